Source: an optimization exercise on an open RTL-to-GDS flow (aim: small area). Production flows keep margins and buffers that such runs may drop. At most, simulation tests tie the RTL to the original design; equivalence was not proved. Order is by start time. A run may have started before the one above it ended, and the first run may already hold edits. Not every run is shown, and edits may drop behaviour that the tests do not exercise. Only the layout flow was run in run 1; the RTL was not checked for function there.

File: design/flow/design.v
module xcrc (
    input             clk,
    input             rst,           
    input             h_we,
    input             h_re,
    input      [9:0]  h_addr,
    input      [31:0] h_wdata,
    output reg [31:0] h_rdata,
    input             sp_cfgerr,
    input      [31:0] sp_cfginfo,
    output reg        sp_req,
    output     [1:0]  sp_op,         
    output     [7:0]  sp_txd,
    output            sp_txv,
    output            sp_txlast,
    input             sp_txrdy,
    input             sp_rsp,
    input      [1:0]  sp_rsp_kind,   
    input      [31:0] sp_rsp_data
);
    localparam S_IDLE  = 3'd0;
    localparam S_FLUSH = 3'd1;
    localparam S_BUILD = 3'd2;
    localparam S_TX    = 3'd3;
    localparam S_ACK   = 3'd4;
    localparam S_RXD   = 3'd5;
    localparam S_RXC0  = 3'd6;
    localparam S_RXC1  = 3'd7;
    localparam F_NONE = 2'd0;
    localparam F_IO   = 2'd1;
    localparam F_NACK = 2'd2;
    localparam F_BAD  = 2'd3;
    localparam C_OK      = 4'd0;
    localparam C_IO      = 4'd1;
    localparam C_CONFIG  = 4'd2;
    localparam C_WIDTH   = 4'd3;
    localparam C_EXHAUST = 4'd4;
    localparam C_ILLEGAL = 4'd5;
    localparam K_OK  = 2'd0;
    localparam K_TMO = 2'd1;
    localparam K_IOE = 2'd2;
    function [15:0] crc_step(input [15:0] c, input [7:0] b);
        integer t;
        reg [15:0] x;
        begin
            x = c ^ {b, 8'h00};
            for (t = 0; t < 8; t = t + 1)
                x = x[15] ? ((x << 1) ^ 16'h1021) : (x << 1);
            crc_step = x;
        end
    endfunction
    reg        st_busy, st_done, st_rvalid, st_ovr;
    reg [3:0]  st_code;
    reg [7:0]  st_attempts;
    reg [7:0]  cfg_addr;
    reg [7:0]  cfg_tries;
    reg        cfg_ioretry;
    reg [15:0] crc;
    reg [31:0] data;
    reg [31:0] bytes;
    reg [31:0] errinfo;
    reg [6:0]  txlen;
    reg [31:0] fval  [0:15];
    reg [7:0]  fwid  [0:15];
    reg [31:0] res   [0:15];
    reg [31:0] stg   [0:15];
    reg [7:0]  txbuf [0:67];
    reg [2:0]  seq;
    reg        op_rd;        
    reg [7:0]  kc;
    reg [4:0]  nf;
    reg [4:0]  fi;           
    reg [1:0]  fj;           
    reg [2:0]  bph;          
    reg [31:0] rxb;
    reg [7:0]  rxhi;
    reg        tof;
    reg [1:0]  lastfail;
    reg [31:0] lastinfo;
    reg [6:0]  txptr;
    integer q;
    assign sp_op     = (seq == S_FLUSH) ? 2'd0 : (seq == S_TX) ? 2'd1 : 2'd2;
    assign sp_txv    = sp_req && (seq == S_TX) && (txptr < txlen);
    assign sp_txd    = sp_txv ? txbuf[txptr] : 8'h00;
    assign sp_txlast = sp_txv && (txptr == txlen - 7'd1);
    wire [7:0] w_opc = h_wdata[31:24];
    wire [7:0] w_kc  = h_wdata[23:16];
    wire [2:0] w_rsv = h_wdata[15:13];
    wire [4:0] w_n   = h_wdata[12:8];
    wire [7:0] w_imm = h_wdata[7:0];
    wire       w_nokn = (w_kc == 8'd0) && (w_n == 5'd0);
    wire d_clr   = (w_opc == 8'h01) && w_nokn && (w_imm == 8'd0);
    wire d_feed  = (w_opc == 8'h02) && w_nokn;
    wire d_feedb = (w_opc == 8'h03) && w_nokn && (w_imm <= 8'd4);
    wire d_codec = ((w_opc == 8'h10) || (w_opc == 8'h11) || (w_opc == 8'h12) ||
                    (w_opc == 8'h18) || (w_opc == 8'h19) || (w_opc == 8'h1A)) &&
                   w_nokn && (w_imm == 8'd0);
    wire d_xwr   = (w_opc == 8'h20) && (w_n <= 5'd16) && (w_imm == 8'd0);
    wire d_xrd   = (w_opc == 8'h21) && (w_n <= 5'd16) && (w_imm == 8'd0);
    wire d_legal = (w_rsv == 3'd0) && (d_clr || d_feed || d_feedb || d_codec || d_xwr || d_xrd);
    reg        wbad;
    reg [4:0]  wbad_i;
    always @(*) begin
        wbad   = 1'b0;
        wbad_i = 5'd0;
        for (q = 15; q >= 0; q = q - 1)
            if ((q < w_n) && !(fwid[q] == 8'd1 || fwid[q] == 8'd2 || fwid[q] == 8'd4)) begin
                wbad   = 1'b1;
                wbad_i = q[4:0];
            end
    end
    reg [15:0] feedb_crc;
    always @(*) begin
        feedb_crc = crc;
        for (q = 0; q < 4; q = q + 1)
            if (q < w_imm)
                feedb_crc = crc_step(feedb_crc, bytes[8*q +: 8]);
    end
    wire [31:0] cur_val = fval[fi[3:0]];
    wire [7:0]  cur_wid = fwid[fi[3:0]];
    reg  [7:0]  cur_byte;
    always @(*) begin
        case (cur_wid)
            8'd1:    cur_byte = cur_val[7:0];
            8'd2:    cur_byte = (fj == 2'd0) ? cur_val[15:8] : cur_val[7:0];
            default: case (fj)
                         2'd0: cur_byte = cur_val[31:24];
                         2'd1: cur_byte = cur_val[23:16];
                         2'd2: cur_byte = cur_val[15:8];
                         default: cur_byte = cur_val[7:0];
                     endcase
        endcase
    end
    wire last_byte_of_field = ({6'd0, fj} == cur_wid - 8'd1);
    wire [7:0]  rx_x    = (sp_rsp_kind == K_OK) ? sp_rsp_data[7:0] : 8'h00;
    wire        rx_tmo  = (sp_rsp_kind == K_TMO);
    wire        rx_ioe  = (sp_rsp_kind == K_IOE);
    reg [31:0] rd_val;
    always @(*) begin
        rd_val = 32'd0;
        case (h_addr)
            10'd1: rd_val = {16'd0, st_attempts, st_code, st_ovr, st_rvalid, st_done, st_busy};
            10'd2: rd_val = {15'd0, cfg_ioretry, cfg_tries, cfg_addr};
            10'd3: rd_val = {16'd0, crc};
            10'd4: rd_val = data;
            10'd5: rd_val = bytes;
            10'd6: rd_val = errinfo;
            10'd7: rd_val = {25'd0, txlen};
            default: begin
                if (h_addr >= 10'd16 && h_addr < 10'd32)
                    rd_val = fval[h_addr[3:0]];
                else if (h_addr >= 10'd32 && h_addr < 10'd48)
                    rd_val = {24'd0, fwid[h_addr[3:0]]};
                else if (h_addr >= 10'd48 && h_addr < 10'd64)
                    rd_val = res[h_addr[3:0]];
                else if (h_addr >= 10'd64 && h_addr <= 10'd80)
                    rd_val = {txbuf[(h_addr - 10'd64) * 4 + 3], txbuf[(h_addr - 10'd64) * 4 + 2],
                              txbuf[(h_addr - 10'd64) * 4 + 1], txbuf[(h_addr - 10'd64) * 4]};
            end
        endcase
    end
    always @(posedge clk) begin
        if (rst)
            h_rdata <= 32'd0;
        else if (h_re)
            h_rdata <= rd_val;
    end
    reg        fail;         
    reg [1:0]  fail_kind;
    reg [31:0] fail_info;
    reg        fin;          
    reg [15:0] crc_n;
    reg [15:0] rxcrc;
    reg        tof_n;
    always @(posedge clk) begin
        if (rst) begin
            st_busy     <= 1'b0;
            st_done     <= 1'b0;
            st_rvalid   <= 1'b0;
            st_ovr      <= 1'b0;
            st_code     <= 4'd0;
            st_attempts <= 8'd0;
            cfg_addr    <= 8'h00;
            cfg_tries   <= 8'h01;
            cfg_ioretry <= 1'b0;
            crc         <= 16'd0;
            data        <= 32'd0;
            bytes       <= 32'd0;
            errinfo     <= 32'd0;
            txlen       <= 7'd0;
            for (q = 0; q < 16; q = q + 1) begin
                fval[q] <= 32'd0;
                fwid[q] <= 8'd0;
                res[q]  <= 32'd0;
            end
            for (q = 0; q < 68; q = q + 1)
                txbuf[q] <= 8'd0;
            seq         <= S_IDLE;
            sp_req      <= 1'b0;
            lastfail    <= F_NONE;
            lastinfo    <= 32'd0;
        end else begin
            fail      = 1'b0;
            fail_kind = F_NONE;
            fail_info = 32'd0;
            fin       = 1'b0;
            rxcrc     = 16'd0;
            tof_n     = 1'b0;
            if (h_we) begin
                if (h_addr == 10'd1) begin
                    if (h_wdata[3])
                        st_ovr <= 1'b0;
                end else if (st_busy) begin
                    st_ovr <= 1'b1;
                end else begin
                    case (h_addr)
                        10'd0: begin
                            st_done     <= 1'b1;
                            st_code     <= C_OK;
                            st_attempts <= 8'd0;
                            errinfo     <= 32'd0;
                            if (!d_legal) begin
                                st_code <= C_ILLEGAL;
                                errinfo <= h_wdata;
                            end else if (d_clr) begin
                                crc <= 16'd0;
                            end else if (d_feed) begin
                                crc <= crc_step(crc, w_imm);
                            end else if (d_feedb) begin
                                crc <= feedb_crc;
                            end else if (d_codec) begin
                                case (w_opc)
                                    8'h10: bytes <= {24'd0, data[7:0]};
                                    8'h11: bytes <= {16'd0, data[7:0], data[15:8]};
                                    8'h12: bytes <= {data[7:0], data[15:8], data[23:16], data[31:24]};
                                    8'h18: data  <= {24'd0, bytes[7:0]};
                                    8'h19: data  <= {16'd0, bytes[7:0], bytes[15:8]};
                                    default: data <= {bytes[7:0], bytes[15:8], bytes[23:16], bytes[31:24]};
                                endcase
                            end else begin
                                if (d_xrd)
                                    st_rvalid <= 1'b0;
                                op_rd    <= d_xrd;
                                kc       <= w_kc;
                                nf       <= w_n;
                                lastfail <= F_NONE;
                                lastinfo <= 32'd0;
                                if (wbad) begin
                                    st_code <= C_WIDTH;
                                    errinfo <= {19'd0, wbad_i, fwid[wbad_i[3:0]]};
                                end else if (sp_cfgerr) begin
                                    st_code <= C_CONFIG;
                                    errinfo <= sp_cfginfo;
                                end else if (cfg_tries == 8'd0) begin
                                    st_code <= C_EXHAUST;
                                end else begin
                                    st_done     <= 1'b0;
                                    st_busy     <= 1'b1;
                                    st_attempts <= 8'd1;
                                    crc         <= 16'd0;
                                    txlen       <= 7'd0;
                                    tof         <= 1'b0;
                                    seq         <= S_FLUSH;
                                end
                            end
                        end
                        10'd2: begin
                            cfg_addr    <= h_wdata[7:0];
                            cfg_tries   <= h_wdata[15:8];
                            cfg_ioretry <= h_wdata[16];
                        end
                        10'd4: data  <= h_wdata;
                        10'd5: bytes <= h_wdata;
                        default: begin
                            if (h_addr >= 10'd16 && h_addr < 10'd32)
                                fval[h_addr[3:0]] <= h_wdata;
                            else if (h_addr >= 10'd32 && h_addr < 10'd48)
                                fwid[h_addr[3:0]] <= h_wdata[7:0];
                        end
                    endcase
                end
            end
            if (seq == S_BUILD) begin
                if (op_rd) begin
                    txbuf[0] <= cfg_addr;
                    txbuf[1] <= kc;
                    txlen    <= 7'd2;
                    crc      <= crc_step(crc_step(16'd0, cfg_addr), kc);
                    seq      <= S_TX;
                    txptr    <= 7'd0;
                end else begin
                    case (bph)
                        3'd0: begin
                            txbuf[txlen] <= cfg_addr;
                            txlen        <= txlen + 7'd1;
                            crc          <= crc_step(crc, cfg_addr);
                            bph          <= 3'd1;
                        end
                        3'd1: begin
                            txbuf[txlen] <= kc;
                            txlen        <= txlen + 7'd1;
                            crc          <= crc_step(crc, kc);
                            bph          <= (nf == 5'd0) ? 3'd3 : 3'd2;
                            fi           <= 5'd0;
                            fj           <= 2'd0;
                        end
                        3'd2: begin
                            txbuf[txlen] <= cur_byte;
                            txlen        <= txlen + 7'd1;
                            crc          <= crc_step(crc, cur_byte);
                            if (last_byte_of_field) begin
                                fj <= 2'd0;
                                fi <= fi + 5'd1;
                                if (fi == nf - 5'd1)
                                    bph <= 3'd3;
                            end else begin
                                fj <= fj + 2'd1;
                            end
                        end
                        3'd3: begin
                            txbuf[txlen] <= crc[15:8];
                            txlen        <= txlen + 7'd1;
                            bph          <= 3'd4;
                        end
                        default: begin
                            txbuf[txlen] <= crc[7:0];
                            txlen        <= txlen + 7'd1;
                            seq          <= S_TX;
                            txptr        <= 7'd0;
                        end
                    endcase
                end
            end else if (seq != S_IDLE) begin
                if (!sp_req) begin
                    sp_req <= 1'b1;
                end else begin
                    if (seq == S_TX && sp_txv && sp_txrdy)
                        txptr <= txptr + 7'd1;
                    if (sp_rsp) begin
                        sp_req <= 1'b0;
                        if (rx_ioe) begin
                            fail      = 1'b1;
                            fail_kind = F_IO;
                            fail_info = sp_rsp_data;
                        end else begin
                            case (seq)
                                S_FLUSH: begin
                                    seq <= S_BUILD;
                                    bph <= 3'd0;
                                end
                                S_TX: begin
                                    if (!op_rd) begin
                                        seq <= S_ACK;
                                    end else begin
                                        seq <= (nf == 5'd0) ? S_RXC0 : S_RXD;
                                        fi  <= 5'd0;
                                        fj  <= 2'd0;
                                        rxb <= 32'd0;
                                    end
                                end
                                S_ACK: begin
                                    if (rx_tmo) begin
                                        fail      = 1'b1;
                                        fail_kind = F_NACK;
                                        fail_info = 32'h00000200;
                                    end else if (sp_rsp_data[7:0] == 8'hFF) begin
                                        fin = 1'b1;
                                    end else begin
                                        fail      = 1'b1;
                                        fail_kind = F_NACK;
                                        fail_info = {24'h000001, sp_rsp_data[7:0]};
                                    end
                                end
                                S_RXD: begin
                                    crc <= crc_step(crc, rx_x);
                                    if (rx_tmo)
                                        tof <= 1'b1;
                                    if (last_byte_of_field) begin
                                        stg[fi[3:0]] <= {rxb[23:0], rx_x};
                                        rxb <= 32'd0;
                                        fj  <= 2'd0;
                                        fi  <= fi + 5'd1;
                                        if (fi == nf - 5'd1)
                                            seq <= S_RXC0;
                                    end else begin
                                        rxb <= {rxb[23:0], rx_x};
                                        fj  <= fj + 2'd1;
                                    end
                                end
                                S_RXC0: begin
                                    rxhi <= rx_x;
                                    if (rx_tmo)
                                        tof <= 1'b1;
                                    seq <= S_RXC1;
                                end
                                default: begin  
                                    rxcrc = {rxhi, rx_x};
                                    tof_n = tof | rx_tmo;
                                    if (rxcrc == crc && !tof_n) begin
                                        for (q = 0; q < 16; q = q + 1)
                                            if (q < nf)
                                                res[q] <= stg[q];
                                        st_rvalid <= 1'b1;
                                        fin = 1'b1;
                                    end else begin
                                        fail      = 1'b1;
                                        fail_kind = F_BAD;
                                        fail_info = {rxcrc, crc};
                                    end
                                end
                            endcase
                        end
                    end
                end
            end
            if (fin) begin
                st_busy <= 1'b0;
                st_done <= 1'b1;
                st_code <= C_OK;
                seq     <= S_IDLE;
            end else if (fail) begin
                lastfail <= fail_kind;
                lastinfo <= fail_info;
                if ((fail_kind == F_IO && !cfg_ioretry) || (st_attempts == cfg_tries)) begin
                    st_busy <= 1'b0;
                    st_done <= 1'b1;
                    st_code <= (fail_kind == F_IO) ? C_IO : C_EXHAUST;
                    errinfo <= fail_info;
                    seq     <= S_IDLE;
                end else begin
                    st_attempts <= st_attempts + 8'd1;
                    crc         <= 16'd0;
                    txlen       <= 7'd0;
                    tof         <= 1'b0;
                    seq         <= S_FLUSH;
                end
            end
        end
    end
endmodule
File: design/flow/run.sh
#!/bin/bash
# synth_recipe.tcl (not shown) runs the flow's synth.tcl, then flattens the netlist and writes it again
# the make line also repeats each setting of config.mk as NAME=value (left out here)
make -C /OpenROAD-flow-scripts/flow DESIGN_CONFIG=/design/flow/config.mk WORK_HOME=/design/flow/orfs CLKGATE_MAP_FILE= SYNTH_SCRIPT=/design/flow/synth_recipe.tcl finish
File: design/flow/config.mk
export PLATFORM = sky130hd
export DESIGN_NAME = xcrc
export DESIGN_NICKNAME = xcrc
export VERILOG_FILES = /design/flow/design.v
export SDC_FILE = /design/flow/constraint.sdc
export NUM_CORES = 4
export LEC_CHECK = 0
export CAP_MARGIN = 20
export CORE_MARGIN = 2
export CORE_UTILIZATION = 30
export SLEW_MARGIN = 20
File: design/flow/constraint.sdc
create_clock -name core_clock -period 10.0 [get_ports {clk}]
set_input_delay 2.0000 -clock core_clock [delete_from_list [all_inputs] [get_ports {clk}]]
set_output_delay 2.0000 -clock core_clock [all_outputs]
set_load 0.01 [all_outputs]
==> run notes, run 1 <==
- Cells after Synth: 11030
- Synth area leader: edfxtp_1
- First drt pass iteration count: 8
- Bufs on Longest Clock Path: 4
- Number of remaining DRC errors: 0
- Worst-margin pin slew: 1.294 ns
- Tcrit/Tclk final: 77.97%
- First-pass GRT wire length: 786.2 mm
- Hold_buf cts: 0
- P&R area growth vs syn: 14.23%
- Die Ht: 690.7 um
- Setup Fix Bufs, Post-CTS: 0
- RePlAce Congestion: 1.021
- Crit path cell chain: buf_12 > buf_4 > mux4_2 > mux4_2 > mux4_2 > mux2i_1 > buf_4 > nor2_1 > clkdlybuf4s50_1
- Ranking of synthesized cells by area: edfxtp_1, mux4_2, dfxtp_1
- HPWL Detailed: 378.4 mm
- Global route overflow: 0
- Largest net degree at the start of global routing: 157
- Seq/Total Area, Yosys: 57.61%
- FF+latch count, synth: 2951
- Die Span X: 690.7 um
- H-tree Lvls: 5
- Clock root cell: clkbuf_16
- Min cycle time layout: 7.797 ns
- Max Cap Violations: 0
- Final WL: 570.2 mm
- Die ar.: 0.4771 sq mm
- Nets: 11040
- Unique cell type count in the Yosys netlist: 96
- Crit path capture type: primary output
- Slew Limit Fails: 0
- Yosys warns: 2
- Slew headroom: 13.71%
- Final std cells w/o fill: 17400
- CTS resizes: 0
- Clk latency of the worst-skew pair: 0.97 ns
- Avg Cell Area, Syn: 12.83 sq um
- Initial Util: 30.07%
- Final Setup Violations: 0
- Worst r2r path cells: 13
- IO Pins: 160
- TritonCTS buffer count: 319
- Vias in the first global route: 97050
- Clock transition at path regs: 0.06 ns
- Setup Crit Path Kind: flop to primary output
- Clock skew: 0.07760 ns
- Initial antenna violation count: 51
- Mapped Area: 0.1415 sq mm
- Final hold viol count: 0
- Outcome: timing/DRC/antenna clean
- Hold path depth: 2
- DRT iter0 DRCs: 17180
- Max incr delay on CP: 0.83 ns
- CTS tree: done
- Max Clock Freq: 128.3 MHz
- Slowest cell on the critical path: dfxtp_4
- Post-synth top flop: edfxtp_1
- Cell mode on critical path: mux4_2
- Crit-path max FO: 85
- WL/cell: 32.76 um
- Layout cell share with drive strength beyond 1: 18.45%
- Final ANT Viol Nets: 0
- Vias: 103500
- Unrepaired setup endpoints after global routing: false
- Fraction of registers with async set/reset: 0%
- Core footprint: 0.4704 sq mm
- Post-synth EDFFs: 2240
- Port Buffers: 159
- Inst Count DP: 16800
- Rows: 252
- Setup tns final: 0 ns
- Syn_nets: 11170
- Yosys top cell area share: 47.55%
- CP required: 8.00 ns
- Gr usage total: 22.98%
- HP Class: flop to flop
- CTS Sinks: 2951
- Data arrival, critical path: 5.80 ns
- Vias per inst: 5.948
- Startpoint Class: flop
-- layout make-up --
cell class | instances | area [sq um]
diodes | 18 | 45.04
clock buffers | 432 | 8859
clock inverters | 151 | 1649
fillers | 45670 | 308800
inverters | 74 | 280.3
multi-input cells | 7066 | 57160
flip-flops and latches | 2951 | 81530
well taps | 6223 | 7786
repair buffers | 488 | 4303
-- synth_stat cells, drive strengths merged, types with 22 or more instances --
library cell / instances
edfxtp: 2240
nand2: 1584
nor2: 1106
mux4: 1044
a21oi: 823
clkbuf: 762
dfxtp: 711
and2: 481
a22oi: 272
o21ai: 199
nor3: 194
buf: 177
xnor2: 177
nand3: 148
mux2i: 121
a221oi: 101
xor2: 100
a211oi: 73
inv: 70
and3: 64
nand4: 59
a22o: 47
o211ai: 36
o221ai: 33
a222oi: 27
nand2b: 26
nor4: 26
o22ai: 26
ha: 25
mux2: 24
a31oi: 23
nor2b: 22
-- through the flow --
stage / cell area [sq um] / hold WS [ns] / util [%] / setup slack [ns]
floorplan: 141500 / 0.4101 / - / 2.557
global placement: 150700 / 0.4373 / 32.04 / 1.934
detailed placement: 151000 / 0.4442 / 32.09 / 1.871
CTS: 161500 / 0.4510 / 34.33 / 2.018
global route: 161600 / 0.4655 / 34.34 / 1.907
finish: 161600 / 0.4515 / 34.35 / 2.203
-- cells in the final DEF, fill, tap and decap left out, drive strengths merged, types with 27 or more instances in the layout --
| cell type | synthesis | routed |
|---|---|---|
| mux2i | 121 | 121 |
| a221oi | 101 | 101 |
| a21oi | 823 | 823 |
| nand2 | 1584 | 1584 |
| a211oi | 73 | 73 |
| xnor2 | 177 | 177 |
| a222oi | 27 | 27 |
| clkdlybuf4s50 | 0 | 147 |
| and2 | 481 | 481 |
| xor2 | 100 | 100 |
| clkinv | 4 | 111 |
| dfxtp | 711 | 711 |
| bufinv | 0 | 27 |
| a22oi | 272 | 272 |
| a22o | 47 | 47 |
| nor3 | 194 | 194 |
| and3 | 64 | 64 |
| buf | 177 | 341 |
| clkbuf | 762 | 432 |
| o211ai | 36 | 36 |
| mux4 | 1044 | 1044 |
| nor2 | 1106 | 1106 |
| nand3 | 148 | 148 |
| o21ai | 199 | 199 |
| o221ai | 33 | 33 |
| inv | 70 | 81 |
| edfxtp | 2240 | 2240 |
| nand4 | 59 | 59 |
-- worst max-delay path: cells and delay by family (launching register included) --
kind                   cells  cell delay, ns
multiplexers               4            2.09
buffers and inverters      4            1.71
AND/OR/NAND/NOR            1            0.06
flip-flops                 1            0.83
-- worst paths after layout --
check              from            end  slack [ns]
max                flop      sp_txd[4]        2.20
min          res[9][26]     res[9][26]        0.45
max reg2reg        flop  txbuf[113][4]        3.70
min reg2reg  res[9][26]     res[9][26]        0.45
-- state kept, by name (all words and copies together), names as in the netlist, 2 cells and up, named ones only --
register,cells
nf,5
fj,2
stg,512
txptr,7
kc,8
fval,512
fwid,128
data,32
rxb,24
h_rdata,32
rxhi,8
cfg_tries,8
seq,3
txlen,7
crc,16
txbuf,1024
st_attempts,8
bph,3
cfg_addr,8
errinfo,32
bytes,32
fi,5
st_code,4
res,512
-- kinds of logic (layout without fill, tap and decap cells) --
kind of cell / after synthesis / count (layout) / synth area share, %
compound gates: 1772 / 1772 / 7.885
fa+ha+maj: 25 / 25 / 0.2211
xor+xnor: 298 / 298 / 2.130
other cells: 0 / 18 / 0
buf+inv: 1013 / 1145 / 2.738
simple gates: 3782 / 3782 / 11.75
flops: 2951 / 2951 / 57.61
mux: 1189 / 1189 / 17.67
-- layer usage --
layer  track usage [%]  part of all wire, %  up-vias
li1                  -                    -    41380
met1             29.96                   37    52940
met2             34.46                   43     7665
met5                 0                0.034        -
met3             6.865                   13     1499
met4             12.12                  6.6       30
Power of run 1 is not shown: the default activity estimate is doubtful for this run.
==> run 2, diff against run 1 <==
==> design/flow/design.v (replaced) <==
module xcrc (
    input             clk,
    input             rst,           
    input             h_we,
    input             h_re,
    input      [9:0]  h_addr,
    input      [31:0] h_wdata,
    output reg [31:0] h_rdata,
    input             sp_cfgerr,
    input      [31:0] sp_cfginfo,
    output reg        sp_req,
    output     [1:0]  sp_op,         
    output     [7:0]  sp_txd,
    output            sp_txv,
    output            sp_txlast,
    input             sp_txrdy,
    input             sp_rsp,
    input      [1:0]  sp_rsp_kind,   
    input      [31:0] sp_rsp_data
);
    localparam S_IDLE  = 4'd0;
    localparam S_FLUSH = 4'd1;
    localparam S_BUILD = 4'd2;    
    localparam S_INS   = 4'd3;    
    localparam S_TX    = 4'd4;
    localparam S_ACK   = 4'd5;
    localparam S_RXD   = 4'd6;
    localparam S_STG   = 4'd7;    
    localparam S_RXC0  = 4'd8;
    localparam S_RXC1  = 4'd9;
    localparam S_COPY  = 4'd10;   
    localparam C_OK      = 4'd0;
    localparam C_IO      = 4'd1;
    localparam C_CONFIG  = 4'd2;
    localparam C_WIDTH   = 4'd3;
    localparam C_EXHAUST = 4'd4;
    localparam C_ILLEGAL = 4'd5;
    localparam K_OK  = 2'd0;
    localparam K_TMO = 2'd1;
    localparam K_IOE = 2'd2;
    function [15:0] crc_step(input [15:0] c, input [7:0] b);
        integer t;
        reg [15:0] x;
        begin
            x = c ^ {b, 8'h00};
            for (t = 0; t < 8; t = t + 1)
                x = x[15] ? ((x << 1) ^ 16'h1021) : (x << 1);
            crc_step = x;
        end
    endfunction
    reg        st_busy, st_done, st_rvalid, st_ovr;
    reg [3:0]  st_code;
    reg [7:0]  st_attempts;
    reg [7:0]  cfg_addr;
    reg [7:0]  cfg_tries;
    reg        cfg_ioretry;
    reg [15:0] crc;
    reg [31:0] data;
    reg [31:0] bytes;
    reg [31:0] errinfo;      
    reg [6:0]  txlen;
    reg [31:0] fval  [0:15];
    reg [7:0]  fwid  [0:15];
    reg [31:0] rr [0:15];    
    reg [31:0] sr [0:15];    
    reg [31:0] tr [0:16];    
    reg [3:0]  pl_r;         
    reg [4:0]  pl_t;         
    reg [4:0]  res_hwm;      
    reg [6:0]  tx_hwm;       
    reg [3:0]  seq;
    reg        op_rd;        
    reg [7:0]  kc;
    reg [4:0]  nf;
    reg [4:0]  fi;           
    reg [1:0]  fj;           
    reg [2:0]  bph;          
    reg [1:0]  ln;           
    reg        tof;
    integer q;
    wire [6:0] ptr = {fi, fj};
    wire [4:0] tw_log = st_busy ? ptr[6:2] : h_addr[4:0];
    wire [5:0] tw_d   = {1'b0, tw_log} - {1'b0, pl_t};
    wire [4:0] tw_phy = tw_d[5] ? tw_d[4:0] + 5'd17 : tw_d[4:0];
    wire [31:0] tw    = tr[tw_phy];
    assign sp_op     = (seq == S_FLUSH) ? 2'd0 : (seq == S_TX) ? 2'd1 : 2'd2;
    assign sp_txv    = sp_req && (seq == S_TX) && (ptr < txlen);
    assign sp_txd    = tw[8*fj +: 8];
    assign sp_txlast = (ptr == txlen - 7'd1);
    wire [7:0] w_opc = h_wdata[31:24];
    wire [7:0] w_kc  = h_wdata[23:16];
    wire [2:0] w_rsv = h_wdata[15:13];
    wire [4:0] w_n   = h_wdata[12:8];
    wire [7:0] w_imm = h_wdata[7:0];
    wire       w_nokn = (w_kc == 8'd0) && (w_n == 5'd0);
    wire d_clr   = (w_opc == 8'h01) && w_nokn && (w_imm == 8'd0);
    wire d_feed  = (w_opc == 8'h02) && w_nokn;
    wire d_feedb = (w_opc == 8'h03) && w_nokn && (w_imm <= 8'd4);
    wire d_codec = ((w_opc == 8'h10) || (w_opc == 8'h11) || (w_opc == 8'h12) ||
                    (w_opc == 8'h18) || (w_opc == 8'h19) || (w_opc == 8'h1A)) &&
                   w_nokn && (w_imm == 8'd0);
    wire d_xwr   = (w_opc == 8'h20) && (w_n <= 5'd16) && (w_imm == 8'd0);
    wire d_xrd   = (w_opc == 8'h21) && (w_n <= 5'd16) && (w_imm == 8'd0);
    wire d_legal = (w_rsv == 3'd0) && (d_clr || d_feed || d_feedb || d_codec || d_xwr || d_xrd);
    reg        wbad;
    reg [3:0]  wbad_i;
    always @(*) begin
        wbad   = 1'b0;
        wbad_i = 4'd0;
        for (q = 15; q >= 0; q = q - 1)
            if ((q < w_n) && !(fwid[q] == 8'd1 || fwid[q] == 8'd2 || fwid[q] == 8'd4)) begin
                wbad   = 1'b1;
                wbad_i = q[3:0];
            end
    end
    wire [3:0] fw_idx = h_re ? h_addr[3:0] : wbad_i;
    wire [7:0] fw_rd  = fwid[fw_idx];
    wire [7:0] cw   = fwid[fi[3:0]];
    wire       cw1  = cw[0];
    wire       cw2  = cw[1];
    wire       last_byte_of_field = cw1 ? 1'b1 : cw2 ? (fj == 2'd1) : (fj == 2'd3);
    wire [1:0] lane = cw1 ? 2'd0 : cw2 ? {1'b0, ~fj[0]} : ~fj;
    wire [31:0] cur_val  = fval[fi[3:0]];
    wire [7:0]  cur_byte = cur_val[8*lane +: 8];
    reg  [7:0] bbyte;
    always @(*) begin
        case (bph)
            3'd0:    bbyte = cfg_addr;
            3'd1:    bbyte = kc;
            3'd2:    bbyte = cur_byte;
            3'd3:    bbyte = crc[15:8];
            default: bbyte = crc[7:0];
        endcase
    end
    wire [7:0]  rx_x    = (sp_rsp_kind == K_OK) ? sp_rsp_data[7:0] : 8'h00;
    wire        rx_tmo  = (sp_rsp_kind == K_TMO);
    wire        rx_ioe  = (sp_rsp_kind == K_IOE);
    wire [7:0]  c_b1 = (seq == S_IDLE) ? (d_feed ? w_imm : bytes[7:0]) :
                       (seq == S_BUILD) ? bbyte : rx_x;
    wire [15:0] c_s1 = crc_step(crc, c_b1);
    wire [15:0] c_s2 = crc_step(c_s1, bytes[15:8]);
    wire [15:0] c_s3 = crc_step(c_s2, bytes[23:16]);
    wire [15:0] c_s4 = crc_step(c_s3, bytes[31:24]);
    reg  [15:0] feedb_crc;
    always @(*) begin
        case (w_imm[2:0])
            3'd0:    feedb_crc = crc;
            3'd1:    feedb_crc = c_s1;
            3'd2:    feedb_crc = c_s2;
            3'd3:    feedb_crc = c_s3;
            default: feedb_crc = c_s4;
        endcase
    end
    wire [3:0]  rr_phy = h_addr[3:0] - pl_r;
    wire [31:0] rr_rd  = rr[rr_phy];
    wire        rr_ok  = {1'b0, h_addr[3:0]} < res_hwm;
    wire        tb_lt  = h_addr[4:0] < tx_hwm[6:2];
    wire        tb_eq  = h_addr[4:0] == tx_hwm[6:2];
    wire [3:0]  tb_ok  = {4{tb_lt}} | ({4{tb_eq}} & {1'b0, tx_hwm[1:0] > 2'd2,
                                                     tx_hwm[1:0] > 2'd1, tx_hwm[1:0] > 2'd0});
    wire [31:0] tb_rd  = tw & {{8{tb_ok[3]}}, {8{tb_ok[2]}}, {8{tb_ok[1]}}, {8{tb_ok[0]}}};
    reg [31:0] rd_val;
    always @(*) begin
        rd_val = 32'd0;
        case (h_addr)
            10'd1: rd_val = {16'd0, st_attempts, st_code, st_ovr, st_rvalid, st_done, st_busy};
            10'd2: rd_val = {15'd0, cfg_ioretry, cfg_tries, cfg_addr};
            10'd3: rd_val = {16'd0, crc};
            10'd4: rd_val = data;
            10'd5: rd_val = bytes;
            10'd6: rd_val = st_busy ? 32'd0 : errinfo;
            10'd7: rd_val = {25'd0, txlen};
            default: begin
                if (h_addr >= 10'd16 && h_addr < 10'd32)
                    rd_val = fval[h_addr[3:0]];
                else if (h_addr >= 10'd32 && h_addr < 10'd48)
                    rd_val = {24'd0, fw_rd};
                else if (h_addr >= 10'd48 && h_addr < 10'd64)
                    rd_val = rr_ok ? rr_rd : 32'd0;
                else if (h_addr >= 10'd64 && h_addr <= 10'd80)
                    rd_val = tb_rd;
            end
        endcase
    end
    always @(posedge clk)
        h_rdata <= rd_val;
    wire [6:0]  tl_m1   = txlen - 7'd1;
    wire        t_ins   = (seq == S_INS) && (ln == 2'd0) && (pl_t == tl_m1[6:2]);
    wire [3:0]  t_lanes = {tl_m1[1:0] == 2'd3, tl_m1[1:0] >= 2'd2, tl_m1[1:0] >= 2'd1, 1'b1};
    wire [31:0] t_new;
    genvar g;
    generate
        for (g = 0; g < 4; g = g + 1) begin : tlane
            assign t_new[8*g +: 8] = (t_ins && t_lanes[g]) ? errinfo[8*g +: 8] : tr[0][8*g +: 8];
        end
    endgenerate
    wire s_ins  = (seq == S_STG) && (pl_r == fi[3:0]);
    wire r_copy = (seq == S_COPY) && ({1'b0, pl_r} < nf);
    always @(posedge clk) begin
        for (q = 0; q < 16; q = q + 1) tr[q] <= tr[q + 1];
        tr[16] <= t_new;
        for (q = 0; q < 15; q = q + 1) begin
            sr[q] <= sr[q + 1];
            rr[q] <= rr[q + 1];
        end
        sr[15] <= s_ins ? errinfo : sr[0];
        rr[15] <= r_copy ? sr[0] : rr[0];
    end
    always @(posedge clk) begin
        if (rst) begin
            pl_r <= 4'd0;
            pl_t <= 5'd0;
        end else begin
            pl_r <= pl_r + 4'd1;
            pl_t <= (pl_t == 5'd16) ? 5'd0 : pl_t + 5'd1;
        end
    end
    reg        fail;         
    reg        fail_io;
    reg [31:0] fail_info;
    reg        fin;          
    reg [15:0] rxcrc;
    reg        tof_n;
    wire [31:0] f_wd   = h_wdata & {32{~rst}};
    wire        f_we   = h_we && !st_busy;
    always @(posedge clk) begin
        for (q = 0; q < 16; q = q + 1) begin
            if (rst || (f_we && h_addr == 10'd16 + q))
                fval[q] <= f_wd;
            if (rst || (f_we && h_addr == 10'd32 + q))
                fwid[q] <= f_wd[7:0];
        end
    end
    always @(posedge clk) begin
        if (rst) begin
            st_busy     <= 1'b0;
            st_done     <= 1'b0;
            st_rvalid   <= 1'b0;
            st_ovr      <= 1'b0;
            st_code     <= 4'd0;
            st_attempts <= 8'd0;
            cfg_addr    <= 8'h00;
            cfg_tries   <= 8'h01;
            cfg_ioretry <= 1'b0;
            crc         <= 16'd0;
            data        <= 32'd0;
            bytes       <= 32'd0;
            errinfo     <= 32'd0;
            txlen       <= 7'd0;
            res_hwm     <= 5'd0;
            tx_hwm      <= 7'd0;
            seq         <= S_IDLE;
            sp_req      <= 1'b0;
        end else begin
            fail      = 1'b0;
            fail_io   = 1'b0;
            fail_info = 32'd0;
            fin       = 1'b0;
            rxcrc     = 16'd0;
            tof_n     = 1'b0;
            if (h_we) begin
                if (h_addr == 10'd1) begin
                    if (h_wdata[3])
                        st_ovr <= 1'b0;
                end else if (st_busy) begin
                    st_ovr <= 1'b1;
                end else begin
                    case (h_addr)
                        10'd0: begin
                            st_done     <= 1'b1;
                            st_code     <= C_OK;
                            st_attempts <= 8'd0;
                            errinfo     <= 32'd0;
                            if (!d_legal) begin
                                st_code <= C_ILLEGAL;
                                errinfo <= h_wdata;
                            end else if (d_clr) begin
                                crc <= 16'd0;
                            end else if (d_feed) begin
                                crc <= c_s1;
                            end else if (d_feedb) begin
                                crc <= feedb_crc;
                            end else if (d_codec) begin
                                case (w_opc)
                                    8'h10: bytes <= {24'd0, data[7:0]};
                                    8'h11: bytes <= {16'd0, data[7:0], data[15:8]};
                                    8'h12: bytes <= {data[7:0], data[15:8], data[23:16], data[31:24]};
                                    8'h18: data  <= {24'd0, bytes[7:0]};
                                    8'h19: data  <= {16'd0, bytes[7:0], bytes[15:8]};
                                    default: data <= {bytes[7:0], bytes[15:8], bytes[23:16], bytes[31:24]};
                                endcase
                            end else begin
                                if (d_xrd)
                                    st_rvalid <= 1'b0;
                                op_rd <= d_xrd;
                                kc    <= w_kc;
                                nf    <= w_n;
                                if (wbad) begin
                                    st_code <= C_WIDTH;
                                    errinfo <= {19'd0, 1'b0, wbad_i, fw_rd};
                                end else if (sp_cfgerr) begin
                                    st_code <= C_CONFIG;
                                    errinfo <= sp_cfginfo;
                                end else if (cfg_tries == 8'd0) begin
                                    st_code <= C_EXHAUST;
                                end else begin
                                    st_done     <= 1'b0;
                                    st_busy     <= 1'b1;
                                    st_attempts <= 8'd1;
                                    crc         <= 16'd0;
                                    txlen       <= 7'd0;
                                    tof         <= 1'b0;
                                    seq         <= S_FLUSH;
                                end
                            end
                        end
                        10'd2: begin
                            cfg_addr    <= h_wdata[7:0];
                            cfg_tries   <= h_wdata[15:8];
                            cfg_ioretry <= h_wdata[16];
                        end
                        10'd4: data  <= h_wdata;
                        10'd5: bytes <= h_wdata;
                        default: ;
                    endcase
                end
            end
            case (seq)
                S_BUILD: begin
                    errinfo <= {bbyte, errinfo[31:8]};
                    ln      <= ln + 2'd1;
                    txlen   <= txlen + 7'd1;
                    if (bph < 3'd3)
                        crc <= c_s1;
                    if (ln == 2'd3)
                        seq <= S_INS;
                    case (bph)
                        3'd0: bph <= 3'd1;
                        3'd1: begin
                            fi <= 5'd0;
                            fj <= 2'd0;
                            if (op_rd) begin
                                bph <= 3'd5;
                                seq <= S_INS;
                            end else begin
                                bph <= (nf == 5'd0) ? 3'd3 : 3'd2;
                            end
                        end
                        3'd2: begin
                            if (last_byte_of_field) begin
                                fj <= 2'd0;
                                fi <= fi + 5'd1;
                                if (fi == nf - 5'd1)
                                    bph <= 3'd3;
                            end else begin
                                fj <= fj + 2'd1;
                            end
                        end
                        3'd3: bph <= 3'd4;
                        default: begin
                            bph <= 3'd5;
                            seq <= S_INS;
                        end
                    endcase
                end
                S_INS: begin
                    if (ln != 2'd0) begin
                        errinfo <= {8'h00, errinfo[31:8]};
                        ln      <= ln + 2'd1;
                    end else if (t_ins) begin
                        if (txlen > tx_hwm)
                            tx_hwm <= txlen;
                        if (bph == 3'd5) begin
                            seq <= S_TX;
                            fi  <= 5'd0;
                            fj  <= 2'd0;
                        end else begin
                            seq <= S_BUILD;
                        end
                    end
                end
                S_STG: begin
                    if (s_ins) begin
                        fi <= fi + 5'd1;
                        seq <= (fi == nf - 5'd1) ? S_RXC0 : S_RXD;
                    end
                end
                S_COPY: begin
                    fi <= fi + 5'd1;
                    if (fi[3:0] == 4'd15) begin
                        if (nf > res_hwm)
                            res_hwm <= nf;
                        st_rvalid <= 1'b1;
                        fin = 1'b1;
                    end
                end
                S_IDLE: ;
                default: begin
                    if (!sp_req) begin
                        sp_req <= 1'b1;
                    end else begin
                        if (seq == S_TX && sp_txv && sp_txrdy)
                            {fi, fj} <= ptr + 7'd1;
                        if (sp_rsp) begin
                            sp_req <= 1'b0;
                            if (rx_ioe) begin
                                fail      = 1'b1;
                                fail_io   = 1'b1;
                                fail_info = sp_rsp_data;
                            end else begin
                                case (seq)
                                    S_FLUSH: begin
                                        seq <= S_BUILD;
                                        bph <= 3'd0;
                                        ln  <= 2'd0;
                                    end
                                    S_TX: begin
                                        fi <= 5'd0;
                                        fj <= 2'd0;
                                        if (!op_rd)
                                            seq <= S_ACK;
                                        else
                                            seq <= (nf == 5'd0) ? S_RXC0 : S_RXD;
                                    end
                                    S_ACK: begin
                                        if (rx_tmo) begin
                                            fail      = 1'b1;
                                            fail_info = 32'h00000200;
                                        end else if (sp_rsp_data[7:0] == 8'hFF) begin
                                            fin = 1'b1;
                                        end else begin
                                            fail      = 1'b1;
                                            fail_info = {24'h000001, sp_rsp_data[7:0]};
                                        end
                                    end
                                    S_RXD: begin
                                        crc <= c_s1;
                                        if (rx_tmo)
                                            tof <= 1'b1;
                                        errinfo <= (fj == 2'd0) ? {24'd0, rx_x} : {errinfo[23:0], rx_x};
                                        if (last_byte_of_field) begin
                                            fj  <= 2'd0;
                                            seq <= S_STG;
                                        end else begin
                                            fj <= fj + 2'd1;
                                        end
                                    end
                                    S_RXC0: begin
                                        errinfo[31:24] <= rx_x;
                                        if (rx_tmo)
                                            tof <= 1'b1;
                                        seq <= S_RXC1;
                                    end
                                    default: begin  
                                        rxcrc = {errinfo[31:24], rx_x};
                                        tof_n = tof | rx_tmo;
                                        if (rxcrc == crc && !tof_n) begin
                                            fi  <= 5'd0;
                                            seq <= S_COPY;
                                        end else begin
                                            fail      = 1'b1;
                                            fail_info = {rxcrc, crc};
                                        end
                                    end
                                endcase
                            end
                        end
                    end
                end
            endcase
            if (fin) begin
                st_busy <= 1'b0;
                st_done <= 1'b1;
                st_code <= C_OK;
                errinfo <= 32'd0;
                seq     <= S_IDLE;
            end else if (fail) begin
                errinfo <= fail_info;
                if ((fail_io && !cfg_ioretry) || (st_attempts == cfg_tries)) begin
                    st_busy <= 1'b0;
                    st_done <= 1'b1;
                    st_code <= fail_io ? C_IO : C_EXHAUST;
                    seq     <= S_IDLE;
                end else begin
                    st_attempts <= st_attempts + 8'd1;
                    crc         <= 16'd0;
                    txlen       <= 7'd0;
                    tof         <= 1'b0;
                    seq         <= S_FLUSH;
                end
            end
        end
    end
endmodule
==> run notes, run 2 <==
- CTS tree: done
- Core footprint: 0.2886 sq mm (-39%)
- Post-synth EDFFs: 667 (-70%)
- Final ANT Viol Nets: 0 (unchanged)
- Post-synthesis simple-gate area fraction: 8.940% (-2.8 points)
- Largest family of logic cells by synthesized area: compound AO/OA/AOI/OAI gates
- Syn_nets: 7578 (-32%)
- Data arrival, critical path: 7.71 ns (+1.91 ns)
- Global route overflow: 0 (unchanged)
- Die Span X: 543.2 um (-21%)
- Final Setup Violations: 0 (unchanged)
- Vias in the first global route: 65880 (-32%)
- Setup tns final: 0 ns (unchanged)
- Cells after Synth: 7405 (-33%)
- RePlAce Congestion: 1.024 (+0.27%)
- Adder-cell area share of the yosys netlist: 0.8607% (+0.64 points)
- Die Ht: 543.2 um (-21%)
- TritonCTS buffer count: 246 (-23%)
- Slew Limit Fails: 0 (unchanged)
- H-tree Lvls: 4 (-1)
- P&R area growth vs syn: 18.55%
- Nets: 7821 (-29%)
- Clock transition at path regs: 0.06 ns (about the same)
- Most frequent cells in the layout: dfxtp_1, edfxtp_1, a22oi_1
- Layout cell share with drive strength beyond 1: 13.19% (-5.3 points)
- Clock skew: 0.09025 ns (+0.01266 ns)
- DRT iter0 DRCs: 10740 (-37%)
- Worst-margin pin slew: 1.300 ns (+0.005876 ns)
- Fraction of registers with async set/reset: 0% (unchanged)
- Min cycle time layout: 9.713 ns (+1.915 ns)
- Rows: 197 (-22%)
- CP required: 8.00 ns (about the same)
- Initial Util: 30.22% (+0.15 points)
- Largest net degree at the start of global routing: 81 (-48%)
- Clk latency of the worst-skew pair: 0.94 ns (-0.03 ns)
- Ranking of synthesized cells by area: dfxtp_1, edfxtp_1, a22oi_1
- Mapped Area: 0.08722 sq mm (-38%)
- XOR/XNOR share of the synthesized area: 2.618% (+0.49 points)
- IO Pins: 160 (unchanged)
- CTS Sinks: 2445 (-17%)
- Bufs on Longest Clock Path: 4 (unchanged)
- First-pass GRT wire length: 525.8 mm (-33%)
- Unrepaired setup endpoints after global routing: false
- Reg with most FFs: tr
- Startpoint Class: primary input
- Max Clock Freq: 103.0 MHz (-20%)
- Outcome: timing/DRC/antenna clean
- Crit path capture type: primary output
- Final hold viol count: 0 (unchanged)
- Commonest non-fill, non-tap cell in the layout: dfxtp_1
- Initial antenna violation count: 49 (-3.9%)
- Avg Cell Area, Syn: 11.78 sq um (-8.2%)
- Seq/Total Area, Yosys: 63.77% (+6.2 points)
- Crit-path max FO: 10 (-88%)
- Setup Crit Path Kind: primary input to primary output
- Largest register FFs: 544 (-47%)
- Slew headroom: 12.91% (-0.80 points)
- Commonest cells in the netlist: dfxtp_1, edfxtp_1, a22oi_1, nand2_1, nor2_1
- Die ar.: 0.2951 sq mm (-38%)
- Port Buffers: 159 (unchanged)
- FF+latch count, synth: 2445 (-17%)
- Post-synth top flop: dfxtp_1
- Mux cell area share after synthesis: 2.918% (-15 points)
- Number of remaining DRC errors: 0 (unchanged)
- Vias: 69490 (-33%)
- WL/cell: 32.47 um (-0.90%)
- Yosys top cell area share: 40.81% (-6.7 points)
- Yosys warns: 6 (+4)
- Hold_buf cts: 0 (unchanged)
- Gr usage total: 24.96% (+2.0 points)
- HPWL Detailed: 256.5 mm (-32%)
- Unique cell type count in the Yosys netlist: 102 (+6.3%)
- Final WL: 382.3 mm (-33%)
- Most frequent cell after synthesis: dfxtp_1
- Vias per inst: 5.901 (-0.79%)
- Clock root cell: clkbuf_16
- First drt pass iteration count: 9 (+1)
- Max Cap Violations: 0 (unchanged)
- HP Class: flop to flop
- Synth area leader: dfxtp_1
- Tcrit/Tclk final: 97.13% (+19 points)
- Compound-Gate Fraction of Synth Area: 18.11% (+10 points)
## run 2: cell count changes after synthesis, sizes merged, moves of 373 or more
cell,before,now
clkbuf,762,386
and2,481,32
dfxtp,711,1778
edfxtp,2240,667
a22oi,272,645
nand2,1584,515
mux4,1044,19
a21oi,823,427
nor2,1106,435
## run 2: worst paths after layout
check                  from   endpoint  slack (ns)  cells past startpoint
setup reg to reg      fi[1]    crc[15]        1.35                     20
hold reg to reg    sr[7][3]   sr[6][3]        0.27                      0
hold / removal     sr[7][3]   sr[6][3]        0.27                      0
setup / recovery  h_addr[1]  sp_txd[3]        0.29                     21
## run 2: area by class of cell
cell class	instances	area (sq um)
sequential	2445	55620
antenna	44	110.1
clock buffer	313	6877
tap	3880	4855
timing repair buffer	498	4394
inverter	79	296.5
fill	27870	185200
multi-input combinational	4378	29670
clock inverter	139	1578
## run 2: cells by family (layout without fill, tap and decap cells)
logic type / count (synthesis) / after routing
XOR/XNOR: 205 / 205
buffers and inverters: 582 / 1029
AND/OR/NAND/NOR: 1681 / 1681
other: 0 / 44
adder cells (fa/ha/maj): 59 / 59
flip-flops: 2445 / 2445
AO/OA/AOI/OAI: 2217 / 2217
multiplexers: 216 / 216
## run 2: what timing repair did
action,in CTS,in global routing
setup buffers,0,0
gates resized for setup,0,1
setup endpoints to repair,0,2
## run 2: per-layer routing
layer	share of wire [%]	global-route usage, %	routed length, um
met1	39	32.30	147200
met2	41	35.20	156100
met3	13	7.977	48760
met4	7.9	17.12	30090
met5	0.044	0	167
## run 2: worst max-delay path: stages
cell             delay, ns
clkdlybuf4s50_1       0.52
mux2_2                0.41
ha_1                  0.30
nor2b_1               0.12
o21ai_0               0.21
a21boi_0              0.15
o21ai_0               0.22
nor2b_1               0.28
nand2_1               0.13
xor2_2                0.37
buf_4                 0.25
and2_0                0.17
and2_1                0.61
buf_8                 0.24
a22o_1                0.13
a221oi_1              0.05
nand4_1               0.18
a21oi_1               0.05
a21oi_1               0.35
mux4_2                0.38
clkdlybuf4s50_1       0.57
## run 2: metrics by stage
step | cells | cell area (sq um) | utilization (%) | hold slack, ns | worst slack, ns
6_report | 11780 | 103400 | 35.83 | 0.2693 | 0.2875
4_1_cts | 11730 | 103200 | 35.75 | 0.2492 | 0.2835
3_3_place_gp | 11270 | 94670 | 32.80 | 0.3100 | 0.1889
5_1_grt | 11760 | 103400 | 35.81 | 0.2523 | 0.04771
3_5_place_dp | 11280 | 94740 | 32.82 | 0.3121 | 0.1825
2_1_floorplan | 7405 | 87220 | - | 0.3096 | 2.090
Power of run 2 is not shown: the default activity estimate is doubtful for this run.
==> run 3, diff against run 2 <==
--- a/design/flow/config.mk
+++ b/design/flow/config.mk
@@ -7,5 +7,7 @@
 export LEC_CHECK = 0
 export CAP_MARGIN = 20
 export CORE_MARGIN = 2
-export CORE_UTILIZATION = 30
+export CORE_UTILIZATION = 55
+export CTS_BUF_LIST = sky130_fd_sc_hd__clkbuf_4 sky130_fd_sc_hd__clkbuf_8
+export PLACE_DENSITY = 0.7
 export SLEW_MARGIN = 20
==> run notes, run 3 <==
- Outcome: timing/DRC/antenna clean
- Hold_buf cts: 0 (unchanged)
- Final Setup Violations: 0 (unchanged)
- Rows: 146 (-26%)
- Largest net degree at the start of global routing: 92 (+14%)
- Unrepaired setup endpoints after global routing: false
- Min cycle time layout: 9.732 ns (+0.01903 ns)
- Syn_nets: 7578 (unchanged)
- Worst r2r path cells: 19 (-5.0%)
- Vias per inst: 6.989 (+18%)
- CTS resizes: 0 (unchanged)
- Hold path depth: 0 (unchanged)
- Post-synth top flop: dfxtp_1
- DRT iter0 DRCs: 13010 (+21%)
- Gr usage total: 43.10% (+18 points)
- Number of remaining DRC errors: 0 (unchanged)
- Max layer used: met5
- Mapped Area: 0.08722 sq mm (unchanged)
- HPWL Detailed: 238.1 mm (-7.2%)
- Yosys top cell area share: 40.81% (unchanged)
- Yosys warns: 6 (unchanged)
- FF+latch count, synth: 2445 (unchanged)
- CTS tree: done
- First-pass GRT wire length: 498.1 mm (-5.3%)
- Cells after Synth: 7405 (unchanged)
- Vias: 71070 (+2.3%)
- IO Pins: 160 (unchanged)
- Routed length on met3: 53.46 mm (+9.6%)
- Vias in the first global route: 66730 (+1.3%)
- Max Cap Violations: 0 (unchanged)
- Die Ht: 402.2 um (-26%)
- Clock skew: 0.09389 ns (+0.003640 ns)
- CTS Sinks: 2445 (unchanged)
- Seq/Total Area, Yosys: 63.77% (unchanged)
- Most frequent cells in the layout: dfxtp_1, edfxtp_1, a22oi_1
- Ranking of synthesized cells by area: dfxtp_1, edfxtp_1, a22oi_1
- RePlAce Congestion: 1.075 (+5.0%)
- Data arrival, critical path: 7.73 ns (+0.02 ns)
- Bufs on Longest Clock Path: 4 (unchanged)
- Final ANT Viol Nets: 0 (unchanged)
- Nets: 7947 (+1.6%)
- Clk latency of the worst-skew pair: 1.13 ns (+0.19 ns)
- Clock transition at path regs: 0.06 ns (about the same)
- P&R area growth vs syn: 15.22%
- TritonCTS buffer count: 386 (+57%)
- Crit path capture type: primary output
- Post-synth EDFFs: 667 (unchanged)
- Startpoint Class: primary input
- Final hold viol count: 0 (unchanged)
- Setup Crit Path Kind: primary input to primary output
- Clock root cell: clkbuf_8
- Port Buffers: 159 (unchanged)
- HP Class: flop to flop
- Tcrit/Tclk final: 97.32% (+0.19 points)
- Crit-path max FO: 18 (+8)
- WL/cell: 35.34 um (+8.8%)
- H-tree Lvls: 5 (+1)
- Synth area leader: dfxtp_1
- Die Span X: 402.2 um (-26%)
- CP required: 8.00 ns (about the same)
- Commonest cells in the netlist: dfxtp_1, edfxtp_1, a22oi_1, nand2_1, nor2_1
- First drt pass iteration count: 9 (unchanged)
- Slew Limit Fails: 0 (unchanged)
- Worst-margin pin slew: 1.343 ns (+0.04286 ns)
- Layout cell share with drive strength beyond 1: 15.63% (+2.4 points)
- Slew headroom: 9.716% (-3.2 points)
- Commonest non-fill, non-tap cell in the layout: dfxtp_1
- Met2 Wirelength: 144.7 mm (-7.3%)
- Initial Util: 55.20% (+25 points)
- Fraction of registers with async set/reset: 0% (unchanged)
- Initial antenna violation count: 49 (unchanged)
- Die ar.: 0.1618 sq mm (-45%)
- Unique cell type count in the Yosys netlist: 102 (unchanged)
- Setup Fix Bufs, Post-CTS: 0 (unchanged)
- Max Clock Freq: 102.8 MHz (-0.20%)
- Core footprint: 0.1580 sq mm (-45%)
- Most frequent cell after synthesis: dfxtp_1
- Global route overflow: 0 (unchanged)
- Avg Cell Area, Syn: 11.78 sq um (unchanged)
- Final WL: 359.3 mm (-6.0%)
- Largest register FFs: 544 (unchanged)
- Setup tns final: 0 ns (unchanged)
- Reg with most FFs: tr
- Met1 WL: 130.5 mm (-11%)
==> run 3: logic make-up after synthesis <==
| group | share of synthesized area (%) |
|---|---|
| xor gates and xnor gates | 2.618 |
| AOI/OAI and AO/OA | 18.11 |
| and+or+nand+nor | 8.940 |
| muxes | 2.918 |
| adders and majority gates | 0.8607 |
| buffers and inverters | 2.781 |
| DFF | 63.77 |
==> run 3: routing by layer <==
| metal | vias up | track usage, % |
|---|---|---|
| met5 | - | 0 |
| met4 | 34 | 30.80 |
| met3 | 1654 | 15.02 |
| met2 | 6338 | 59.60 |
| met1 | 34110 | 56.13 |
| li1 | 28930 | - |
==> run 3: worst paths after layout <==
check / end / startpoint / slack [ns]
min reg2reg: sr[0][7] / sr[1][7] / 0.29
min: sr[0][7] / sr[1][7] / 0.29
max reg2reg: crc[1] / fi[0] / 1.44
max: sp_txd[6] / h_addr[0] / 0.27
==> run 3: final cells by class <==
class	instances	area [sq um]
tap	2072	2592
antenna	33	82.58
clock buffer	566	7127
fill	12260	57520
multi-input combinational	4378	29680
inverter	79	296.5
clock inverter	111	864.6
timing repair buffer	484	4224
sequential	2445	55620
==> run 3: critical path, cell delays in order <==
cell             delay [ns]
clkdlybuf4s50_1        0.54
mux2i_1                0.51
ha_1                   0.28
nor2b_1                0.05
o21ai_0                0.23
a21boi_0               0.17
o21ai_0                0.23
nand2b_1               0.19
a31oi_1                0.21
xnor2_1                0.16
a21boi_1               0.33
buf_12                 0.22
and2_1                 0.83
buf_4                  0.32
a22oi_1                0.08
nand4_1                0.11
a211oi_1               0.07
a21oi_1                0.28
mux4_2                 0.35
clkdlybuf4s50_1        0.56
==> run 3: per-stage QoR <==
stage | std cells | hold WS [ns] | cell area (sq um) | util (%) | setup slack [ns]
6_report | 10170 | 0.2860 | 100500 | 63.60 | 0.2684
5_1_grt | 10140 | 0.2882 | 100400 | 63.56 | 0.08082
3_3_place_gp | 9456 | 0.3097 | 92330 | 58.43 | 0.5174
4_1_cts | 10130 | 0.2750 | 100400 | 63.52 | 0.3859
3_5_place_dp | 9457 | 0.3121 | 92380 | 58.46 | 0.4074
2_1_floorplan | 7405 | 0.3096 | 87220 | - | 2.090
Power of run 3 is not shown: the default activity estimate is doubtful for this run.
==> run 4, diff against run 3 <==
--- a/design/flow/design.v
+++ b/design/flow/design.v
@@ -79,13 +79,18 @@
     reg        tof;
     integer q;
     wire [6:0] ptr = {fi, fj};
-    wire [4:0] tw_log = st_busy ? ptr[6:2] : h_addr[4:0];
+    wire       tx_adv = sp_txv && sp_txrdy;
+    wire [6:0] tx_np  = ptr + {6'd0, tx_adv};
+    wire [4:0] tw_log = st_busy ? tx_np[6:2] : h_addr[4:0];
     wire [5:0] tw_d   = {1'b0, tw_log} - {1'b0, pl_t};
     wire [4:0] tw_phy = tw_d[5] ? tw_d[4:0] + 5'd17 : tw_d[4:0];
     wire [31:0] tw    = tr[tw_phy];
     assign sp_op     = (seq == S_FLUSH) ? 2'd0 : (seq == S_TX) ? 2'd1 : 2'd2;
     assign sp_txv    = sp_req && (seq == S_TX) && (ptr < txlen);
-    assign sp_txd    = tw[8*fj +: 8];
+    reg  [7:0] txd_q;
+    always @(posedge clk)
+        txd_q <= tw[8*tx_np[1:0] +: 8];
+    assign sp_txd    = txd_q;
     assign sp_txlast = (ptr == txlen - 7'd1);
     wire [7:0] w_opc = h_wdata[31:24];
     wire [7:0] w_kc  = h_wdata[23:16];
@@ -399,8 +404,8 @@
                     if (!sp_req) begin
                         sp_req <= 1'b1;
                     end else begin
-                        if (seq == S_TX && sp_txv && sp_txrdy)
-                            {fi, fj} <= ptr + 7'd1;
+                        if (tx_adv)
+                            {fi, fj} <= tx_np;
                         if (sp_rsp) begin
                             sp_req <= 1'b0;
                             if (rx_ioe) begin
==> design/flow/flow/run.sh (new file) <==
#!/bin/bash
# Layout flow: the standard flow (standard.sh, unchanged synthesis,
# floorplan, placement, routing), with the clock tree built from small
# clock buffers in small sink clusters and without dummy loads.
# Each tool's full output goes to the ORFS logs under orfs/logs, and the
# whole run's output to standard.log in this folder.
export CTS_ARGS="-sink_clustering_enable -repair_clock_nets -dont_use_dummy_load -buf_list sky130_fd_sc_hd__clkbuf_4 -sink_clustering_size 10 -sink_clustering_max_diameter 30"
bash standard.sh > standard.log 2>&1
status=$?
tail -n 40 standard.log
exit $status
==> design/flow/standard.sh (new file) <==
#!/bin/bash
# synth_recipe.tcl (not shown) runs the flow's synth.tcl, then flattens the netlist and writes it again
# the make line also repeats each setting of config.mk as NAME=value (left out here)
make -C /OpenROAD-flow-scripts/flow DESIGN_CONFIG=/design/flow/config.mk WORK_HOME=/design/flow/orfs CLKGATE_MAP_FILE= SYNTH_SCRIPT=/design/flow/synth_recipe.tcl "${@:-finish}"
==> design/flow/config.mk (replaced) <==
export PLATFORM = sky130hd
export DESIGN_NAME = xcrc
export DESIGN_NICKNAME = xcrc
export VERILOG_FILES = /design/flow/design.v
export SDC_FILE = /design/flow/constraint.sdc
export NUM_CORES = 4
export LEC_CHECK = 0
export CAP_MARGIN = 20
export CORE_MARGIN = 2
export CORE_UTILIZATION = 30
export SLEW_MARGIN = 20
removed: design/flow/run.sh
==> run notes, run 4 <==
- Outcome: timing/DRC/antenna clean
- IO Pins: 160 (unchanged)
- Largest register FFs: 544 (unchanged)
- CTS resizes: 0 (unchanged)
- Die Ht: 545.3 um (+36%)
- Initial Util: 30.17% (-25 points)
- Vias in the first global route: 67140 (+0.60%)
- Most frequent cells in the layout: dfxtp_1, edfxtp_1, a22oi_1
- Commonest cells in the netlist: dfxtp_1, edfxtp_1, a22oi_1, nand2_1, a21oi_1
- Gr usage total: 24.45% (-19 points)
- Slowest cell on the critical path: nor2_2
- Slew headroom: 13.91% (+4.2 points)
- Cell mode on critical path: ha_1
- Tcrit/Tclk final: 85.08% (-12 points)
- HP Class: flop to flop
- Clock root cell: clkbuf_4
- Crit-path max FO: 16 (-2)
- Unique cell type count in the Yosys netlist: 97 (-4.9%)
- Worst-margin pin slew: 1.275 ns (-0.06784 ns)
- Ranking of synthesized cells by area: dfxtp_1, edfxtp_1, a22oi_1
- Min cycle time layout: 8.508 ns (-1.224 ns)
- CTS Sinks: 2453 (+0.33%)
- Max incr delay on CP: 0.83 ns (about the same)
- Die ar.: 0.2973 sq mm (+84%)
- Final hold viol count: 0 (unchanged)
- HPWL Detailed: 253.6 mm (+6.5%)
- Global route overflow: 0 (unchanged)
- Worst r2r path cells: 30 (+11)
- CTS tree: done
- Seq. cell area: 0.05578 sq mm (+0.29%)
- Vias: 70270 (-1.1%)
- RePlAce Congestion: 1.012 (-5.9%)
- Post-synth top flop: dfxtp_1
- Hold_buf cts: 0 (unchanged)
- Initial antenna violation count: 36 (-27%)
- Die Span X: 545.3 um (+36%)
- Number of remaining DRC errors: 0 (unchanged)
- Max Cap Violations: 0 (unchanged)
- FF+latch count, synth: 2453 (+0.33%)
- Bufs on Longest Clock Path: 4 (unchanged)
- Clock skew: 0.1993 ns (+0.1054 ns)
- Clk latency of the worst-skew pair: 1.47 ns (+0.34 ns)
- Core footprint: 0.2913 sq mm (+84%)
- P&R area growth vs syn: 11.79%
- CP required: 11.37 ns (+3.37 ns)
- Area used by multi-input combinational logic: 0.03027 sq mm (+2.0%)
- Port Buffers: 159 (unchanged)
- Setup Fix Bufs, Post-CTS: 0 (unchanged)
- Rows: 198 (+36%)
- First drt pass iteration count: 9 (unchanged)
- Unrepaired setup endpoints after global routing: false
- TritonCTS buffer count: 431 (+12%)
- Slew Limit Fails: 0 (unchanged)
- Clock transition at path regs: 0.10 ns (+0.04 ns)
- Commonest non-fill, non-tap cell in the layout: dfxtp_1
- Max Clock Freq: 117.5 MHz (+14%)
- Syn_nets: 7742 (+2.2%)
- Crit path capture type: flop
- Final Setup Violations: 0 (unchanged)
- Most frequent cell after synthesis: dfxtp_1
- Largest net degree at the start of global routing: 108 (+17%)
- DRT iter0 DRCs: 11430 (-12%)
- Post-synth EDFFs: 667 (unchanged)
- Setup tns final: 0 ns (unchanged)
- Cells after Synth: 7568 (+2.2%)
- Yosys top cell area share: 40.68% (-0.13 points)
- First-pass GRT wire length: 522.8 mm (+5.0%)
- Startpoint Class: flop
- Reg with most FFs: tr
- Seq/Total Area, Yosys: 63.46% (-0.31 points)
- Fraction of registers with async set/reset: 0% (unchanged)
- Nets: 8087 (+1.8%)
- Yosys warns: 6 (unchanged)
- FILL cells: 29000 (+140%)
- Avg Cell Area, Syn: 11.61 sq um (-1.4%)
- WL/cell: 32.04 um (-9.3%)
- Synth area leader: dfxtp_1
- Vias per inst: 5.939 (-15%)
- H-tree Lvls: 5 (unchanged)
- Layout cell share with drive strength beyond 1: 12.68% (-2.9 points)
- Setup Crit Path Kind: flop to flop
- Mapped Area: 0.08790 sq mm (+0.77%)
- Data arrival, critical path: 9.88 ns (+2.15 ns)
- Final ANT Viol Nets: 0 (unchanged)
- Hold path depth: 0 (unchanged)
- Final WL: 379.1 mm (+5.5%)
[run 4: cells by family after synthesis]
group | Yosys count | share of synthesized area (%)
adders and majority gates | 60 | 0.8683
DFF | 2453 | 63.46
buffers and inverters | 607 | 2.763
muxes | 221 | 2.938
and+or+nand+nor | 1780 | 9.374
AOI/OAI and AO/OA | 2245 | 18.05
xor gates and xnor gates | 202 | 2.544
[run 4: final timing paths]
check	slack, ns	startpoint	endpoint
max reg2reg	1.49	txlen[1]	txd_q[3]
min	0.20	tr[7][1]	tr[6][1]
min reg2reg	0.20	tr[7][1]	tr[6][1]
max	1.49	txlen[1]	txd_q[3]
[run 4: routing by layer]
| layer | wire length [um] | track usage [%] |
|---|---|---|
| met5 | 348 | 0 |
| met4 | 32370 | 18.68 |
| met3 | 46740 | 6.936 |
| met2 | 155100 | 34.60 |
| met1 | 144500 | 31.38 |
[run 4: final cells by class]
cell class	instances	area share, %
Multi-Input combinational cell	4508	30.81
Timing Repair Buffer	434	3.787
Clock buffer	431	3.293
Tap cell	3900	4.966
Antenna cell	20	0.05093
Inverter	85	0.3247
Sequential cell	2453	56.77
[run 4: critical path, delay by kind of cell, from the launching register on]
kind,cells,cell delay (ns)
adder cells (fa/ha/maj),6,1.74
buffers and inverters,3,0.80
AND/OR/NAND/NOR,9,1.85
AO/OA/AOI/OAI,9,2.46
multiplexers,1,0.37
flip-flops,1,0.56
XOR/XNOR,2,0.68
[run 4: stage by stage]
stage / setup slack, ns / utilization [%] / cell area, sq um / hold WS (ns) / cells
after floorplan: 3.445 / - / 87900 / 0.3096 / 7568
after global placement: 1.228 / 32.58 / 94910 / 0.3096 / 11380
after detailed placement: 1.035 / 32.58 / 94920 / 0.3121 / 11380
after CTS: 1.723 / 33.69 / 98160 / 0.2036 / 11810
after global routing: 1.152 / 33.72 / 98230 / 0.1999 / 11820
final: 1.492 / 33.73 / 98260 / 0.1964 / 11830
Power of run 4 is not shown: the default activity estimate is doubtful for this run.
==> run 5, diff against run 4 <==
==> design/flow/flow/run.sh (replaced) <==
#!/bin/bash
# Layout flow: the standard flow (standard.sh: unchanged synthesis,
# floorplan, placement, routing), with two changes to how the layout is
# made:
#  - the clock tree is built from clkbuf_4 cells in small sink clusters,
#    without dummy loads;
#  - the port buffers that global placement puts on every input and output
#    are buf_1 cells.
# Each tool's full output goes to the ORFS logs under orfs/logs, and the
# whole run's output to standard.log in this folder.
export CTS_ARGS="-sink_clustering_enable -repair_clock_nets -dont_use_dummy_load -buf_list sky130_fd_sc_hd__clkbuf_4 -sink_clustering_size 10 -sink_clustering_max_diameter 30"
export BUFFER_PORTS_ARGS="-buffer_cell sky130_fd_sc_hd__buf_1"
bash standard.sh > standard.log 2>&1
status=$?
tail -n 40 standard.log
exit $status
==> run notes, run 5 <==
- FF+latch count, synth: 2453 (unchanged)
- Mux cell area share after synthesis: 2.938% (unchanged)
- First-pass GRT wire length: 517.2 mm (-1.1%)
- Fraction of registers with async set/reset: 0% (unchanged)
- Post-synth EDFFs: 667 (unchanged)
- Nets: 8049 (-0.47%)
- P&R area growth vs syn: 10.38%
- Vias per inst: 6.024 (+1.4%)
- Most frequent cells in the layout: dfxtp_1, edfxtp_1, a22oi_1
- Post-synthesis simple-gate area fraction: 9.374% (unchanged)
- Max Cap Violations: 0 (unchanged)
- Clk latency of the worst-skew pair: 1.35 ns (-0.12 ns)
- CP required: 11.22 ns (-0.15 ns)
- WL/cell: 31.85 um (-0.60%)
- Crit path capture type: flop
- Compound-Gate Fraction of Synth Area: 18.05% (unchanged)
- Largest family of logic cells by synthesized area: compound AO/OA/AOI/OAI gates
- TritonCTS buffer count: 415 (-3.7%)
- Post-synth top flop: dfxtp_1
- Final Setup Violations: 0 (unchanged)
- Cells after Synth: 7568 (unchanged)
- Outcome: timing/DRC/antenna clean
- Worst-margin pin slew: 1.260 ns (-0.01489 ns)
- HP Class: flop to flop
- Mapped Area: 0.08790 sq mm (unchanged)
- Synth area leader: dfxtp_1
- CTS resizes: 0 (unchanged)
- Clock skew: 0.1566 ns (-0.04278 ns)
- Unique cell type count in the Yosys netlist: 97 (unchanged)
- Reg with most FFs: tr
- Syn_nets: 7742 (unchanged)
- Commonest cells in the netlist: dfxtp_1, edfxtp_1, a22oi_1, nand2_1, a21oi_1
- Final ANT Viol Nets: 0 (unchanged)
- CTS tree: done
- Bufs on Longest Clock Path: 4 (unchanged)
- Initial Util: 30.17% (unchanged)
- DRT iter0 DRCs: 11780 (+3.0%)
- Max Clock Freq: 113.5 MHz (-3.5%)
- Seq/Total Area, Yosys: 63.46% (unchanged)
- Slew headroom: 14.65% (+0.74 points)
- Largest register FFs: 544 (unchanged)
- Startpoint Class: flop
- Final WL: 375.9 mm (-0.83%)
- Die Span X: 545.3 um (unchanged)
- CTS Sinks: 2453 (unchanged)
- Global route overflow: 0 (unchanged)
- Initial antenna violation count: 51 (+42%)
- Hold_buf cts: 0 (unchanged)
- Avg Cell Area, Syn: 11.61 sq um (unchanged)
- H-tree Lvls: 5 (unchanged)
- Yosys warns: 6 (unchanged)
- Unrepaired setup endpoints after global routing: false
- Slew Limit Fails: 0 (unchanged)
- Port Buffers: 159 (unchanged)
- IO Pins: 160 (unchanged)
- Layout cell share with drive strength beyond 1: 12.19% (-0.48 points)
- Most frequent cell after synthesis: dfxtp_1
- Setup Crit Path Kind: flop to flop
- Clock transition at path regs: 0.09 ns (about the same)
- Final hold viol count: 0 (unchanged)
- Gr usage total: 24.04% (-0.41 points)
- Die ar.: 0.2973 sq mm (unchanged)
- Crit-path max FO: 16 (unchanged)
- First drt pass iteration count: 15 (+6)
- Commonest non-fill, non-tap cell in the layout: dfxtp_1
- Largest net degree at the start of global routing: 108 (unchanged)
- Ranking of synthesized cells by area: dfxtp_1, edfxtp_1, a22oi_1
- Vias in the first global route: 66840 (-0.44%)
- RePlAce Congestion: 1.026 (+1.3%)
- Setup Fix Bufs, Post-CTS: 0 (unchanged)
- Vias: 71110 (+1.2%)
- HPWL Detailed: 249.2 mm (-1.7%)
- Core footprint: 0.2913 sq mm (unchanged)
- Data arrival, critical path: 10.04 ns (+0.16 ns)
- Die Ht: 545.3 um (unchanged)
- Yosys top cell area share: 40.68% (unchanged)
- XOR/XNOR share of the synthesized area: 2.544% (unchanged)
- Min cycle time layout: 8.813 ns (+0.3056 ns)
- Adder-cell area share of the yosys netlist: 0.8683% (unchanged)
- Clock root cell: clkbuf_4
- Number of remaining DRC errors: 0 (unchanged)
- Tcrit/Tclk final: 88.13% (+3.1 points)
- Rows: 198 (unchanged)
- Setup tns final: 0 ns (unchanged)
## run 5: logic make-up after synthesis
logic type               after synthesis
AO/OA/AOI/OAI                       2245
XOR/XNOR                             202
adder cells (fa/ha/maj)               60
buffers and inverters                607
flip-flops                          2453
multiplexers                         221
AND/OR/NAND/NOR                     1780
## run 5: layer usage
layer | track usage [%] | vias to the layer above | share of wire, %
met3 | 7.857 | 1431 | 13
met1 | 30.24 | 34530 | 37
met2 | 33.94 | 5974 | 41
met4 | 18.35 | 30 | 8.7
li1 | - | 29140 | -
met5 | 0.2885 | - | 0.058
## run 5: cell type report
cell class | count | area [sq um]
Inverter | 85 | 319.1
Tap cell | 3900 | 4880
Multi-Input combinational cell | 4508 | 30250
Sequential cell | 2453 | 55780
Antenna cell | 31 | 77.57
Clock buffer | 415 | 3115
Fill cell | 29130 | 194300
Timing Repair Buffer | 412 | 2595
## run 5: final timing paths
kind              startpoint        end  slack (ns)  depth (start not counted)
setup / recovery    txlen[1]   txd_q[7]        1.19                         27
hold / removal     rr[12][7]  rr[11][7]        0.23                          0
setup reg to reg    txlen[1]   txd_q[7]        1.19                         27
hold reg to reg    rr[12][7]  rr[11][7]        0.23                          0
## run 5: stage by stage
step	setup slack, ns	util (%)	area (sq um)	instances	hold slack [ns]
final	1.187	33.30	97020	11800	0.2341
after global routing	0.8205	33.28	96960	11780	0.2384
after CTS	1.511	33.26	96910	11770	0.2464
after detailed placement	1.398	32.19	93790	11360	0.3121
after global placement	1.325	32.18	93760	11360	0.3096
after floorplan	3.445	-	87900	7568	0.3096
## run 5: critical path, stage by stage, from the launching register on
cell,delay (ns)
dfxtp_1,0.49
inv_1,0.19
ha_1,0.32
nor2b_1,0.13
o21a_1,0.16
o21ai_0,0.17
nand2b_1,0.08
a21oi_1,0.16
nor2b_1,0.06
o21ai_0,0.17
and4b_1,0.24
and2_1,0.28
ha_1,0.22
and3_1,0.22
xnor2_1,0.08
a21oi_1,0.69
inv_1,0.14
fa_1,0.44
xnor2_1,0.65
a311oi_1,0.22
xnor2_1,0.53
o21ai_1,0.49
nor2_2,0.86
buf_4,0.44
a222oi_1,0.14
and3_1,0.18
a41oi_1,0.60
mux4_2,0.37
Power of run 5 is not shown: the default activity estimate is doubtful for this run.
==> run 6, diff against run 5 <==
--- a/design/flow/design.v
+++ b/design/flow/design.v
@@ -164,29 +164,30 @@
     wire [3:0]  tb_ok  = {4{tb_lt}} | ({4{tb_eq}} & {1'b0, tx_hwm[1:0] > 2'd2,
                                                      tx_hwm[1:0] > 2'd1, tx_hwm[1:0] > 2'd0});
     wire [31:0] tb_rd  = tw & {{8{tb_ok[3]}}, {8{tb_ok[2]}}, {8{tb_ok[1]}}, {8{tb_ok[0]}}};
-    reg [31:0] rd_val;
+    wire        a_lo   = (h_addr[9:3] == 7'd0);
+    wire        a_fv   = (h_addr[9:4] == 6'd1);
+    wire        a_fw   = (h_addr[9:4] == 6'd2);
+    wire        a_rs   = (h_addr[9:4] == 6'd3) && rr_ok;
+    wire        a_tb   = (h_addr[9:6] == 4'd1) && (h_addr[5:0] <= 6'd16);
+    reg  [31:0] rd_fv, rd_fw;
     always @(*) begin
-        rd_val = 32'd0;
-        case (h_addr)
-            10'd1: rd_val = {16'd0, st_attempts, st_code, st_ovr, st_rvalid, st_done, st_busy};
-            10'd2: rd_val = {15'd0, cfg_ioretry, cfg_tries, cfg_addr};
-            10'd3: rd_val = {16'd0, crc};
-            10'd4: rd_val = data;
-            10'd5: rd_val = bytes;
-            10'd6: rd_val = st_busy ? 32'd0 : errinfo;
-            10'd7: rd_val = {25'd0, txlen};
-            default: begin
-                if (h_addr >= 10'd16 && h_addr < 10'd32)
-                    rd_val = fval[h_addr[3:0]];
-                else if (h_addr >= 10'd32 && h_addr < 10'd48)
-                    rd_val = {24'd0, fw_rd};
-                else if (h_addr >= 10'd48 && h_addr < 10'd64)
-                    rd_val = rr_ok ? rr_rd : 32'd0;
-                else if (h_addr >= 10'd64 && h_addr <= 10'd80)
-                    rd_val = tb_rd;
-            end
-        endcase
+        rd_fv = 32'd0;
+        rd_fw = 32'd0;
+        for (q = 0; q < 16; q = q + 1) begin
+            rd_fv = rd_fv | (fval[q] & {32{h_addr[3:0] == q}});
+            rd_fw = rd_fw | ({24'd0, fwid[q]} & {32{h_addr[3:0] == q}});
+        end
     end
+    wire [31:0] rd_val =
+        ({32{a_lo && h_addr[2:0] == 3'd1}} & {16'd0, st_attempts, st_code, st_ovr, st_rvalid, st_done, st_busy}) |
+        ({32{a_lo && h_addr[2:0] == 3'd2}} & {15'd0, cfg_ioretry, cfg_tries, cfg_addr}) |
+        ({32{a_lo && h_addr[2:0] == 3'd3}} & {16'd0, crc}) |
+        ({32{a_lo && h_addr[2:0] == 3'd4}} & data) |
+        ({32{a_lo && h_addr[2:0] == 3'd5}} & bytes) |
+        ({32{a_lo && h_addr[2:0] == 3'd6 && !st_busy}} & errinfo) |
+        ({32{a_lo && h_addr[2:0] == 3'd7}} & {25'd0, txlen}) |
+        ({32{a_fv}} & rd_fv) | ({32{a_fw}} & rd_fw) |
+        ({32{a_rs}} & rr_rd) | ({32{a_tb}} & tb_rd);
     always @(posedge clk)
         h_rdata <= rd_val;
     wire [6:0]  tl_m1   = txlen - 7'd1;
==> design/flow/flow/run.sh (replaced) <==
#!/bin/bash
# Layout flow: the standard flow (standard.sh: unchanged synthesis,
# floorplan, placement, routing), with three changes to how the layout is
# made:
#  - the clock tree is built from clkbuf_4 cells in small sink clusters,
#    without dummy loads;
#  - the port buffers that global placement puts on every input and output
#    are buf_1 cells;
#  - after global routing, gates off the critical paths are downsized
#    (repair_timing -recover_power 100).
# Each tool's full output goes to the ORFS logs under orfs/logs, and the
# whole run's output to standard.log in this folder.
export CTS_ARGS="-sink_clustering_enable -repair_clock_nets -dont_use_dummy_load -buf_list sky130_fd_sc_hd__clkbuf_4 -sink_clustering_size 10 -sink_clustering_max_diameter 30"
export BUFFER_PORTS_ARGS="-buffer_cell sky130_fd_sc_hd__buf_1"
export RECOVER_POWER=100
bash standard.sh > standard.log 2>&1
status=$?
tail -n 40 standard.log
exit $status
==> run notes, run 6 <==
- Outcome: complete, but fails checks
- Layout check faults: max-capacitance violations, max-slew violations
- Vias per inst: 6.014 (-0.17%)
- Largest register FFs: 544 (unchanged)
- P&R area growth vs syn: 10.64%
- CP required: 11.43 ns (+0.21 ns)
- Data arrival, critical path: 10.66 ns (+0.62 ns)
- Layout cell share with drive strength beyond 1: 11.75% (-0.44 points)
- Crit-path max FO: 28 (+12)
- Cells after Synth: 7388 (-2.4%)
- Unique cell type count in the Yosys netlist: 102 (+5.2%)
- Final ANT Viol Nets: 0 (unchanged)
- Placement Cell Area: 0.09386 sq mm (about the same)
- Number of remaining DRC errors: 0 (unchanged)
- Setup Fix Bufs, Post-CTS: 0 (unchanged)
- Setup tns final: 0 ns (unchanged)
- Worst-margin pin slew: 4.055 ns (+2.795 ns)
- Ranking of synthesized cells by area: dfxtp_1, edfxtp_1, a22oi_1
- Yosys warns: 6 (unchanged)
- Final Cell Area: 0.09690 sq mm (-0.13%)
- Startpoint Class: primary input
- CTS tree: done
- Initial antenna violation count: 43 (-16%)
- RePlAce Congestion: 1.044 (+1.8%)
- Cell mode on critical path: a21oi_1
- IO Pins: 160 (unchanged)
- Syn_nets: 7562 (-2.3%)
- Bufs on Longest Clock Path: 4 (unchanged)
- Clock root cell: clkbuf_4
- WL/cell: 32.35 um (+1.6%)
- Final WL: 378.1 mm (+0.56%)
- Max incr delay on CP: 1.63 ns (+0.77 ns)
- Post-synth top flop: dfxtp_1
- Largest net degree at the start of global routing: 83 (-23%)
- Vias: 70270 (-1.2%)
- Core footprint: 0.2906 sq mm (-0.26%)
- Max Cap Violations: 50 (+50)
- Setup Crit Path Kind: primary input to flop
- Most frequent cell after synthesis: dfxtp_1
- Die ar.: 0.2963 sq mm (-0.36%)
- Synth area leader: dfxtp_1
- Nets: 7928 (-1.5%)
- Slowest cell on the critical path: a21oi_1
- Hold_buf cts: 0 (unchanged)
- Clock transition at path regs: 0.10 ns (about the same)
- Reg with most FFs: tr
- Mapped Area: 0.08758 sq mm (-0.36%)
- Clk latency of the worst-skew pair: 1.54 ns (+0.19 ns)
- Most frequent cells in the layout: dfxtp_1, edfxtp_1, a22oi_1
- Global route overflow: 0 (unchanged)
- Commonest cells in the netlist: dfxtp_1, edfxtp_1, a22oi_1, nand2_1, nor2_1
- Commonest non-fill, non-tap cell in the layout: dfxtp_1
- Crit path cell chain: buf_1 > clkbuf_1 > a21oi_1 > nor2b_1 > o32a_1 > nor2_1 > a311oi_1 > nor3_1 > a21oi_1 > clkbuf_1 > and2_0 > nand2_1 > o211ai_1 > a21oi_1 > a31o_2 > a21oi_1 > o221ai_1 > a21boi_0 > o21ai_0
- HP Class: flop to flop
- Max Clock Freq: 108.4 MHz (-4.5%)
- CTS Sinks: 2453 (unchanged)
- Avg Cell Area, Syn: 11.85 sq um (+2.1%)
- Die Ht: 544.3 um (-0.18%)
- FF+latch count, synth: 2453 (unchanged)
- Slew headroom: -170.3% (-180 points)
- Crit path capture type: flop
- TritonCTS buffer count: 441 (+6.3%)
- Final hold viol count: 0 (unchanged)
- Seq/Total Area, Yosys: 63.69% (+0.23 points)
- First drt pass iteration count: 13 (-2)
- Unrepaired setup endpoints after global routing: false
- Initial Util: 30.14% (-0.032 points)
- Gr usage total: 24.54% (+0.50 points)
- HPWL Detailed: 249.1 mm (about the same)
- Final Setup Violations: 0 (unchanged)
- First-pass GRT wire length: 519.5 mm (+0.45%)
- Seq. cell area: 0.05578 sq mm (unchanged)
- Port Buffers: 159 (unchanged)
- Min cycle time layout: 9.224 ns (+0.4110 ns)
- DRT iter0 DRCs: 11530 (-2.1%)
- Rows: 198 (unchanged)
- Yosys top cell area share: 40.82% (+0.15 points)
- Slew Limit Fails: 1386 (+1386)
- Post-synth EDFFs: 667 (unchanged)
- Tcrit/Tclk final: 92.24% (+4.1 points)
- Vias in the first global route: 67010 (+0.25%)
- CTS resizes: 0 (unchanged)
- Die Span X: 544.3 um (-0.18%)
- Area used by multi-input combinational logic: 0.03000 sq mm (-0.86%)
- Clock skew: 0.2414 ns (+0.08482 ns)
- FILL cells: 29050 (-0.26%)
- Hold Slack: 0.1831 ns (-0.05099 ns)
- Fraction of registers with async set/reset: 0% (unchanged)
- H-tree Lvls: 5 (unchanged)
## run 6: cell types whose count changed after synthesis, sizes merged, moves of 17 or more
| cell | previous run | this run |
|---|---|---|
| a22oi | 562 | 454 |
| nand4 | 96 | 148 |
| nor3 | 127 | 96 |
| a31oi | 88 | 51 |
| a222oi | 114 | 94 |
| a221oi | 181 | 299 |
| and3 | 57 | 38 |
| nor4 | 33 | 16 |
| nor2 | 469 | 433 |
| nand2 | 558 | 448 |
| a21oi | 492 | 400 |
| o311ai | 28 | 3 |
| a311oi | 14 | 45 |
| a22o | 91 | 249 |
## run 6: cells by family after synthesis
| kind of cell | after synthesis | synth area share (%) |
|---|---|---|
| and+or+nand+nor | 1601 | 8.615 |
| adders and majority gates | 60 | 0.8715 |
| DFF | 2453 | 63.69 |
| muxes | 205 | 2.760 |
| xor gates and xnor gates | 211 | 2.482 |
| AOI/OAI and AO/OA | 2265 | 18.90 |
| buffers and inverters | 593 | 2.677 |
## run 6: worst paths after layout
| kind | startpoint | to | slack (ns) | cells after the start |
|---|---|---|---|---|
| max reg2reg | fj[1] | h_rdata[25] | 0.89 | 33 |
| min reg2reg | tr[16][29] | tr[15][29] | 0.18 | 0 |
| max | h_wdata[9] | errinfo[5] | 0.78 | 19 |
| min | tr[16][29] | tr[15][29] | 0.18 | 0 |
## run 6: final cells by class
cell class,instances,area share [%]
diodes,33,0.08522
multi-input cells,4342,30.96
clock buffers,441,3.417
flip-flops and latches,2453,57.57
inverters,70,0.2712
well taps,3900,5.036
repair buffers,446,2.666
## run 6: metrics by stage
stage               setup slack, ns  utilization, %  instances
detailed placement            1.469           32.30      11210
floorplan                     3.127               -       7388
global route                 0.5580           33.33      11670
CTS                           1.518           33.44      11650
finish                       0.7755           33.34      11690
global placement              1.606           32.29      11210
## run 6: routing by layer
layer / part of all wire, % / track usage [%] / vias to the layer above
met5: 0.038 / 0 / -
met4: 8.4 / 18.15 / 20
met3: 13 / 7.039 / 1455
met2: 42 / 36.03 / 5642
met1: 37 / 30.56 / 34210
li1: - / - / 28950
## run 6: worst max-delay path: cells and delay by family
kind	cells	cell delay, ns
AND/OR/NAND/NOR	5	1.46
AO/OA/AOI/OAI	11	4.60
buffers and inverters	3	2.57
Power of run 6 is not shown: the default activity estimate is doubtful for this run.
==> run 7, diff against run 6 <==
==> design/flow/design.v: back to that of run 4 <==
==> run notes, run 7 <==
- Gr usage total: 24.04% (-0.50 points)
- Slew headroom: -184.9% (-15 points)
- Reg with most FFs: tr
- Setup Fix Bufs, Post-CTS: 0 (unchanged)
- Seq/Total Area, Yosys: 63.46% (-0.23 points)
- Hold_buf cts: 0 (unchanged)
- Vias: 70850 (+0.83%)
- P&R area growth vs syn: 9.916%
- Die Ht: 545.3 um (+0.18%)
- Vias in the first global route: 66840 (-0.25%)
- FILL cells: 29230 (+0.60%)
- Layout cell share with drive strength beyond 1: 10.80% (-0.96 points)
- Most frequent cells in the layout: dfxtp_1, edfxtp_1, a22oi_1
- Max Clock Freq: 104.4 MHz (-3.7%)
- Tcrit/Tclk final: 95.74% (+3.5 points)
- Port Buffers: 159 (unchanged)
- IO Pins: 160 (unchanged)
- Crit path capture type: flop
- Clk latency of the worst-skew pair: 1.36 ns (-0.18 ns)
- Seq. cell area: 0.05578 sq mm (unchanged)
- Initial antenna violation count: 53 (+23%)
- Min cycle time layout: 9.574 ns (+0.3497 ns)
- Number of remaining DRC errors: 0 (unchanged)
- Slew Limit Fails: 1030 (-26%)
- Final hold viol count: 0 (unchanged)
- CTS tree: done
- Worst-margin pin slew: 4.274 ns (+0.2190 ns)
- Delay-heaviest family, CP: compound AO/OA/AOI/OAI gates
- Synth area leader: dfxtp_1
- Max Cap Violations: 41 (-18%)
- Area used by multi-input combinational logic: 0.03007 sq mm (+0.26%)
- Setup tns final: 0 ns (unchanged)
- Post-synth top flop: dfxtp_1
- RePlAce Congestion: 1.026 (-1.7%)
- Buf/Inv on CP: 3 (unchanged)
- Yosys warns: 6 (unchanged)
- Max incr delay on CP: 2.29 ns (+0.66 ns)
- Data arrival, critical path: 10.76 ns (+0.10 ns)
- Final std cells w/o fill: 11800 (+0.99%)
- FF+latch count, synth: 2453 (unchanged)
- Final WL: 376.5 mm (-0.41%)
- Fin util: 33.16% (-0.18 points)
- Yosys top cell area share: 40.68% (-0.15 points)
- Fraction of registers with async set/reset: 0% (unchanged)
- Clock transition at path regs: 0.09 ns (about the same)
- Outcome: complete, but fails checks
- Largest register FFs: 544 (unchanged)
- Die Span X: 545.3 um (+0.18%)
- Rows: 198 (unchanged)
- H-tree Lvls: 5 (unchanged)
- CP required: 11.19 ns (-0.24 ns)
- Initial Util: 30.17% (+0.032 points)
- Avg Cell Area, Syn: 11.61 sq um (-2.0%)
- Unique cell type count in the Yosys netlist: 97 (-4.9%)
- Slowest cell on the critical path: o31ai_1
- CTS resizes: 0 (unchanged)
- Global route overflow: 0 (unchanged)
- Commonest cells in the netlist: dfxtp_1, edfxtp_1, a22oi_1, nand2_1, a21oi_1
- Syn_nets: 7742 (+2.4%)
- Crit-path max FO: 20 (-29%)
- Largest net degree at the start of global routing: 108 (+30%)
- Crit path cell chain: buf_1 > clkbuf_1 > and2_0 > a21oi_1 > a31oi_1 > nor4_1 > a21boi_0 > o31ai_1 > clkbuf_1 > mux2_2 > a222oi_1 > o211ai_1 > o221ai_1 > nand2b_1 > a21oi_1 > a2111oi_0 > nor4_1
- HP Class: flop to flop
- Inst Count DP: 11360 (+1.3%)
- Unrepaired setup endpoints after global routing: false
- Setup Crit Path Kind: primary input to flop
- Post-synth EDFFs: 667 (unchanged)
- Final ANT Viol Nets: 0 (unchanged)
- Die ar.: 0.2973 sq mm (+0.36%)
- HPWL Detailed: 249.2 mm (about the same)
- TritonCTS buffer count: 415 (-5.9%)
- Bufs on Longest Clock Path: 4 (unchanged)
- Clock skew: 0.1592 ns (-0.08219 ns)
- WL/cell: 31.90 um (-1.4%)
- Core footprint: 0.2913 sq mm (+0.26%)
- Commonest non-fill, non-tap cell in the layout: dfxtp_1
- Startpoint Class: primary input
- Layout check faults: max-capacitance violations, max-slew violations
- Mapped Area: 0.08790 sq mm (+0.36%)
- Vias per inst: 6.004 (-0.17%)
- CTS Sinks: 2453 (unchanged)
- First drt pass iteration count: 11 (-2)
- Clock root cell: clkbuf_4
- Final Setup Violations: 0 (unchanged)
- Nets: 8049 (+1.5%)
- First-pass GRT wire length: 517.2 mm (-0.45%)
- Ranking of synthesized cells by area: dfxtp_1, edfxtp_1, a22oi_1
- Most frequent cell after synthesis: dfxtp_1
- DRT iter0 DRCs: 11700 (+1.4%)
- Cells after Synth: 7568 (+2.4%)
run 7: metal layers:
layer | GRT usage, % | vias up | part of all wire [%]
li1 | - | 29180 | -
met1 | 30.24 | 34430 | 37
met2 | 33.94 | 5772 | 41
met3 | 7.857 | 1443 | 13
met4 | 18.35 | 32 | 9.0
met5 | 0.2885 | - | 0.094
run 7: cell families (layout without fill, tap and decap cells):
kind of cell	Yosys count	after routing	synth area share [%]
xor+xnor	202	202	2.544
simple gates	1780	1780	9.374
flops	2453	2453	63.46
buf+inv	607	912	2.763
other cells	0	28	0
fa+ha+maj	60	60	0.8683
mux	221	221	2.938
compound gates	2245	2245	18.05
run 7: worst paths after layout:
kind | start | end | slack (ns) | cells after the start
min | rr[2][5] | rr[1][5] | 0.24 | 0
max | h_wdata[9] | errinfo[1] | 0.43 | 17
min reg2reg | rr[2][5] | rr[1][5] | 0.24 | 0
max reg2reg | fi[1] | crc[9] | 0.45 | 19
run 7: cell type report:
| class | instances | area share (%) |
|---|---|---|
| antenna | 28 | 0.07252 |
| inverter | 85 | 0.3302 |
| multi-input combinational | 4508 | 31.13 |
| sequential | 2453 | 57.74 |
| tap | 3900 | 5.051 |
| timing repair buffer | 412 | 2.457 |
| clock buffer | 415 | 3.225 |
run 7: worst reg2reg max path: cells and delay by family, from the launching register on:
kind	cells	cell delay [ns]
compound gates	6	2.76
flops	1	0.77
simple gates	5	2.61
xor+xnor	5	2.40
fa+ha+maj	1	0.39
buf+inv	2	0.55
run 7: through the flow:
stage                     hold slack (ns)  worst slack [ns]  cell area, sq um
final                              0.2377            0.4258             96610
after floorplan                    0.3096             3.445             87900
after detailed placement           0.3121             1.398             93790
after global placement             0.3096             1.325             93760
after global routing               0.2384            0.4399             96560
after CTS                          0.2464             1.511             96910
Power of run 7 is not shown: the default activity estimate is doubtful for this run.

[port drivers added, routing unchanged]
No port has a modelled driver above. Below, the same layouts with a new extraction and two added sets of constraints.
Step 1 assumes that a clkbuf_16 drives the clock port and a buf_2 every other input.
Step 2 times the ports against the registers' clock, not the clock port: input delays grow and output delays shrink by t, the midpoint of the rising clock arrivals with the driver on.
Slacks: ideal ports / drivers / drivers and shift; pairs: ideal ports / drivers.
run | shift t [ns] | setup WS [ns] | pins driven straight from the clock port
run 1 | 1.031 | 2.203 / 2.100 / 1.768 | 1
run 2 | 0.993 | 0.287 / 0.201 / 0.201 | 1
run 3 | 1.165 | 0.268 / 0.239 / 0.239 | 1
run 4 | 1.486 | 1.492 / 1.492 / 0.843 | 1
run 5 | 1.377 | 1.187 / 1.187 / 1.042 | 1
run 6 | 1.511 | 0.776 / 0.844 / -0.667 | 1
run 7 | 1.372 | 0.426 / 0.449 / -0.876 | 1
The setup slack of run 6, which loses most, moves by +0.068 ns with the drivers and by -1.443 ns with both steps.
